Background: an optimization exercise with open tools, aiming at small area. Do not read the settings as production practice. Where RTL was checked, it was by simulation tests only, not by an equivalence proof against the original. The runs stand in the order in which they began. Some may have run side by side, so a run need not build on the results above it, and the first need not be the original design. Not every run is shown, and edits may drop behaviour that the tests do not exercise. The RTL of runs 1 to 5 and 7 was laid out without a check of its function. In runs 5 to 9 the design's own scripts or RTL, not TritonCTS, make the clock network. The clock input has no modelled driver; a real chip could not lean on it and would need a root buffer or a full tree. No activity file was given, so power comes from the tool's default toggle rates.

`flow/config.mk`:
```
export PLATFORM = sky130hd
export DESIGN_NAME = npc_core
export DESIGN_NICKNAME = npc_core
export VERILOG_FILES = /design/flow/design.v
export SDC_FILE = /design/flow/constraint.sdc
export NUM_CORES = 4
export LEC_CHECK = 0
export CAP_MARGIN = 20
export CORE_MARGIN = 2
export CORE_UTILIZATION = 40
export SLEW_MARGIN = 20
```
`flow/constraint.sdc`:
```
create_clock -name core_clock -period 6.0 [get_ports {clk}]
set_input_delay 1.2000 -clock core_clock [delete_from_list [all_inputs] [get_ports {clk}]]
set_output_delay 1.2000 -clock core_clock [all_outputs]
set_load 0.01 [all_outputs]
```
`flow/design.v`:
```
module npc_checksum6 (
    input  wire [47:0] bytes,    
    output wire [7:0]  sum
);
    assign sum = bytes[7:0]   + bytes[15:8]  + bytes[23:16]
               + bytes[31:24] + bytes[39:32] + bytes[47:40];
endmodule
module npc_framer (
    input  wire        clk,
    input  wire        rst,         
    input  wire        clear,
    input  wire        rx_valid,
    input  wire [7:0]  rx_byte,
    output wire        frame_valid,
    output wire [79:0] frame_data
);
    localparam [7:0] HEADER   = 8'hAA;
    localparam [7:0] CMD_MEAS = 8'hC0;
    localparam [7:0] TAIL     = 8'hAB;
    reg [3:0]  cursor;
    reg        collecting;
    reg [71:0] buf_q;           
    wire do_clear = rst | clear;
    wire do_rx    = ~do_clear & rx_valid;
    wire [7:0] cks;
    npc_checksum6 u_cks (
        .bytes (buf_q[63:16]),
        .sum   (cks)
    );
    wire at_tail   = (cursor == 4'd9) & collecting;
    wire tail_ok   = (rx_byte == TAIL) & (cks == buf_q[71:64]);
    assign frame_valid = do_rx & at_tail & tail_ok;
    assign frame_data  = {rx_byte, buf_q};
    always @(posedge clk) begin
        if (do_clear) begin
            cursor     <= 4'd0;
            collecting <= 1'b0;
            buf_q      <= 72'd0;
        end else if (rx_valid) begin
            if (cursor == 4'd0) begin
                if (rx_byte == HEADER) begin
                    buf_q[7:0] <= rx_byte;
                    cursor     <= 4'd1;
                end
            end else if (cursor == 4'd1) begin
                if (rx_byte == CMD_MEAS) begin
                    buf_q[15:8] <= rx_byte;
                    collecting  <= 1'b1;
                    cursor      <= 4'd2;
                end else begin
                    cursor     <= 4'd0;
                    collecting <= 1'b0;
                    buf_q      <= 72'd0;
                end
            end else if (cursor >= 4'd2 && cursor <= 4'd8 && collecting) begin
                buf_q[cursor*8 +: 8] <= rx_byte;
                cursor <= cursor + 4'd1;
            end else begin
                cursor     <= 4'd0;
                collecting <= 1'b0;
                buf_q      <= 72'd0;
            end
        end
    end
endmodule
module npc_encoder (
    input  wire       clk,
    input  wire       rst,
    input  wire       enc_valid,
    input  wire [2:0] enc_cmd,     
    input  wire       enc_arg,
    output wire       enc_ready,
    output wire       tx_valid,
    output wire [7:0] tx_byte,
    output wire       tx_last,
    input  wire       tx_ready
);
    reg       busy;
    reg [2:0] cmd_q;
    reg       arg_q;
    reg [4:0] idx;        
    reg [7:0] sub, par, par2;
    always @(*) begin
        case (cmd_q)
            3'd0:    {sub, par, par2} = arg_q ? {8'h02, 8'h01, 8'h00}    
                                              : {8'h02, 8'h01, 8'h01};   
            3'd1:    {sub, par, par2} = arg_q ? {8'h06, 8'h01, 8'h00}    
                                              : {8'h06, 8'h01, 8'h01};   
            3'd2:    {sub, par, par2} = {8'h05, 8'h00, 8'h00};           
            3'd3:    {sub, par, par2} = {8'h07, 8'h00, 8'h00};           
            3'd4:    {sub, par, par2} = {8'h04, 8'h00, 8'h00};           
            default: {sub, par, par2} = {8'h00, 8'h00, 8'h00};           
        endcase
    end
    wire [7:0] f [0:18];
    assign f[0]  = 8'hAA;
    assign f[1]  = 8'hB4;
    assign f[2]  = sub;
    assign f[3]  = par;
    assign f[4]  = par2;
    genvar i;
    generate
        for (i = 5; i <= 14; i = i + 1) begin : g_rsv
            assign f[i] = 8'h00;
        end
    endgenerate
    assign f[15] = 8'hFF;
    assign f[16] = 8'hFF;
    reg [11:0] total;
    integer k;
    always @(*) begin
        total = 12'd0;
        for (k = 2; k <= 16; k = k + 1)
            total = total + {4'd0, f[k]};
    end
    assign f[17] = total[7:0];
    assign f[18] = 8'hAB;
    assign enc_ready = ~busy;
    assign tx_valid  = busy;
    assign tx_byte   = f[idx];
    assign tx_last   = busy & (idx == 5'd18);
    always @(posedge clk) begin
        if (rst) begin
            busy  <= 1'b0;
            idx   <= 5'd0;
            cmd_q <= 3'd0;
            arg_q <= 1'b0;
        end else if (!busy) begin
            if (enc_valid && enc_cmd <= 3'd4) begin
                busy  <= 1'b1;
                idx   <= 5'd0;
                cmd_q <= enc_cmd;
                arg_q <= enc_arg;
            end
        end else if (tx_ready) begin
            if (idx == 5'd18) begin
                busy <= 1'b0;
                idx  <= 5'd0;
            end else begin
                idx <= idx + 5'd1;
            end
        end
    end
endmodule
module npc_core (
    input  wire        clk,
    input  wire        rst,
    input  wire        clear,
    input  wire        rx_valid,
    input  wire [7:0]  rx_byte,
    output wire        frame_valid,
    output wire [79:0] frame_data,
    input  wire        enc_valid,
    input  wire [2:0]  enc_cmd,
    input  wire        enc_arg,
    output wire        enc_ready,
    output wire        tx_valid,
    output wire [7:0]  tx_byte,
    output wire        tx_last,
    input  wire        tx_ready
);
    npc_framer u_framer (
        .clk         (clk),
        .rst         (rst),
        .clear       (clear),
        .rx_valid    (rx_valid),
        .rx_byte     (rx_byte),
        .frame_valid (frame_valid),
        .frame_data  (frame_data)
    );
    npc_encoder u_encoder (
        .clk       (clk),
        .rst       (rst),
        .enc_valid (enc_valid),
        .enc_cmd   (enc_cmd),
        .enc_arg   (enc_arg),
        .enc_ready (enc_ready),
        .tx_valid  (tx_valid),
        .tx_byte   (tx_byte),
        .tx_last   (tx_last),
        .tx_ready  (tx_ready)
    );
endmodule
```
`flow/run.sh`:
```
#!/bin/bash
# synth_recipe.tcl (not shown) runs the flow's synth.tcl, then flattens the netlist and writes it again
# the make line also repeats each setting of config.mk as NAME=value (left out here)
make -C /OpenROAD-flow-scripts/flow DESIGN_CONFIG=/design/flow/config.mk WORK_HOME=/design/flow/orfs CLKGATE_MAP_FILE= SYNTH_SCRIPT=/design/flow/synth_recipe.tcl finish
```
==> results.yml, run 1 <==
status:
  outcome: "timing/DRC/antenna clean"
worst_setup_path:
  crit_arrival_ps: 4350
  crit_path_end_kind: "primary output"
  setup.worst_path.class: "reg2out"
  r2r_setup_slack_ps: 3100
  start_kind: "register"
  cp.required_ps: 4800
  r2r.worst_path.cells: 7
  timing.rr.end: "u_framer.buf_q[56]"
  path_cells: "fa_1, inv_1, fa_1, inv_1, fa_1, ha_1, inv_1, fa_1, inv_1, a21o_1, a21oi_1, xnor2_1, or4_1, nor4_1, dlymetal6s2s_1"
  slowest_delay_ps: 540
  crit_path_top_delay_cell: "fa_1"
  rr_startpoint: "u_framer.cursor[1]"
  critPathMaxFanout: 3
synthesis:
  synthArstFlopShare_pct: 0
  ys_seq_area_share_pct: 34.7
  postSynthCellCount: 540
  synth_edf_count: 0
  yosys.area.top_type: "dfxtp_1"
  synth_top_cell_area_share_pct: 34.7
  synth.avg_cell_area_um2: 9.30
  synthFlopType: "dfxtp_1"
  synth_cell_types: 66
  syn-cell-area_mm2: 0.00502
  yosysWarnings: 2
  synth_area_leaders: "dfxtp_1, fa_1, ha_1"
  ys_seq_elements: 87
sta:
  fin_crit_ps: 5550
  maxSlewViolCount: 0
  worst_pin_slew_ps: 1130
  rsz0062_at_grt: "false"
  clock.fmax_mhz: 180
  finalHoldViolations: 0
  fin_tns_setup_ps: 0
  fin_ws_ps: 451
  finalCritPeriodShare_pct: 92.5
  fin_worst_skew_ps: 9.87
  relSlewSlack_pct: 24.0
  finalSetupViolCount: 0
layout:
  antennaDiodeCount: 0
  layout_commonest_cell: "clkdlybuf4s50_1"
  seq_area_mm2: 0.00174
  final_nets: 695
  drive_gt1_share_pct: 8.01
  nFillCells: 1174
  layout_common_cells: "clkdlybuf4s50_1, dfxtp_1, inv_1"
  syn_to_final_growth_pct: 28.8
  multi_input_area_mm2: 0.00288
placed_design:
  hpwl_um: 10600
  pre_cts_slack_ps: 377
  gp_congestion: 0.860
  portBuffers: 109
pwr:
  cellLeakagePower_nw: 2.38
  pwr_density_cell_mw_per_mm2: 190
  vdd.ir_drop.worst_mv: 0.110
cts:
  cts_root_buffer: "clkbuf_16"
  postCtsResizedCells: 0
  cts_setup_buffers: 0
  cts_sinks: 87
  insertion_delay_ps: 350
  cts_tree: "done"
  holdBufCountCts: 0
  cts_buffer_depth: 2
  clkTransAtPathRegs_ps: 70
  numCtsBuffers: 9
  htreeDepth: 3
drt:
  routedWlPerCell_um: 17.9
  vias: 4323
  ant_nets: 0
  drt-total-wl_um: 14400
  route.detailed.drc: 0
  drt_iter0_drc: 270
  first_pass_iters: 5
  via_per_inst: 5.37
floorplan:
  die-area_mm2: 0.0135
  die_w_um: 116
  rows: 40
  die_h_um: 116
  start_util_pct: 41.5
  coreArea_mm2: 0.0121
  io_pins: 110
global_routing:
  grt_max_degree: 40
  track_usage_pct: 22.4
  grt_pass1_vias: 4325
  grt_pass1_wl_um: 22700
  globalRouteOverflowTotal: 0
  antenna_found_initial: 0
worst_hold_path:
  worstHoldStart: "u_framer.buf_q[2]"
  min_to: "u_framer.buf_q[2]"
  whs_path_depth: 1
  min_path_type: "reg2reg"
flow_run:
  cap_violations: 0
-- kinds of logic (layout without fill, tap and decap cells) --
logic type | after synthesis | count (layout) | share of synthesized area [%]
fa+ha+maj | 45 | 45 | 15.4
buf+inv | 88 | 185 | 8.00
mux | 4 | 4 | 0.797
compound gates | 132 | 132 | 20.7
xor+xnor | 23 | 23 | 4.01
flops | 87 | 87 | 34.7
simple gates | 161 | 161 | 16.4
-- state kept, by name, summed over array words and instances (netlist names) --
register             count
u_framer.buf_q          72
u_encoder.idx            5
u_framer.cursor          4
u_encoder.cmd_q          3
u_encoder.arg_q          1
u_encoder.busy           1
u_framer.collecting      1
-- synthesized netlist by cell type (all sizes together), types with 5 or more instances --
master,count
xnor2,18
o21ai,26
a22oi,26
nand2,53
nand2b,6
a21o,11
a32o,16
and2,6
buf,22
xor2,5
a21oi,18
nor2,51
o22ai,9
inv,54
nand3,10
clkbuf,12
nor3,8
fa,28
a32oi,7
dfxtp,87
ha,17
-- worst max-delay path: cells and delay by family, from the launching register on --
kind,cells,cell delay [ps]
buf+inv,5,450
xor+xnor,1,130
compound gates,2,170
simple gates,2,710
fa+ha+maj,5,2170
flops,1,340
-- how the worst max path moves through the flow --
stage / slack (ps) / depth (start not counted) / from / end
3_5_place_dp: 380 / 15 / u_framer.buf_q[18] / frame_valid
2_1_floorplan: 980 / 14 / u_framer.buf_q[18] / frame_valid
3_3_place_gp: 370 / 15 / u_framer.buf_q[18] / frame_valid
5_1_grt: 160 / 15 / u_framer.buf_q[18] / frame_valid
4_1_cts: 2 / 15 / u_framer.buf_q[18] / frame_valid
6_report: 450 / 15 / u_framer.buf_q[18] / frame_valid
-- final cells by class --
type	count	share of cell area, %
timing repair buffer	115	17.6
sequential	87	26.9
tap	168	3.25
multi-input combinational	365	44.6
inverter	54	3.13
clock buffer	10	3.54
clock inverter	6	0.948
-- per-stage QoR --
stage | total power [W] | instance area, µm² | std cells | util [%] | hold slack (ps)
global placement | 0.000682 | 6170 | 789 | 51.0 | 444
floorplan | 0.000646 | 5020 | 540 | - | 457
detailed placement | 0.000683 | 6170 | 789 | 51.0 | 444
global route | 0.00127 | 6470 | 805 | 53.4 | 471
finish | 0.00123 | 6470 | 805 | 53.4 | 458
CTS | 0.00124 | 6460 | 805 | 53.4 | 464
-- power breakdown --
group / total [W] / internal, W / switching, W
clock: 0.000556 / 0.000321 / 0.000235
sequential: 0.000583 / 0.000580 / 0.00000332
combinational: 0.0000868 / 0.0000370 / 0.0000498
total: 0.00123 / 0.000938 / 0.000288
-- routing by layer --
| metal | global-route usage, % | share of wire [%] | up-vias |
|---|---|---|---|
| met1 | 28.2 | 43 | 2101 |
| met5 | 0 | 0 | - |
| met2 | 38.2 | 49 | 155 |
| li1 | - | - | 2039 |
| met3 | 3.82 | 6.1 | 28 |
| met4 | 9.13 | 2.3 | 0 |
==> inputs of run 2 (changes only) <==
==> flow/design.v (replaced) <==
module npc_checksum6 (
    input  wire [47:0] bytes,    
    output wire [7:0]  sum
);
    assign sum = bytes[7:0]   + bytes[15:8]  + bytes[23:16]
               + bytes[31:24] + bytes[39:32] + bytes[47:40];
endmodule
module npc_framer (
    input  wire        clk,
    input  wire        rst,         
    input  wire        clear,
    input  wire        rx_valid,
    input  wire [7:0]  rx_byte,
    output wire        frame_valid,
    output wire [79:0] frame_data
);
    localparam [7:0] HEADER   = 8'hAA;
    localparam [7:0] CMD_MEAS = 8'hC0;
    localparam [7:0] TAIL     = 8'hAB;
    localparam [3:0] S_HUNT = 4'b0000;    
    localparam [3:0] S_CMD  = 4'b0001;    
    localparam [3:0] S_CKS  = 4'b0010;    
    localparam [3:0] S_OK   = 4'b0011;    
    localparam [3:0] S_BAD  = 4'b0100;    
    localparam [3:0] S_P0   = 4'b1000;    
    reg  [3:0]  s;
    reg  [47:0] pay;            
    reg  [7:0]  sum;            
    wire do_clear = rst | clear;
    assign frame_valid = ~do_clear & rx_valid & (s == S_OK) & (rx_byte == TAIL);
    assign frame_data  = {TAIL, sum, pay, CMD_MEAS, HEADER};
    always @(posedge clk) begin
        if (rx_valid & s[3]) begin
            pay <= {rx_byte, pay[47:8]};
            sum <= ((s[2:0] == 3'b000) ? 8'd0 : sum) + rx_byte;
        end
    end
    always @(posedge clk) begin
        if (do_clear) begin
            s <= S_HUNT;
        end else if (rx_valid) begin
            if (s[3]) begin
                if (s[2:0] == 3'b100) s <= S_CKS;
                else                  s <= {1'b1, s[1:0], ~s[2]};
            end else begin
                case (s)
                    S_HUNT:  s <= (rx_byte == HEADER)   ? S_CMD : S_HUNT;
                    S_CMD:   s <= (rx_byte == CMD_MEAS) ? S_P0  : S_HUNT;
                    S_CKS:   s <= (rx_byte == sum)      ? S_OK  : S_BAD;
                    default: s <= S_HUNT;
                endcase
            end
        end
    end
endmodule
module npc_encoder (
    input  wire       clk,
    input  wire       rst,
    input  wire       enc_valid,
    input  wire [2:0] enc_cmd,     
    input  wire       enc_arg,
    output wire       enc_ready,
    output wire       tx_valid,
    output wire [7:0] tx_byte,
    output wire       tx_last,
    input  wire       tx_ready
);
    reg       busy;
    reg [2:0] cmd_q;
    reg       arg_q;
    reg [4:0] idx;        
    reg [7:0] sub, par, par2, cks;
    always @(*) begin
        case (cmd_q)
            3'd0:    {sub, par, par2, cks} = arg_q ? 32'h02010001 : 32'h02010102;
            3'd1:    {sub, par, par2, cks} = arg_q ? 32'h06010005 : 32'h06010106;
            3'd2:    {sub, par, par2, cks} = 32'h05000003;
            3'd3:    {sub, par, par2, cks} = 32'h07000005;
            default: {sub, par, par2, cks} = 32'h04000002;
        endcase
    end
    reg [7:0] b;
    always @(*) begin
        case (idx)
            5'd0:  b = 8'hAA;
            5'd1:  b = 8'hB4;
            5'd2:  b = sub;
            5'd3:  b = par;
            5'd4:  b = par2;
            5'd15: b = 8'hFF;
            5'd16: b = 8'hFF;
            5'd17: b = cks;
            5'd18: b = 8'hAB;
            default: b = 8'h00;
        endcase
    end
    assign enc_ready = ~busy;
    assign tx_valid  = busy;
    assign tx_byte   = b;
    assign tx_last   = (idx == 5'd18);
    always @(posedge clk) begin
        if (rst) begin
            busy <= 1'b0;
            idx  <= 5'd0;
        end else if (!busy) begin
            if (enc_valid && enc_cmd <= 3'd4) begin
                busy  <= 1'b1;
            end
        end else if (tx_ready) begin
            if (idx == 5'd18) begin
                busy <= 1'b0;
                idx  <= 5'd0;
            end else begin
                idx <= idx + 5'd1;
            end
        end
    end
    always @(posedge clk) begin
        if (!busy) begin
            cmd_q <= enc_cmd;
            arg_q <= enc_arg;
        end
    end
endmodule
module npc_core (
    input  wire        clk,
    input  wire        rst,
    input  wire        clear,
    input  wire        rx_valid,
    input  wire [7:0]  rx_byte,
    output wire        frame_valid,
    output wire [79:0] frame_data,
    input  wire        enc_valid,
    input  wire [2:0]  enc_cmd,
    input  wire        enc_arg,
    output wire        enc_ready,
    output wire        tx_valid,
    output wire [7:0]  tx_byte,
    output wire        tx_last,
    input  wire        tx_ready
);
    npc_framer u_framer (
        .clk         (clk),
        .rst         (rst),
        .clear       (clear),
        .rx_valid    (rx_valid),
        .rx_byte     (rx_byte),
        .frame_valid (frame_valid),
        .frame_data  (frame_data)
    );
    npc_encoder u_encoder (
        .clk       (clk),
        .rst       (rst),
        .enc_valid (enc_valid),
        .enc_cmd   (enc_cmd),
        .enc_arg   (enc_arg),
        .enc_ready (enc_ready),
        .tx_valid  (tx_valid),
        .tx_byte   (tx_byte),
        .tx_last   (tx_last),
        .tx_ready  (tx_ready)
    );
endmodule
==> results.yml, run 2 <==
synthesis:
  synth_area_leaders: "edfxtp_1, dfxtp_1, buf_4"
  synthFlopType: "edfxtp_1"
  synth.avg_cell_area_um2: 13.0
  yosysWarnings: 2
  postSynthCellCount: 250
  yosys.area.top_type: "edfxtp_1"
  synth_edf_count: 60
  ys_seq_area_share_pct: 61.8
  yosysMostFrequentCell: "edfxtp_1"
  syn-cell-area_mm2: 0.00324
  synthArstFlopShare_pct: 0
  ys_seq_elements: 70
  yosys-top-cells-count: "edfxtp_1, buf_4, nor2_1, inv_1, ha_1"
  synth_top_cell_area_share_pct: 55.6
  synth_cell_types: 52
cts:
  postCtsResizedCells: 0
  cts_tree: "done"
  cts_setup_buffers: 0
  insertion_delay_ps: 330
  holdBufCountCts: 0
  clkTransAtPathRegs_ps: 70
  cts_buffer_depth: 2
  numCtsBuffers: 9
  cts_sinks: 70
  cts_root_buffer: "clkbuf_8"
  htreeDepth: 3
placed_design:
  place_inst: 432
  hpwl_um: 4580
  portBuffers: 85
  gp_congestion: 0.798
global_routing:
  grt_pass1_vias: 2034
  track_usage_pct: 14.4
  grt_pass1_wl_um: 9620
  grt_max_degree: 56
  globalRouteOverflowTotal: 0
  antenna_found_initial: 0
worst_setup_path:
  critPathMaxFanout: 4
  rr_startpoint: "u_framer.s[0]"
  setup.worst_path.class: "in2out"
  cp.required_ps: 4800
  cp-startpoint: "rx_byte[7]"
  crit_path_end_kind: "primary output"
  start_kind: "input pin"
  crit_arrival_ps: 3100
status:
  outcome: "timing/DRC/antenna clean"
sta:
  relSlewSlack_pct: 54.0
  fin_tns_setup_ps: 0
  rsz0062_at_grt: "false"
  worst_pin_slew_ps: 690
  finalHoldViolations: 0
  fin_worst_skew_ps: 6.02
  hold_ws_ps: 453
  finalCritPeriodShare_pct: 71.7
  finalSetupViolCount: 0
  fin_crit_ps: 4300
  clock.fmax_mhz: 233
  maxSlewViolCount: 0
floorplan:
  io_pins: 110
  die_w_um: 94.0
  coreArea_mm2: 0.00777
  rows: 32
  die_h_um: 94.0
  die-area_mm2: 0.00883
  start_util_pct: 41.7
drt:
  vias: 2145
  via_per_inst: 4.79
  ant_nets: 0
  drt_iter0_drc: 62
  route.detailed.drc: 0
  drt-total-wl_um: 6130
  routedWlPerCell_um: 13.7
  first_pass_iters: 4
layout:
  drive_gt1_share_pct: 7.80
  layout.cells.non_filler: 448
  antennaDiodeCount: 0
  syn_to_final_growth_pct: 33.7
  final_nets: 371
  regMostFlops: "u_framer.pay"
  largest_reg_flops: 48
  layout_common_cells: "clkdlybuf4s50_1, edfxtp_1, conb_1"
  layout_commonest_cell: "clkdlybuf4s50_1"
  reg_top3: "u_framer.pay (48), u_framer.sum (8), u_encoder.idx (5)"
pwr:
  pwr_density_cell_mw_per_mm2: 233
  cellLeakagePower_nw: 1.59
  vdd.ir_drop.worst_mv: 0.115
worst_hold_path:
  worstHoldStart: "u_framer.pay[34]"
  min_path_type: "reg2reg"
flow_run:
  cap_violations: 0
run 2: logic make-up (layout without fill, tap and decap cells):
kind of cell	after synthesis	count (layout)	synth area share, %
compound gates	38	38	8.58
buf+inv	43	117	7.96
flops	70	70	61.8
fa+ha+maj	12	12	4.87
simple gates	67	67	11.6
mux	1	1	0.309
xor+xnor	17	17	4.60
other cells	2	24	0.232
run 2: layer usage:
| metal | GRT usage, % | wire, µm | up-vias |
|---|---|---|---|
| met2 | 23.1 | 2860 | 94 |
| met4 | 8.57 | 143 | 0 |
| met1 | 16.9 | 2640 | 1002 |
| met3 | 4.57 | 479 | 11 |
| li1 | - | - | 1038 |
| met5 | 0 | 0 | - |
run 2: final timing paths:
kind,to,slack (ps),depth (start not counted)
max reg2reg,u_framer.sum[7],3370,7
min reg2reg,u_framer.pay[26],450,0
min,u_framer.pay[26],450,0
max,frame_valid,1700,4
run 2: final cells by class:
| type | count | area, µm² |
|---|---|---|
| clock buffers | 9 | 124 |
| clock inverters | 7 | 97.6 |
| fillers | 682 | 3440 |
| inverters | 15 | 56.3 |
| multi-input cells | 159 | 1060 |
| flip-flops and latches | 70 | 2000 |
| well taps | 102 | 128 |
| repair buffers | 86 | 858 |
run 2: through the flow:
step	total power, W	util, %	worst slack [ps]	instance area [µm²]
final	0.00101	55.7	1700	4330
after detailed placement	0.000610	52.9	1690	4110
after global routing	0.00105	55.7	1610	4330
after floorplan	0.000591	-	2760	3320
after global placement	0.000608	52.9	1660	4110
after CTS	0.00103	55.7	1670	4330
run 2: critical path: stages:
cell and delay (ps):
clkdlybuf4s50_1 580, or3b_4 430, nor4_1 290, clkdlybuf4s50_1 600
run 2: report_power, final:
part           switching (W)  internal (W)  leakage (nW)
Sequential        0.00000396      0.000527         0.625
Clock               0.000176      0.000235         0.106
Combinational      0.0000355     0.0000322         0.856
==> inputs of run 3 (changes only) <==
==> flow/flow/run.sh (new file) <==
#!/bin/bash
# Standard ORFS layout (standard.sh), with two changes:
#  - port buffers use the smallest buffer (buf_1) instead of the resizer's default;
#  - clock tree: one buffer type, large sink clusters, no dummy loads.
set -euo pipefail
CTS="-sink_clustering_enable -repair_clock_nets -dont_use_dummy_load -buf_list sky130_fd_sc_hd__clkbuf_16 -sink_clustering_size 100 -sink_clustering_max_diameter 500"
bash standard.sh \
  "BUFFER_PORTS_ARGS=-buffer_cell sky130_fd_sc_hd__buf_1" \
  "CTS_ARGS=$CTS" \
  finish > standard.log 2>&1
==> flow/standard.sh (new file) <==
#!/bin/bash
# synth_recipe.tcl (not shown) runs the flow's synth.tcl, then flattens the netlist and writes it again
# the make line also repeats each setting of config.mk as NAME=value (left out here)
make -C /OpenROAD-flow-scripts/flow DESIGN_CONFIG=/design/flow/config.mk WORK_HOME=/design/flow/orfs CLKGATE_MAP_FILE= SYNTH_SCRIPT=/design/flow/synth_recipe.tcl "${@:-finish}"
removed: flow/run.sh
==> results.yml, run 3 <==
status:
  outcome: "timing/DRC/antenna clean"
placed_design:
  hpwl_um: 4440
  gp_congestion: 0.758
  portBuffers: 85
synthesis:
  ys_seq_elements: 70
  synth_comb_area_leader: "simple AND/OR/NAND/NOR gates"
  yosys-top-cells-count: "edfxtp_1, buf_4, nor2_1, inv_1, ha_1"
  synth-compound-area-share_pct: 8.58
  synthArstFlopShare_pct: 0
  muxShareOfSynthArea_pct: 0.309
  yosysWarnings: 2
  synth_area_leaders: "edfxtp_1, dfxtp_1, buf_4"
  syn-cell-area_mm2: 0.00324
  synth_cell_types: 52
  synth.avg_cell_area_um2: 13.0
  ys_seq_area_share_pct: 61.8
  postSynthCellCount: 250
  synth_adder_area_share_pct: 4.87
  synth_xor_area_share_pct: 4.60
  yosys.area.top_type: "edfxtp_1"
  synth-simple-area-share_pct: 11.6
  yosysMostFrequentCell: "edfxtp_1"
  synthFlopType: "edfxtp_1"
  synth_top_cell_area_share_pct: 55.6
  synth_edf_count: 60
global_routing:
  grt_pass1_vias: 1875
  track_usage_pct: 14.1
  grt_max_degree: 55
  antenna_found_initial: 0
  grt_pass1_wl_um: 9280
  globalRouteOverflowTotal: 0
pwr:
  pwr_density_cell_mw_per_mm2: 266
  p_int_w: 0.000809
  power_switching_w: 0.000201
  comb_power_share_pct: 5.4
  pwr-share-seq_pct: 52.7
  pwr-share-clk_pct: 41.9
  vdd.ir_drop.worst_mv: 0.149
  switching_share_pct: 19.9
  cellLeakagePower_nw: 1.36
worst_setup_path:
  r2r.worst_path.cells: 7
  cp_top_family: "simple AND/OR/NAND/NOR gates"
  start_kind: "input pin"
  slowest_delay_ps: 430
  timing.rr.end: "u_framer.sum[7]"
  crit_path_top_delay_cell: "or3b_4"
  rr_startpoint: "u_framer.s[0]"
  cp.required_ps: 4800
  crit_arrival_ps: 2350
  r2r_setup_slack_ps: 3380
  setup.worst_path.class: "in2out"
  worst-path-buf-inv: 2
  critPathMaxFanout: 4
  path_cells: "buf_1, or3b_4, nor4_1, buf_1"
  crit_path_frequent_cell: "buf_1"
  crit_path_end_kind: "primary output"
layout:
  largest_reg_flops: 48
  drive_gt1_share_pct: 5.90
  multi_input_area_mm2: 0.00106
  regMostFlops: "u_framer.pay"
  layout_commonest_cell: "buf_1"
  layout_common_cells: "buf_1, edfxtp_1, conb_1"
  syn_to_final_growth_pct: 17.3
  final_nets: 371
  reg_top3: "u_framer.pay (48), u_framer.sum (8), u_encoder.idx (5)"
  nFillCells: 743
  seq_area_mm2: 0.00200
  antennaDiodeCount: 0
floorplan:
  die-area_mm2: 0.00883
  coreArea_mm2: 0.00777
  start_util_pct: 41.7
  io_pins: 110
  die_h_um: 94.0
  die_w_um: 94.0
  rows: 32
cts:
  cts_buffer_depth: 2
  holdBufCountCts: 0
  numCtsBuffers: 9
  htreeDepth: 3
  insertion_delay_ps: 330
  cts_sinks: 70
  cts_setup_buffers: 0
  cts_tree: "done"
  postCtsResizedCells: 0
  clkTransAtPathRegs_ps: 60
  cts_root_buffer: "clkbuf_16"
flow_run:
  cap_violations: 0
drt:
  wl_met2_um: 2750
  ant_nets: 0
  routedWlPerCell_um: 13.5
  wl_met3_um: 450
  first_pass_iters: 6
  wl_met1_um: 2660
  drt-total-wl_um: 5950
  vias: 2113
  highest_layer: "met4"
  via_per_inst: 4.79
  route.detailed.drc: 0
  drt_iter0_drc: 69
sta:
  fin_tns_setup_ps: 0
  hold_ws_ps: 436
  rsz0062_at_grt: "false"
  finalCritPeriodShare_pct: 59.1
  fin_crit_ps: 3550
  fin_worst_skew_ps: 12.7
  relSlewSlack_pct: 55.1
  finalSetupViolCount: 0
  worst_pin_slew_ps: 673
  clock.fmax_mhz: 282
  finalHoldViolations: 0
  maxSlewViolCount: 0
worst_hold_path:
  min_to: "u_framer.pay[28]"
  whs_path_depth: 0
  worstHoldStart: "u_framer.pay[36]"
  min_path_type: "reg2reg"
run 3: layout make-up:
class	instances	share of cell area (%)
clock buffer	9	5.93
tap	102	3.36
inverter	15	1.48
multi-input combinational	159	28.0
sequential	70	52.7
timing repair buffer	86	8.59
run 3: logic make-up (layout without fill, tap and decap cells):
| family | count (synthesis) | in the layout |
|---|---|---|
| adder cells (fa/ha/maj) | 12 | 12 |
| AND/OR/NAND/NOR | 67 | 67 |
| multiplexers | 1 | 1 |
| XOR/XNOR | 17 | 17 |
| AO/OA/AOI/OAI | 38 | 38 |
| buffers and inverters | 43 | 110 |
| other | 2 | 24 |
| flip-flops | 70 | 70 |
run 3: power groups by stage:
| stage | clock network, W | registers, W | logic (W) |
|---|---|---|---|
| after floorplan | 0 | 0.000541 | 0.0000497 |
| after global placement | 0 | 0.000542 | 0.0000534 |
| after detailed placement | 0 | 0.000542 | 0.0000544 |
| after CTS | 0.000437 | 0.000532 | 0.0000546 |
| after global routing | 0.000455 | 0.000532 | 0.0000630 |
| final | 0.000424 | 0.000532 | 0.0000545 |
run 3: worst max-delay path by stage:
stage	start	endpoint	slack, ps	depth (start not counted)
after CTS	rx_byte[7]	frame_valid	2440	4
after detailed placement	rx_byte[7]	frame_valid	2460	4
after global placement	rx_byte[7]	frame_valid	2440	4
final	rx_byte[7]	frame_valid	2450	4
after floorplan	rx_byte[2]	frame_valid	2760	2
after global routing	rx_byte[7]	frame_valid	2340	4
run 3: layer usage:
layer | up-vias | global-route usage, %
met5 | - | 0
met4 | 0 | 6.52
met3 | 8 | 5.38
met2 | 87 | 20.5
met1 | 982 | 18.7
li1 | 1036 | -
run 3: worst register-to-register path: cells and delay by family (launching register included):
kind,cells,cell delay (ps)
AOI/OAI and AO/OA,2,610
adders and majority gates,1,320
DFF,1,380
and+or+nand+nor,3,950
xor gates and xnor gates,1,110
run 3: metrics by stage:
stage	setup WS [ps]	total power, W	instances	area, µm²	utilization (%)
global placement	2440	0.000595	432	3570	46.0
finish	2450	0.00101	441	3800	48.9
global route	2340	0.00105	441	3800	48.9
detailed placement	2460	0.000596	432	3570	46.0
CTS	2440	0.00102	441	3800	48.9
floorplan	2760	0.000591	272	3320	-
==> inputs of run 4 (changes only) <==
==> flow/flow/run.sh (replaced) <==
#!/bin/bash
# Standard ORFS layout (standard.sh), with two changes:
#  - port buffers use the smallest buffer (buf_1) instead of the resizer's default;
#  - clock tree: one clock buffer drives all registers (flow/cts_pre.tcl).
set -euo pipefail
HERE=$(pwd)
bash standard.sh \
  "BUFFER_PORTS_ARGS=-buffer_cell sky130_fd_sc_hd__buf_1" \
  "PRE_CTS_TCL=$HERE/flow/cts_pre.tcl" \
  "ONE_CLKBUF=sky130_fd_sc_hd__clkbuf_16" \
  finish > standard.log 2>&1
==> flow/flow/cts_pre.tcl (new file) <==
# Clock tree: a single clock buffer, placed at the centre of the registers,
# drives every register's clock pin (the design has only ~70 registers).
# Runs as PRE_CTS_TCL; the TritonCTS call that follows is turned into a no-op.
set block [ord::get_db_block]
set clk_net [$block findNet clk]
set xs 0
set ys 0
set n 0
foreach it [$clk_net getITerms] {
  set inst [$it getInst]
  set loc [$inst getLocation]
  set xs [expr {$xs + [lindex $loc 0]}]
  set ys [expr {$ys + [lindex $loc 1]}]
  incr n
}
set dbu [$block getDbUnitsPerMicron]
set cx [expr {double($xs) / $n / $dbu}]
set cy [expr {double($ys) / $n / $dbu}]
puts "clock buffer for $n sinks at ($cx, $cy)"
insert_buffer -buffer_cell $::env(ONE_CLKBUF) -net clk -location [list $cx $cy] \
  -buffer_name clkbuf_0_clk -net_name clknet_0_clk
[$block findNet clknet_0_clk] setSigType CLOCK
[$block findNet clk] setSigType CLOCK
set_propagated_clock [all_clocks]
rename clock_tree_synthesis orig_clock_tree_synthesis
proc clock_tree_synthesis {args} { puts "clock tree: single buffer inserted by cts_pre.tcl" }
==> results.yml, run 4 <==
status:
  outcome: "aborted with a tool error"
  stop_stage: "clock tree synthesis"
  stop_error: "Error: cts.tcl, 6 invalid command name \"NULL\""
synthesis:
  synth_edf_count: 60
  postSynthCellCount: 250
  ys_seq_elements: 70
  syn-cell-area_mm2: 0.00324
  synth_area_leaders: "edfxtp_1, dfxtp_1, buf_4"
  yosysWarnings: 2
  synthFlopType: "edfxtp_1"
  yosys.area.top_type: "edfxtp_1"
  ys_seq_area_share_pct: 61.8
  synth_cell_types: 52
  yosysMostFrequentCell: "edfxtp_1"
  synth.avg_cell_area_um2: 13.0
  synth_top_cell_area_share_pct: 55.6
  synthArstFlopShare_pct: 0
  yosys-top-cells-count: "edfxtp_1, buf_4, nor2_1, inv_1, ha_1"
floorplan:
  die_h_um: 94.0
  rows: 32
  die_w_um: 94.0
  io_pins: 110
  start_util_pct: 41.7
placed_design:
  pre_cts_slack_ps: 2460
  hpwl_um: 4440
  portBuffers: 85
  gp_congestion: 0.758
==> run 4: cell counts after synthesis <==
No cell type changed its count.
==> run 4: cells by family after synthesis <==
| group | after synthesis | share of synthesized area [%] |
|---|---|---|
| and+or+nand+nor | 67 | 11.6 |
| buffers and inverters | 43 | 7.96 |
| other | 2 | 0.232 |
| adders and majority gates | 12 | 4.87 |
| DFF | 70 | 61.8 |
| xor gates and xnor gates | 17 | 4.60 |
| muxes | 1 | 0.309 |
| AOI/OAI and AO/OA | 38 | 8.58 |
==> run 4: worst min-delay path by stage <==
stage                     startpoint                to  slack [ps]
floorplan              u_framer.s[2]     u_framer.s[3]         470
global placement    u_framer.pay[39]  u_framer.pay[31]         430
detailed placement  u_framer.pay[31]  u_framer.pay[23]         430
==> run 4: stage by stage <==
stage / cell area [µm²] / instances / hold slack (ps) / util, %
2_1_floorplan: 3320 / 272 / 468 / -
3_3_place_gp: 3570 / 432 / 427 / 46.0
3_5_place_dp: 3570 / 432 / 434 / 46.0
==> run 4: power by group through the flow <==
stage | combinational, W | sequential (W) | clock [W]
3_5_place_dp | 0.0000544 | 0.000542 | 0
3_3_place_gp | 0.0000534 | 0.000542 | 0
2_1_floorplan | 0.0000497 | 0.000541 | 0
==> inputs of run 5 (changes only) <==
==> flow/flow/run.sh (replaced) <==
#!/bin/bash
# Standard ORFS layout (standard.sh), with two changes:
#  - port buffers use the smallest buffer (buf_1) instead of the resizer's default;
#  - clock tree: the registers are split into a few groups by location, each
#    driven by one clock buffer from the clock port (flow/clock_groups.tcl).
# ORFS logs stay in orfs/logs; standard.sh's own output goes to standard.log.
set -euo pipefail
HERE=$(pwd)
bash standard.sh \
  "BUFFER_PORTS_ARGS=-buffer_cell sky130_fd_sc_hd__buf_1" \
  "PRE_CTS_TCL=$HERE/flow/clock_groups.tcl" \
  "CLK_GROUP_BUF=sky130_fd_sc_hd__clkbuf_8" \
  "CLK_GROUPS=4" \
  finish > standard.log 2>&1
==> flow/flow/clock_groups.tcl (new file) <==
# Clock tree: the registers are split into NCLK groups by location (k-means);
# each group gets one clock buffer at its centre, driven straight from the
# clock port.
proc kmeans_clock {bufcell k} {
  set block [ord::get_db_block]
  set clk_net [$block findNet clk]
  set pts {}
  foreach it [$clk_net getITerms] {
    set inst [$it getInst]
    set b [$inst getBBox]
    lappend pts [list [expr {([$b xMin] + [$b xMax]) / 2.0}] [expr {([$b yMin] + [$b yMax]) / 2.0}] [$inst getName]/[[$it getMTerm] getName]]
  }
  set pts [lsort -real -index 0 $pts]
  set n [llength $pts]
  # initial centres: spread along x
  set cs {}
  for {set i 0} {$i < $k} {incr i} {
    set p [lindex $pts [expr {int(($i + 0.5) * $n / $k)}]]
    lappend cs [list [lindex $p 0] [lindex $p 1]]
  }
  for {set iter 0} {$iter < 50} {incr iter} {
    set sx {}; set sy {}; set sn {}
    for {set i 0} {$i < $k} {incr i} { lappend sx 0.0; lappend sy 0.0; lappend sn 0 }
    set asg {}
    foreach p $pts {
      set best -1; set bd 1e30
      for {set i 0} {$i < $k} {incr i} {
        set c [lindex $cs $i]
        set d [expr {abs([lindex $p 0] - [lindex $c 0]) + abs([lindex $p 1] - [lindex $c 1])}]
        if {$d < $bd} { set bd $d; set best $i }
      }
      lappend asg $best
      lset sx $best [expr {[lindex $sx $best] + [lindex $p 0]}]
      lset sy $best [expr {[lindex $sy $best] + [lindex $p 1]}]
      lset sn $best [expr {[lindex $sn $best] + 1}]
    }
    set cs {}
    for {set i 0} {$i < $k} {incr i} {
      set m [lindex $sn $i]; if {$m == 0} { set m 1 }
      lappend cs [list [expr {[lindex $sx $i] / $m}] [expr {[lindex $sy $i] / $m}]]
    }
  }
  set dbu [$block getDbUnitsPerMicron]
  for {set i 0} {$i < $k} {incr i} {
    set pins {}
    foreach p $pts a $asg { if {$a == $i} { lappend pins [get_pins [lindex $p 2]] } }
    if {[llength $pins] == 0} continue
    set c [lindex $cs $i]
    set loc [list [expr {[lindex $c 0] / $dbu}] [expr {[lindex $c 1] / $dbu}]]
    set r [insert_buffer -buffer_cell $bufcell -net clk -load_pins $pins -location $loc \
      -buffer_name clkbuf_$i -net_name clknet_$i]
    puts "clock group $i: [llength $pins] sinks, buffer [get_full_name $r] at $loc"
  }
}

# Run as PRE_CTS_TCL: build the clock tree, then turn the TritonCTS call that
# follows in ORFS's cts.tcl into a no-op.
kmeans_clock $::env(CLK_GROUP_BUF) $::env(CLK_GROUPS)
set_propagated_clock [all_clocks]
rename clock_tree_synthesis orig_clock_tree_synthesis
proc clock_tree_synthesis {args} { puts "clock tree built by clock_groups.tcl" }
--- a/flow/config.mk
+++ b/flow/config.mk
@@ -9,3 +9,4 @@
 export CORE_MARGIN = 2
-export CORE_UTILIZATION = 40
+export CORE_UTILIZATION = 70
+export PLACE_DENSITY = 0.8
 export SLEW_MARGIN = 20
removed: flow/flow/cts_pre.tcl
==> results.yml, run 5 <==
cts:
  postCtsResizedCells: 0
  cts_setup_buffers: 0
  holdBufCountCts: 0
  insertion_delay_ps: 170
  clkTransAtPathRegs_ps: 120
worst_setup_path:
  critical_path_cell_count: 4
  slowest_delay_ps: 430
  crit_path_top_delay_cell: "or3b_4"
  setup.worst_path.class: "in2out"
  cp_top_family: "simple AND/OR/NAND/NOR gates"
  worst-path-buf-inv: 2
  crit_path_frequent_cell: "buf_1"
  start_kind: "input pin"
  crit_path_end_kind: "primary output"
  crit_arrival_ps: 2350
  cp-startpoint: "rx_byte[7]"
  path_cells: "buf_1, or3b_4, nor4_1, buf_1"
  cp.required_ps: 4800
  critPathMaxFanout: 4
  rr_startpoint: "u_framer.s[0]"
  r2r.worst_path.cells: 7
layout:
  drive_gt1_share_pct: 4.49
  nFillCells: 260
  syn_to_final_growth_pct: 10.2
  layout_common_cells: "buf_1, edfxtp_1, conb_1"
  reg_top3: "u_framer.pay (48), u_framer.sum (8), u_encoder.idx (5)"
  largest_reg_flops: 48
  regMostFlops: "u_framer.pay"
  final_nets: 366
  fin_util_pct: 80.8
  layout_commonest_cell: "buf_1"
  antennaDiodeCount: 0
synthesis:
  synth.avg_cell_area_um2: 13.0
  synth_cell_types: 52
  synth_area_leaders: "edfxtp_1, dfxtp_1, buf_4"
  synthFlopType: "edfxtp_1"
  syn-cell-area_mm2: 0.00324
  yosys.area.top_type: "edfxtp_1"
  yosysWarnings: 2
  synth_edf_count: 60
  yosysMostFrequentCell: "edfxtp_1"
  postSynthCellCount: 250
  ys_seq_elements: 70
  synth_top_cell_area_share_pct: 55.6
  yosys-top-cells-count: "edfxtp_1, buf_4, nor2_1, inv_1, ha_1"
  synthArstFlopShare_pct: 0
  ys_seq_area_share_pct: 61.8
global_routing:
  globalRouteOverflowTotal: 0
  track_usage_pct: 21.9
  antenna_found_initial: 0
  grt_pass1_wl_um: 9000
  grt_max_degree: 48
  grt_pass1_vias: 1868
drt:
  via_per_inst: 5.55
  route.detailed.drc: 0
  first_pass_iters: 4
  ant_nets: 0
  drt-total-wl_um: 5800
  drt_iter0_drc: 89
  vias: 2144
  routedWlPerCell_um: 15.0
sta:
  fin_tns_setup_ps: 0
  finalCritPeriodShare_pct: 59.1
  worst_pin_slew_ps: 569
  rsz0062_at_grt: "false"
  relSlewSlack_pct: 62.1
  finalSetupViolCount: 0
  clock.fmax_mhz: 282
  maxSlewViolCount: 0
  finalHoldViolations: 0
  fin_crit_ps: 3550
  fin_worst_skew_ps: 41.3
pwr:
  pwr_density_cell_mw_per_mm2: 212
  vdd.ir_drop.worst_mv: 0.128
  cellLeakagePower_nw: 1.28
floorplan:
  die_w_um: 72.0
  coreArea_mm2: 0.00441
  io_pins: 110
  die-area_mm2: 0.00519
  start_util_pct: 73.4
  rows: 24
  die_h_um: 72.0
placed_design:
  gp_congestion: 0.883
  portBuffers: 85
  hpwl_um: 4510
worst_hold_path:
  worstHoldStart: "u_framer.pay[23]"
  whs_path_depth: 0
  min_path_type: "reg2reg"
status:
  outcome: "timing/DRC/antenna clean"
flow_run:
  cap_violations: 0
run 5: routing by layer:
layer | global-route usage, % | vias up | share of wire, % | wire (µm)
met1 | 31.0 | 1032 | 43 | 2470
met3 | 2.22 | 7 | 6.6 | 385
met4 | 2.52 | 0 | 1.3 | 74
met5 | 0 | - | 0 | 0
met2 | 38.4 | 83 | 49 | 2860
li1 | - | 1022 | - | -
run 5: cell families (layout without fill, tap and decap cells):
family,count (synthesis),count (layout),share of synthesized area (%)
adder cells (fa/ha/maj),12,12,4.87
other,2,24,0.232
flip-flops,70,70,61.8
XOR/XNOR,17,17,4.60
AND/OR/NAND/NOR,67,67,11.6
AO/OA/AOI/OAI,38,38,8.58
buffers and inverters,43,105,7.96
multiplexers,1,1,0.309
run 5: layout make-up, without the clock buffers:
cell class | count | area (µm²) | share of cell area [%]
sequential | 70 | 2000 | 56.1
multi-input combinational | 159 | 1060 | 29.8
timing repair buffer | 86 | 327 | 9.15
tap | 52 | 65.1 | 1.82
inverter | 15 | 56.3 | 1.58
run 5: worst paths after layout:
check	end	slack [ps]
max	frame_valid	2450
min	u_framer.pay[15]	440
max reg2reg	u_framer.sum[7]	3370
min reg2reg	u_framer.pay[15]	440
run 5: through the flow:
step           area [µm²]  total power [W]  std cells  hold WS, ps  worst slack, ps
6_report             3570         0.000756        386          438             2450
5_1_grt              3570         0.000780        386          441             2410
4_1_cts              3570         0.000757        386          436             2450
3_5_place_dp         3510         0.000597        382          431             2460
3_3_place_gp         3510         0.000594        382          427             2470
2_1_floorplan        3320         0.000591        272          468             2760
run 5: worst register-to-register path, delay by kind of cell (launching register included):
family	cells	cell delay [ps]
adder cells (fa/ha/maj)	1	350
XOR/XNOR	1	120
AND/OR/NAND/NOR	3	920
AO/OA/AOI/OAI	2	610
flip-flops	1	400
run 5: where the power goes:
group / switching (W) / internal, W / total, W
Combinational: 0.0000360 / 0.0000195 / 0.0000554
Clock: 0.000108 / 0.0000619 / 0.000170
Sequential: 0.00000447 / 0.000527 / 0.000531
==> inputs of run 6 (changes only) <==
--- a/flow/design.v
+++ b/flow/design.v
@@ -9,3 +9,3 @@
     input  wire        clk,
-    input  wire        rst,         
+    input  wire        rst,
     input  wire        clear,
@@ -29,10 +29,21 @@
     wire do_clear = rst | clear;
+    wire collect  = rx_valid & s[3];
     assign frame_valid = ~do_clear & rx_valid & (s == S_OK) & (rx_byte == TAIL);
     assign frame_data  = {TAIL, sum, pay, CMD_MEAS, HEADER};
-    always @(posedge clk) begin
-        if (rx_valid & s[3]) begin
-            pay <= {rx_byte, pay[47:8]};
-            sum <= ((s[2:0] == 3'b000) ? 8'd0 : sum) + rx_byte;
+    always @(posedge clk)
+        if (collect) pay <= {rx_byte, pay[47:8]};
+    function [7:0] add8;
+        input [7:0] a, b;
+        reg c;
+        integer i;
+        begin
+            c = 1'b0;
+            for (i = 0; i < 8; i = i + 1) begin
+                add8[i] = a[i] ^ (b[i] ^ c);
+                c = (c & (a[i] | b[i])) | (a[i] & b[i]);
+            end
         end
-    end
+    endfunction
+    always @(posedge clk)
+        sum <= add8((s[3] | s[1]) ? sum : 8'd0, collect ? rx_byte : 8'd0);
     always @(posedge clk) begin
@@ -67,28 +78,40 @@
 );
+    localparam [4:0] O0 = 5'd7;
+    localparam [4:0] O1 = 5'd8;
+    localparam [4:0] O2 = 5'd9;
+    localparam [4:0] O3 = 5'd10;
+    localparam [4:0] O4 = 5'd11;
+    localparam [4:0] O5 = 5'd12;
+    localparam [4:0] O6 = 5'd13;
+    localparam [4:0] O7 = 5'd14;
+    localparam [4:0] O8 = 5'd15;
+    localparam [4:0] O9 = 5'd16;
+    localparam [4:0] O10 = 5'd17;
+    localparam [4:0] O11 = 5'd18;
+    localparam [4:0] O12 = 5'd19;
+    localparam [4:0] O13 = 5'd20;
+    localparam [4:0] O14 = 5'd21;
+    localparam [4:0] O15 = 5'd22;
+    localparam [4:0] O16 = 5'd23;
+    localparam [4:0] O17 = 5'd24;
+    localparam [4:0] O18 = 5'd25;
     reg       busy;
-    reg [2:0] cmd_q;
-    reg       arg_q;
-    reg [4:0] idx;        
-    reg [7:0] sub, par, par2, cks;
-    always @(*) begin
-        case (cmd_q)
-            3'd0:    {sub, par, par2, cks} = arg_q ? 32'h02010001 : 32'h02010102;
-            3'd1:    {sub, par, par2, cks} = arg_q ? 32'h06010005 : 32'h06010106;
-            3'd2:    {sub, par, par2, cks} = 32'h05000003;
-            3'd3:    {sub, par, par2, cks} = 32'h07000005;
-            default: {sub, par, par2, cks} = 32'h04000002;
-        endcase
-    end
+    reg [4:0] st;
+    reg [2:0] tpl;
+    wire [7:0] sub  = {5'd0, tpl[2] | tpl[1], ~tpl[2] | tpl[1], tpl[2] & tpl[0]};
+    wire [7:0] par  = {7'd0, ~tpl[2]};
+    wire [7:0] par2 = {7'd0, ~tpl[2] & tpl[0]};
+    wire [7:0] cks  = {5'd0, tpl[1], tpl[2] ? ~tpl[1] : tpl[0], ~(tpl[2] ^ tpl[0])};
     reg [7:0] b;
     always @(*) begin
-        case (idx)
-            5'd0:  b = 8'hAA;
-            5'd1:  b = 8'hB4;
-            5'd2:  b = sub;
-            5'd3:  b = par;
-            5'd4:  b = par2;
-            5'd15: b = 8'hFF;
-            5'd16: b = 8'hFF;
-            5'd17: b = cks;
-            5'd18: b = 8'hAB;
+        case (st)
+            O0: b = 8'hAA;
+            O1: b = 8'hB4;
+            O2: b = sub;
+            O3: b = par;
+            O4: b = par2;
+            O15: b = 8'hFF;
+            O16: b = 8'hFF;
+            O17: b = cks;
+            O18: b = 8'hAB;
             default: b = 8'h00;
@@ -96,2 +119,3 @@
     end
+    wire last = (st == O18);
     assign enc_ready = ~busy;
@@ -99,25 +123,20 @@
     assign tx_byte   = b;
-    assign tx_last   = (idx == 5'd18);
+    assign tx_last   = last;
     always @(posedge clk) begin
-        if (rst) begin
+        if (rst)
             busy <= 1'b0;
-            idx  <= 5'd0;
-        end else if (!busy) begin
-            if (enc_valid && enc_cmd <= 3'd4) begin
-                busy  <= 1'b1;
-            end
-        end else if (tx_ready) begin
-            if (idx == 5'd18) begin
-                busy <= 1'b0;
-                idx  <= 5'd0;
-            end else begin
-                idx <= idx + 5'd1;
-            end
-        end
+        else if (!busy)
+            busy <= enc_valid & ~(enc_cmd[2] & (enc_cmd[1] | enc_cmd[0]));
+        else if (tx_ready & last)
+            busy <= 1'b0;
     end
     always @(posedge clk) begin
-        if (!busy) begin
-            cmd_q <= enc_cmd;
-            arg_q <= enc_arg;
-        end
+        if (!busy)
+            st <= O0;
+        else if (tx_ready)
+            st <= st + 5'd1;
+    end
+    always @(posedge clk) begin
+        if (!busy)
+            tpl <= {enc_cmd[2] | enc_cmd[1], enc_cmd[0], enc_cmd[1] | (~enc_cmd[2] & ~enc_arg)};
     end
==> flow/flow/run.sh (replaced) <==
#!/bin/bash
# Standard ORFS layout (standard.sh, standard synthesis unchanged),
# with these changes:
#  - port buffers use the smallest buffer (buf_1) instead of the resizer's default;
#  - the synthesized tie cells are kept as they are (one per constant value)
#    instead of one tie cell per constant pin;
#  - clock tree: the registers are split into four groups of equal size by
#    location, each driven by one clock buffer from the clock port
#    (flow/clock_groups.tcl).
# ORFS logs stay in orfs/logs; standard.sh's own output goes to standard.log.
set -euo pipefail
HERE=$(pwd)
bash standard.sh \
  "BUFFER_PORTS_ARGS=-buffer_cell sky130_fd_sc_hd__buf_1" \
  "SKIP_REPAIR_TIE_FANOUT=1" \
  "PRE_CTS_TCL=$HERE/flow/clock_groups.tcl" \
  "CLK_GROUP_BUF=sky130_fd_sc_hd__clkbuf_8" \
  "CLK_GROUPS=4" \
  finish > standard.log 2>&1
--- a/flow/flow/clock_groups.tcl
+++ b/flow/flow/clock_groups.tcl
@@ -42,2 +42,34 @@
   }
+  # balance: capacity-constrained reassignment, nearest pairs first
+  set cap [expr {($n + $k - 1) / $k}]
+  for {set round 0} {$round < 10} {incr round} {
+    set pairs {}
+    set idx 0
+    foreach p $pts {
+      for {set i 0} {$i < $k} {incr i} {
+        set c [lindex $cs $i]
+        lappend pairs [list [expr {abs([lindex $p 0] - [lindex $c 0]) + abs([lindex $p 1] - [lindex $c 1])}] $idx $i]
+      }
+      incr idx
+    }
+    set pairs [lsort -real -index 0 $pairs]
+    set asg [lrepeat $n -1]
+    set cnt [lrepeat $k 0]
+    foreach pr $pairs {
+      lassign $pr d pi ci
+      if {[lindex $asg $pi] >= 0 || [lindex $cnt $ci] >= $cap} continue
+      lset asg $pi $ci
+      lset cnt $ci [expr {[lindex $cnt $ci] + 1}]
+    }
+    set sx [lrepeat $k 0.0]; set sy [lrepeat $k 0.0]
+    foreach p $pts a $asg {
+      lset sx $a [expr {[lindex $sx $a] + [lindex $p 0]}]
+      lset sy $a [expr {[lindex $sy $a] + [lindex $p 1]}]
+    }
+    set cs {}
+    for {set i 0} {$i < $k} {incr i} {
+      set m [lindex $cnt $i]; if {$m == 0} { set m 1 }
+      lappend cs [list [expr {[lindex $sx $i] / $m}] [expr {[lindex $sy $i] / $m}]]
+    }
+  }
   set dbu [$block getDbUnitsPerMicron]
==> results.yml, run 6 <==
status:
  outcome: "timing/DRC/antenna clean"
pwr:
  switching_share_pct: 19.9
  comb_power_share_pct: 7.4
  pwr-share-seq_pct: 70.1
  p_int_w: 0.000590
  cellLeakagePower_nw: 1.17
  power_switching_w: 0.000147
  pwr-share-clk_pct: 22.6
  pwr_density_cell_mw_per_mm2: 227
  vdd.ir_drop.worst_mv: 0.141
worst_setup_path:
  crit_path_end_kind: "register"
  worst-path-buf-inv: 4
  slowest_delay_ps: 490
  timing.rr.end: "u_framer.sum[6]"
  rr_startpoint: "u_framer.s[3]"
  cp.required_ps: 6040
  crit_arrival_ps: 4110
  critical_path_cell_count: 11
  cp_top_family: "adder cells"
  start_kind: "input pin"
  path_cells: "buf_1, nand2_1, inv_2, buf_4, nand2_1, fa_1, fa_1, inv_1, fa_1, fa_1, fa_1"
  setup.worst_path.class: "in2reg"
  endpoint: "u_framer.sum[6]"
  crit_path_frequent_cell: "fa_1"
  cp-startpoint: "rx_valid"
  critPathMaxFanout: 51
  r2r_setup_slack_ps: 2740
  crit_path_top_delay_cell: "buf_4"
  r2r.worst_path.cells: 10
sta:
  worst_pin_slew_ps: 593
  finalHoldViolations: 0
  maxSlewViolCount: 0
  fin_crit_ps: 4070
  finalSetupViolCount: 0
  finalCritPeriodShare_pct: 67.8
  rsz0062_at_grt: "false"
  fin_ws_ps: 1930
  fin_worst_skew_ps: 6.07
  relSlewSlack_pct: 60.4
  clock.fmax_mhz: 246
  fin_tns_setup_ps: 0
synthesis:
  yosys-top-cells-count: "edfxtp_1, buf_4, dfxtp_1, nand2_1, inv_1"
  ys_seq_area_share_pct: 62.8
  yosysMostFrequentCell: "edfxtp_1"
  synth_cell_types: 50
  synth_area_leaders: "edfxtp_1, dfxtp_1, buf_4"
  synth_edf_count: 51
  postSynthCellCount: 230
  yosys.area.top_type: "edfxtp_1"
  synthArstFlopShare_pct: 0
  synthFlopType: "edfxtp_1"
  ys_seq_elements: 69
  syn-cell-area_mm2: 0.00301
  synth_top_cell_area_share_pct: 50.9
  synth.avg_cell_area_um2: 13.1
  yosysWarnings: 2
global_routing:
  grt_max_degree: 52
  grt_pass1_wl_um: 9320
  globalRouteOverflowTotal: 0
  grt_pass1_vias: 1801
  track_usage_pct: 24.1
  antenna_found_initial: 0
cts:
  cts_setup_buffers: 0
  postCtsResizedCells: 0
  holdBufCountCts: 0
  clkTransAtPathRegs_ps: 90
  insertion_delay_ps: 160
layout:
  seq_area_mm2: 0.00189
  multi_input_area_um2: 862
  regMostFlops: "u_framer.pay"
  nFillCells: 243
  layout_commonest_cell: "buf_1"
  antennaDiodeCount: 0
  final_nets: 322
  drive_gt1_share_pct: 5.15
  design_area_mm2: 0.00325
  layout_common_cells: "buf_1, edfxtp_1, dfxtp_1"
  largest_reg_flops: 48
  syn_to_final_growth_pct: 7.98
  reg_top3: "u_framer.pay (48), u_framer.sum (8), u_encoder.st (5)"
drt:
  ant_nets: 0
  first_pass_iters: 4
  route.detailed.drc: 0
  drt-total-wl_um: 5880
  drt_iter0_drc: 198
  routedWlPerCell_um: 17.3
  via_per_inst: 5.68
  vias: 1936
floorplan:
  rows: 23
  die_w_um: 69.6
  start_util_pct: 74.2
  die-area_mm2: 0.00484
  die_h_um: 69.6
  coreArea_mm2: 0.00406
  io_pins: 110
placed_design:
  pre_cts_slack_ps: 1760
  portBuffers: 85
  hpwl_um: 4520
  place_area_mm2: 0.00320
  gp_congestion: 0.819
worst_hold_path:
  min_path_type: "reg2reg"
  whs_path_depth: 0
flow_run:
  cap_violations: 0
run 6: changes by cell type after synthesis, sizes merged, moves of 4 or more:
cell    previous run  this run
nor2              19         7
edfxtp            60        51
dfxtp             10        18
and2               7         1
ha                11         5
nand2             10        16
xnor2              7         1
fa                 1         6
nor2b              1         6
and3               3         7
nand3              7         3
run 6: kinds of logic (layout without fill, tap and decap cells):
kind of cell,Yosys count,in the layout,share of synthesized area (%)
AOI/OAI and AO/OA,33,33,7.56
xor gates and xnor gates,12,12,3.49
adders and majority gates,11,11,6.07
buffers and inverters,43,104,8.52
DFF,69,69,62.8
muxes,1,1,0.333
other,2,2,0.249
and+or+nand+nor,59,59,10.9
run 6: worst reg2reg max path, delay by kind of cell (launching register included):
kind	cells	cell delay, ps
flip-flops	1	600
adder cells (fa/ha/maj)	5	1560
AND/OR/NAND/NOR	2	330
buffers and inverters	3	660
run 6: worst min-delay path by stage:
| stage | end | slack (ps) | start |
|---|---|---|---|
| floorplan | u_encoder.st[0] | 460 | u_encoder.busy |
| detailed placement | u_framer.pay[22] | 440 | u_framer.pay[30] |
| global placement | u_framer.pay[27] | 430 | u_framer.pay[35] |
| CTS | u_framer.pay[22] | 460 | u_framer.pay[30] |
| global route | u_framer.pay[22] | 450 | u_framer.pay[30] |
| finish | u_framer.pay[22] | 450 | u_framer.pay[30] |
run 6: layout make-up, without the clock buffers:
class / count / area share (%)
Tap cell: 50 / 1.92
Inverter: 14 / 1.62
Sequential cell: 69 / 58.2
Timing Repair Buffer: 86 / 10.0
Multi-Input combinational cell: 118 / 26.5
run 6: per-layer routing:
metal	track usage (%)	share of wire, %	up-vias	wire, µm
met5	0	0	-	0
met4	4.58	2.7	0	156
met3	2.62	8.9	16	524
met2	42.3	50	118	2970
met1	33.1	38	887	2240
li1	-	-	915	-
run 6: power groups by stage:
stage | clock [W] | combinational [W] | sequential [W]
3_3_place_gp | 0 | 0.0000495 | 0.000527
6_report | 0.000166 | 0.0000545 | 0.000516
5_1_grt | 0.000182 | 0.0000589 | 0.000517
4_1_cts | 0.000169 | 0.0000530 | 0.000516
3_5_place_dp | 0 | 0.0000528 | 0.000527
2_1_floorplan | 0 | 0.0000474 | 0.000526
run 6: metrics by stage:
stage	instances	total power (W)	utilization [%]	hold slack, ps
after floorplan	230	0.000573	-	455
after global placement	337	0.000576	78.8	428
after detailed placement	337	0.000580	78.8	435
after CTS	341	0.000738	80.1	458
after global routing	341	0.000758	80.1	454
final	341	0.000737	80.1	455
==> inputs of run 7 (changes only) <==
--- a/flow/design.v
+++ b/flow/design.v
@@ -78,21 +78,21 @@
 );
-    localparam [4:0] O0 = 5'd7;
-    localparam [4:0] O1 = 5'd8;
-    localparam [4:0] O2 = 5'd9;
-    localparam [4:0] O3 = 5'd10;
-    localparam [4:0] O4 = 5'd11;
-    localparam [4:0] O5 = 5'd12;
-    localparam [4:0] O6 = 5'd13;
-    localparam [4:0] O7 = 5'd14;
-    localparam [4:0] O8 = 5'd15;
-    localparam [4:0] O9 = 5'd16;
+    localparam [4:0] O0 = 5'd13;
+    localparam [4:0] O1 = 5'd27;
+    localparam [4:0] O2 = 5'd23;
+    localparam [4:0] O3 = 5'd15;
+    localparam [4:0] O4 = 5'd31;
+    localparam [4:0] O5 = 5'd30;
+    localparam [4:0] O6 = 5'd29;
+    localparam [4:0] O7 = 5'd26;
+    localparam [4:0] O8 = 5'd20;
+    localparam [4:0] O9 = 5'd8;
     localparam [4:0] O10 = 5'd17;
-    localparam [4:0] O11 = 5'd18;
-    localparam [4:0] O12 = 5'd19;
-    localparam [4:0] O13 = 5'd20;
-    localparam [4:0] O14 = 5'd21;
-    localparam [4:0] O15 = 5'd22;
-    localparam [4:0] O16 = 5'd23;
-    localparam [4:0] O17 = 5'd24;
-    localparam [4:0] O18 = 5'd25;
+    localparam [4:0] O11 = 5'd2;
+    localparam [4:0] O12 = 5'd4;
+    localparam [4:0] O13 = 5'd9;
+    localparam [4:0] O14 = 5'd18;
+    localparam [4:0] O15 = 5'd5;
+    localparam [4:0] O16 = 5'd10;
+    localparam [4:0] O17 = 5'd21;
+    localparam [4:0] O18 = 5'd11;
     reg       busy;
@@ -136,3 +136,3 @@
         else if (tx_ready)
-            st <= st + 5'd1;
+            st <= {st[3:0], st[0] ^ st[2] ^ st[3] ^ st[4]};
     end
==> results.yml, run 7 <==
global_routing:
  grt_pass1_wl_um: 8550
  globalRouteOverflowTotal: 0
  antenna_found_initial: 0
  grt_max_degree: 52
  track_usage_pct: 21.5
  grt_pass1_vias: 1777
pwr:
  power_switching_w: 0.000146
  pwr_density_cell_mw_per_mm2: 229
  vdd.ir_drop.worst_mv: 0.165
  p_int_w: 0.000589
  cellLeakagePower_nw: 1.07
  pwr-share-clk_pct: 23.1
  comb_power_share_pct: 6.4
  pwr-share-seq_pct: 70.5
  switching_share_pct: 19.8
placed_design:
  portBuffers: 85
  hpwl_um: 4000
  gp_congestion: 0.960
layout:
  final_nets: 311
  regMostFlops: "u_framer.pay"
  syn_to_final_growth_pct: 7.11
  largest_reg_flops: 48
  antennaDiodeCount: 0
  layout_common_cells: "buf_1, edfxtp_1, dfxtp_1"
  reg_top3: "u_framer.pay (48), u_framer.sum (8), u_encoder.st (5)"
  layout_commonest_cell: "buf_1"
  drive_gt1_share_pct: 4.93
synthesis:
  postSynthCellCount: 227
  synth.avg_cell_area_um2: 13.2
  synth_top_cell_area_share_pct: 51.2
  synth-simple-area-share_pct: 11.6
  yosys-top-cells-count: "edfxtp_1, buf_4, dfxtp_1, nand2_1, xnor2_1"
  synth-compound-area-share_pct: 6.03
  synthFlopType: "edfxtp_1"
  yosysMostFrequentCell: "edfxtp_1"
  synth_comb_area_leader: "simple AND/OR/NAND/NOR gates"
  yosysWarnings: 2
  synth_edf_count: 51
  synth_adder_area_share_pct: 4.44
  ys_seq_elements: 69
  synthArstFlopShare_pct: 0
  yosys.area.top_type: "edfxtp_1"
  ys_seq_area_share_pct: 63.3
  muxShareOfSynthArea_pct: 1.72
  synth_area_leaders: "edfxtp_1, dfxtp_1, buf_4"
  synth_cell_types: 45
  syn-cell-area_mm2: 0.00299
  synth_xor_area_share_pct: 3.81
flow_run:
  cap_violations: 0
sta:
  fin_tns_setup_ps: 0
  fin_crit_ps: 4020
  finalCritPeriodShare_pct: 66.9
  fin_worst_skew_ps: 6.17
  clock.fmax_mhz: 249
  maxSlewViolCount: 0
  rsz0062_at_grt: "false"
  relSlewSlack_pct: 53.8
  hold_ws_ps: 451
  worst_pin_slew_ps: 683
  finalSetupViolCount: 0
  finalHoldViolations: 0
drt:
  route.detailed.drc: 0
  routedWlPerCell_um: 15.7
  first_pass_iters: 4
  drt_iter0_drc: 109
  ant_nets: 0
  via_per_inst: 5.65
  vias: 1888
  drt-total-wl_um: 5250
cts:
  cts_setup_buffers: 0
  postCtsResizedCells: 0
  holdBufCountCts: 0
  clkTransAtPathRegs_ps: 100
  insertion_delay_ps: 160
worst_setup_path:
  crit_path_end_kind: "register"
  timing.rr.end: "u_framer.sum[6]"
  r2r_setup_slack_ps: 2760
  setup.worst_path.class: "in2reg"
  critPathMaxFanout: 51
  crit_arrival_ps: 4060
  start_kind: "input pin"
  r2r.worst_path.cells: 10
  cp.required_ps: 6050
  rr_startpoint: "u_framer.s[3]"
worst_hold_path:
  whs_path_depth: 0
  min_path_type: "reg2reg"
  worstHoldStart: "u_framer.pay[14]"
  min_to: "u_framer.pay[6]"
floorplan:
  coreArea_mm2: 0.00406
  start_util_pct: 73.7
  rows: 23
  io_pins: 110
  die-area_mm2: 0.00481
  die_h_um: 69.4
  die_w_um: 69.4
status:
  outcome: "timing/DRC/antenna clean"
==> run 7: cell type report, without the clock buffers <==
class	instances	area (µm²)
timing repair buffer	86	327
fill	247	855
tap	50	62.6
inverter	9	33.8
sequential	69	1890
multi-input combinational	116	833
==> run 7: cells by family (layout without fill, tap and decap cells) <==
| logic type | count (synthesis) | count (layout) |
|---|---|---|
| flip-flops | 69 | 69 |
| AND/OR/NAND/NOR | 61 | 61 |
| buffers and inverters | 42 | 99 |
| AO/OA/AOI/OAI | 28 | 28 |
| XOR/XNOR | 13 | 13 |
| adder cells (fa/ha/maj) | 7 | 7 |
| multiplexers | 5 | 5 |
| other | 2 | 2 |
==> run 7: metal layers <==
layer	share of wire, %	wire length, µm	GRT usage [%]	vias up
met2	50	2610	36.6	96
met4	2.2	116	3.92	0
met5	0	0	0	-
li1	-	-	-	887
met3	8.1	425	3.05	12
met1	40	2100	30.0	893
==> run 7: critical path, cell delays in order <==
cell and delay (ps):
buf_1 300, nand2_1 170, inv_2 80, buf_4 490
nand2_1 160, fa_1 430, fa_1 370, inv_1 70
fa_1 190, fa_1 180, fa_1 400
==> run 7: stage by stage <==
stage	utilization [%]	setup slack [ps]	std cells	power (W)	cell area [µm²]
4_1_cts	78.9	1970	334	0.000738	3200
5_1_grt	78.9	1730	334	0.000757	3200
2_1_floorplan	-	1140	227	0.000572	2990
3_5_place_dp	77.6	1770	330	0.000575	3150
6_report	78.9	1980	334	0.000734	3200
3_3_place_gp	77.6	1880	330	0.000573	3150
==> run 7: how the worst max path moves through the flow <==
| stage | end | startpoint | cells past startpoint | slack, ps |
|---|---|---|---|---|
| 4_1_cts | u_framer.sum[6] | rx_valid | 11 | 1970 |
| 3_5_place_dp | u_framer.sum[6] | rx_valid | 11 | 1770 |
| 3_3_place_gp | u_framer.sum[6] | rx_valid | 11 | 1880 |
| 6_report | u_framer.sum[6] | rx_valid | 11 | 1980 |
| 5_1_grt | u_framer.sum[6] | rx_valid | 11 | 1730 |
| 2_1_floorplan | u_framer.sum[6] | rx_valid | 11 | 1140 |
==> run 7: power groups by stage <==
stage | Combinational [W] | Sequential [W] | Clock, W
global route | 0.0000527 | 0.000518 | 0.000186
detailed placement | 0.0000466 | 0.000528 | 0
floorplan | 0.0000483 | 0.000524 | 0
global placement | 0.0000453 | 0.000528 | 0
CTS | 0.0000468 | 0.000517 | 0.000174
finish | 0.0000469 | 0.000517 | 0.000170
==> inputs of run 8 (changes only) <==
--- a/flow/design.v
+++ b/flow/design.v
@@ -19,7 +19,7 @@
     localparam [7:0] TAIL     = 8'hAB;
-    localparam [3:0] S_HUNT = 4'b0000;    
-    localparam [3:0] S_CMD  = 4'b0001;    
-    localparam [3:0] S_CKS  = 4'b0010;    
-    localparam [3:0] S_OK   = 4'b0011;    
-    localparam [3:0] S_BAD  = 4'b0100;    
+    localparam [3:0] S_HUNT = 4'b0001;    
+    localparam [3:0] S_CMD  = 4'b0101;    
+    localparam [3:0] S_CKS  = 4'b0100;    
+    localparam [3:0] S_OK   = 4'b0110;    
+    localparam [3:0] S_BAD  = 4'b0111;    
     localparam [3:0] S_P0   = 4'b1000;    
@@ -47,3 +47,3 @@
     always @(posedge clk)
-        sum <= add8((s[3] | s[1]) ? sum : 8'd0, collect ? rx_byte : 8'd0);
+        sum <= add8((s[3] | ~s[0]) ? sum : 8'd0, collect ? rx_byte : 8'd0);
     always @(posedge clk) begin
==> results.yml, run 8 <==
worst_setup_path:
  critical_path_cell_count: 10
  rr_startpoint: "u_framer.s[3]"
  cp-startpoint: "rx_valid"
  crit_arrival_ps: 4150
  crit_path_frequent_cell: "fa_1"
  cp_top_family: "adder cells"
  crit_path_top_delay_cell: "buf_4"
  start_kind: "input pin"
  crit_path_end_kind: "register"
  slowest_delay_ps: 510
  r2r.worst_path.cells: 11
  cp.required_ps: 6050
  path_cells: "buf_1, and2_2, buf_4, nand2_1, fa_1, fa_1, inv_1, fa_1, fa_1, fa_1"
  critPathMaxFanout: 52
  setup.worst_path.class: "in2reg"
  worst-path-buf-inv: 3
synthesis:
  synth_area_leaders: "edfxtp_1, dfxtp_1, buf_4"
  synth_top_cell_area_share_pct: 51.8
  synth_cell_types: 46
  syn-cell-area_mm2: 0.00296
  ys_seq_elements: 69
  yosys-top-cells-count: "edfxtp_1, buf_4, dfxtp_1, nand2_1"
  synthFlopType: "edfxtp_1"
  ys_seq_area_share_pct: 64.0
  synth.avg_cell_area_um2: 13.5
  yosys.area.top_type: "edfxtp_1"
  synth_edf_count: 51
  yosysWarnings: 2
  synthArstFlopShare_pct: 0
  yosysMostFrequentCell: "edfxtp_1"
  postSynthCellCount: 219
global_routing:
  grt_pass1_wl_um: 8400
  grt_pass1_vias: 1666
  globalRouteOverflowTotal: 0
  track_usage_pct: 21.4
  antenna_found_initial: 0
  grt_max_degree: 53
floorplan:
  die-area_mm2: 0.00476
  die_w_um: 69.0
  die_h_um: 69.0
  rows: 23
  start_util_pct: 73.4
  coreArea_mm2: 0.00403
  io_pins: 110
layout:
  design_area_mm2: 0.00317
  regMostFlops: "u_framer.pay"
  antennaDiodeCount: 0
  reg_top3: "u_framer.pay (48), u_framer.sum (8), u_encoder.st (5)"
  multi_input_area_um2: 796
  drive_gt1_share_pct: 4.69
  layout.cells.non_filler: 327
  layout_commonest_cell: "buf_1"
  fin_util_pct: 78.6
  nFillCells: 245
  final_nets: 304
  layout_common_cells: "buf_1, edfxtp_1, dfxtp_1"
  syn_to_final_growth_pct: 7.02
  seq_area_mm2: 0.00189
  largest_reg_flops: 48
placed_design:
  pre_cts_slack_ps: 1700
  hpwl_um: 3900
  portBuffers: 85
  place_inst: 323
  gp_congestion: 0.945
  place_area_mm2: 0.00311
drt:
  routedWlPerCell_um: 15.8
  ant_nets: 0
  vias: 1774
  via_per_inst: 5.43
  first_pass_iters: 6
  route.detailed.drc: 0
  drt-total-wl_um: 5150
  drt_iter0_drc: 123
sta:
  maxSlewViolCount: 0
  worst_pin_slew_ps: 614
  fin_crit_ps: 4100
  finalHoldViolations: 0
  fin_worst_skew_ps: 19.2
  clock.fmax_mhz: 244
  finalSetupViolCount: 0
  fin_tns_setup_ps: 0
  relSlewSlack_pct: 59.1
  rsz0062_at_grt: "false"
  fin_ws_ps: 1900
  finalCritPeriodShare_pct: 68.4
cts:
  cts_setup_buffers: 0
  insertion_delay_ps: 160
  clkTransAtPathRegs_ps: 110
  postCtsResizedCells: 0
  holdBufCountCts: 0
pwr:
  cellLeakagePower_nw: 1.09
  vdd.ir_drop.worst_mv: 0.162
  pwr_density_cell_mw_per_mm2: 231
worst_hold_path:
  whs_path_depth: 0
  worstHoldStart: "u_framer.pay[45]"
  min_path_type: "reg2reg"
flow_run:
  cap_violations: 0
status:
  outcome: "timing/DRC/antenna clean"
run 8: cell types whose count changed after synthesis, sizes merged, moves of 4 or more:
cell   before  now
and2        0    5
nor2b       7    3
xnor2      12    4
xor2        1    8
run 8: path summary, 6_finish.rpt:
path,end,slack [ps]
setup / recovery,u_framer.sum[6],1900
hold / removal,u_framer.pay[37],450
setup reg to reg,u_framer.sum[6],2640
hold reg to reg,u_framer.pay[37],450
run 8: stage by stage:
stage | hold slack (ps) | total power (W)
floorplan | 455 | 0.000570
global placement | 427 | 0.000571
detailed placement | 430 | 0.000573
CTS | 450 | 0.000732
global route | 467 | 0.000756
finish | 449 | 0.000732
run 8: kinds of logic after synthesis:
logic type      share of synthesized area, %
flops                                   64.0
simple gates                            11.2
buf+inv                                 9.18
compound gates                          6.05
xor+xnor                                3.55
fa+ha+maj                               4.48
mux                                     1.35
other cells                            0.254
run 8: area by class of cell, without the clock buffers:
| cell class | count | share of cell area, % |
|---|---|---|
| inverter | 9 | 1.07 |
| timing repair buffer | 86 | 10.3 |
| multi-input combinational | 109 | 25.1 |
| sequential | 69 | 59.8 |
| tap | 50 | 1.98 |
run 8: per-layer routing:
metal	vias to the layer above	track usage, %	share of wire (%)
met5	-	0	0
met4	0	2.18	0.52
met3	2	2.49	7.8
met2	75	36.5	49
met1	837	31.2	43
li1	860	-	-
run 8: worst reg2reg max path: stages (launching register included):
cell and delay [ps]:
dfxtp_1 500, nand2b_1 370, and2_1 200, ha_1 150
inv_1 50, fa_1 380, fa_1 390, fa_1 370
inv_1 80, fa_1 180, fa_1 190, fa_1 410
run 8: report_power, final:
group	total, W	switching, W	internal (W)
sequential	0.000517	0.00000662	0.000510
combinational	0.0000458	0.0000304	0.0000154
clock	0.000169	0.000107	0.0000619
total	0.000732	0.000144	0.000588
==> inputs of run 9 (changes only) <==
--- a/flow/flow/run.sh
+++ b/flow/flow/run.sh
@@ -18,2 +18,3 @@
   "CLK_GROUPS=4" \
+  "RECOVER_POWER=100" \
   finish > standard.log 2>&1
==> results.yml, run 9 <==
worst_setup_path:
  crit_path_end_kind: "register"
  setup.worst_path.class: "in2reg"
  critPathMaxFanout: 52
  cp.required_ps: 6050
  start_kind: "input pin"
  crit_arrival_ps: 4170
  r2r_setup_slack_ps: 2640
pwr:
  vdd.ir_drop.worst_mv: 0.161
  power.total_w: 0.000731
  pwr_density_cell_mw_per_mm2: 231
  cellLeakagePower_nw: 1.09
layout:
  reg_top3: "u_framer.pay (48), u_framer.sum (8), u_encoder.st (5)"
  regMostFlops: "u_framer.pay"
  layout_commonest_cell: "buf_1"
  syn_to_final_growth_pct: 6.85
  final_nets: 304
  nFillCells: 246
  largest_reg_flops: 48
  layout_common_cells: "buf_1, edfxtp_1, dfxtp_1"
  drive_gt1_share_pct: 4.33
  antennaDiodeCount: 0
sta:
  finalHoldViolations: 0
  finalSetupViolCount: 0
  fin_crit_ps: 4120
  fin_tns_setup_ps: 0
  worst_pin_slew_ps: 621
  relSlewSlack_pct: 58.6
  fin_worst_skew_ps: 20.7
  maxSlewViolCount: 0
  finalCritPeriodShare_pct: 68.6
  rsz0062_at_grt: "false"
  clock.fmax_mhz: 243
synthesis:
  synth_top_cell_area_share_pct: 51.8
  synthFlopType: "edfxtp_1"
  synth_edf_count: 51
  yosys-top-cells-count: "edfxtp_1, buf_4, dfxtp_1, nand2_1"
  yosys.area.top_type: "edfxtp_1"
  syn-cell-area_mm2: 0.00296
  ys_seq_area_share_pct: 64.0
  synth_cell_types: 46
  yosysWarnings: 2
  ys_seq_elements: 69
  postSynthCellCount: 219
  synthArstFlopShare_pct: 0
  yosysMostFrequentCell: "edfxtp_1"
  synth_area_leaders: "edfxtp_1, dfxtp_1, buf_4"
  synth.avg_cell_area_um2: 13.5
drt:
  vias: 1778
  drt-total-wl_um: 5150
  routedWlPerCell_um: 15.8
  route.detailed.drc: 0
  first_pass_iters: 6
  via_per_inst: 5.44
  ant_nets: 0
  drt_iter0_drc: 126
floorplan:
  die_w_um: 69.0
  coreArea_mm2: 0.00403
  io_pins: 110
  die-area_mm2: 0.00476
  rows: 23
  start_util_pct: 73.4
  die_h_um: 69.0
status:
  outcome: "timing/DRC/antenna clean"
global_routing:
  grt_pass1_wl_um: 8400
  grt_use_met1_pct: 31.2
  antenna_found_initial: 0
  grt_util_met3_pct: 2.49
  grtUsageMet2_pct: 36.5
  track_usage_pct: 21.4
  top_usage_layer: "met2"
  grt_pass1_vias: 1666
  grt_max_degree: 53
  globalRouteOverflowTotal: 0
placed_design:
  gp_congestion: 0.945
  hpwl_um: 3900
  portBuffers: 85
cts:
  cts_setup_buffers: 0
  holdBufCountCts: 0
  insertion_delay_ps: 160
  clkTransAtPathRegs_ps: 110
  postCtsResizedCells: 0
worst_hold_path:
  min_path_type: "reg2reg"
flow_run:
  cap_violations: 0
## run 9: cell counts after synthesis
Identical to the previous run, type by type.
## run 9: cell type report, without the clock buffers
type | count | area (µm²) | area share (%)
Sequential cell | 69 | 1890 | 59.9
Multi-Input combinational cell | 109 | 791 | 25.0
Timing Repair Buffer | 86 | 327 | 10.3
Tap cell | 50 | 62.6 | 1.98
Inverter | 9 | 33.8 | 1.07
## run 9: per-stage QoR
stage	hold WS (ps)	std cells	setup slack (ps)	area, µm²	util (%)
CTS	450	327	1890	3170	78.6
global placement	427	323	1830	3110	77.2
global route	467	327	1680	3160	78.4
finish	447	327	1880	3160	78.4
detailed placement	430	323	1700	3110	77.2
floorplan	455	219	909	2960	-
## run 9: worst paths after layout
path / startpoint / endpoint / cells past startpoint
hold / removal: u_framer.pay[22] / u_framer.pay[14] / 0
setup / recovery: rx_valid / u_framer.sum[6] / 10
setup reg to reg: u_framer.s[3] / u_framer.sum[6] / 11
hold reg to reg: u_framer.pay[22] / u_framer.pay[14] / 0
## run 9: per-layer routing
metal  routed length (µm)  vias to the layer above
li1                     -                      862
met1                 2180                      837
met2                 2540                       77
met3                  404                        2
met4                   27                        0
met5                    0                        -
## run 9: power breakdown
| part | leakage [nW] | switching (W) | internal (W) |
|---|---|---|---|
| logic | 0.455 | 0.0000302 | 0.0000153 |
| registers | 0.606 | 0.00000655 | 0.000510 |
| clock network | 0.0288 | 0.000106 | 0.0000618 |
## run 9: critical path, cell delays in order
cell,delay (ps)
clkbuf_1,380
and2_2,250
buf_4,520
nand2_1,160
fa_1,430
fa_1,370
inv_1,80
fa_1,180
fa_1,190
fa_1,410
## run 9: kinds of logic after synthesis
family,Yosys count,synth area share [%]
compound gates,26,6.05
xor+xnor,12,3.55
fa+ha+maj,7,4.48
buf+inv,41,9.18
flops,69,64.0
mux,4,1.35
other cells,2,0.254
simple gates,58,11.2

## re-timing with driven ports
How much do the figures lean on ideal ports? The routed layouts below were timed once more, with nothing changed but the port constraints.
Step 1: set_driving_cell puts a clkbuf_16 on clk and a buf_2 on each other input, an assumption about the parent block.
Step 2, shift: input delay + t, output delay - t, t = (earliest + latest rising clock arrival at the registers) / 2. This alone moves slack from input paths to output paths.
a / b / c = no drivers / after step 1 / after step 2; a / b = the first two.
run | shift t [ns] | slack for setup (ns) | latest minus earliest clock arrival (ns) | worst register clock-pin slew, ns
run 1 | 0.382 | 0.451 / 0.412 / 0.794 | 0.010 / 0.010 | 0.07 / 0.07
run 2 | 0.360 | 1.700 / 1.678 / 1.678 | 0.007 / 0.006 | 0.08 / 0.08
run 3 | 0.353 | 2.455 / 2.433 / 2.433 | 0.017 / 0.017 | 0.06 / 0.06
run 5 | 0.211 | 2.454 / 2.427 / 2.427 | 0.043 / 0.042 | 0.12 / 0.12
run 6 | 0.207 | 1.931 / 1.962 / 1.755 | 0.007 / 0.007 | 0.10 / 0.10
run 7 | 0.208 | 1.985 / 2.017 / 1.809 | 0.007 / 0.008 | 0.10 / 0.10
run 8 | 0.202 | 1.895 / 1.922 / 1.720 | 0.020 / 0.020 | 0.11 / 0.11
run 9 | 0.203 | 1.882 / 1.909 / 1.706 | 0.021 / 0.022 | 0.11 / 0.11
After both steps every run listed still meets setup and hold.
